This design comes from an exercise in tuning for small area, a short achievable clock period and few clock cycles per item on the open sky130 flow, not from production work.
At most, simulation tests tie the RTL to the original design; equivalence was not proved.
Runs are listed by start time; runs that overlapped did not see each other's results, and the first one shown may already differ from the original design.
Not every run is shown, and edits may drop behaviour that the tests do not exercise.
No functional check of the RTL was part of run 2.
Power figures rest on the tool's default switching activity, not on a simulated workload.

==> design/flow/design.v <==
module magicgen (
    input  wire         clk,
    input  wire         rst,
    input  wire         cmd_valid,
    output wire         cmd_ready,
    input  wire [129:0] cmd_word,
    output wire         rsp_valid,
    input  wire         rsp_ready,
    output wire [40:0]  rsp_word
);
    localparam [1:0] OP_MUL32  = 2'd0;
    localparam [1:0] OP_SMAGIC = 2'd1;
    localparam [1:0] OP_UMAGIC = 2'd2;
    localparam [1:0] OP_MODINV = 2'd3;
    localparam [1:0] ERR_RANGE      = 2'd1;
    localparam [1:0] ERR_DEGENERATE = 2'd2;
    localparam [1:0] ERR_EVEN       = 2'd3;
    localparam [2:0] S_IDLE  = 3'd0;
    localparam [2:0] S_DIV   = 3'd1;   
    localparam [2:0] S_INIT  = 3'd2;   
    localparam [2:0] S_ITER  = 3'd3;   
    localparam [2:0] S_INV_X = 3'd4;   
    localparam [2:0] S_INV_T = 3'd5;   
    localparam [2:0] S_RESP  = 3'd6;
    reg [2:0]  state;
    reg [1:0]  w_op;
    reg        w_neg;
    reg [31:0] w_dv;
    reg [31:0] w_nc;
    reg [6:0]  w_p;
    reg [63:0] w_q1, w_r1, w_q2, w_r2;
    reg        w_af;
    reg [31:0] w_xn;
    reg [31:0] w_t;
    reg [40:0] rsp;
    assign cmd_ready = (state == S_IDLE);
    assign rsp_valid = (state == S_RESP);
    assign rsp_word  = rsp;
    wire [1:0]  c_op = cmd_word[129:128];
    wire [63:0] c_b  = cmd_word[127:64];
    wire [63:0] c_a  = cmd_word[63:0];
    wire [31:0] c_d  = c_a[31:0];
    wire c_in_range = (c_a[63:32] == 32'h0) || (c_a[63:31] == {33{1'b1}});
    wire c_s_degen  = (c_d == 32'h0) || (c_d == 32'h1) || (c_d == 32'hFFFFFFFF);
    wire c_u_degen  = (c_d == 32'h0) || (c_d == 32'h1);
    wire c_neg      = c_d[31];
    wire [31:0] c_abs = c_neg ? (32'h0 - c_d) : c_d;
    reg  [31:0] mul_x, mul_y;
    wire [31:0] mul_p = mul_x * mul_y;
    always @(*) begin
        case (state)
            S_INV_X: begin mul_x = w_xn; mul_y = 32'd2 - w_t; end
            S_INV_T: begin mul_x = w_dv; mul_y = w_xn;        end
            default: begin
                if (c_op == OP_MODINV) begin mul_x = c_d; mul_y = c_d; end
                else                   begin mul_x = c_d; mul_y = c_b[31:0]; end
            end
        endcase
    end
    wire [63:0] r2_dbl = {w_r2[62:0], (w_op == OP_UMAGIC)};
    wire        r2_ge  = (r2_dbl >= {32'h0, w_dv});
    wire [63:0] q2_nxt = {w_q2[62:0], 1'b0} + {63'h0, r2_ge};
    wire [63:0] r2_nxt = r2_ge ? (r2_dbl - {32'h0, w_dv}) : r2_dbl;
    wire [63:0] r1_dbl = {w_r1[62:0], 1'b0};
    wire        r1_ge  = (r1_dbl >= {32'h0, w_nc});
    wire [63:0] q1_nxt = {w_q1[62:0], 1'b0} + {63'h0, r1_ge};
    wire [63:0] r1_nxt = r1_ge ? (r1_dbl - {32'h0, w_nc}) : r1_dbl;
    wire [6:0]  p_nxt  = w_p + 7'd1;
    wire [63:0] delta  = (w_op == OP_UMAGIC) ? ({32'h0, w_dv} - 64'd1 - r2_nxt)
                                             : ({32'h0, w_dv} - r2_nxt);
    wire        go_on  = (q1_nxt < delta) || ((q1_nxt == delta) && (r1_nxt == 64'h0));
    wire        cont   = (w_op == OP_UMAGIC) ? ((p_nxt < 7'd64) && go_on) : go_on;
    wire        af_nxt = w_af | (w_q2 >= 64'h80000000);
    wire [63:0] m_full = q2_nxt + 64'd1;
    wire [31:0] s_val  = w_neg ? (32'h0 - m_full[31:0]) : m_full[31:0];
    wire [6:0]  sh7    = p_nxt - 7'd32;                  
    wire [5:0]  shift  = sh7[5:0];
    wire [63:0] dv64    = {32'h0, w_dv};
    wire [63:0] m31     = (w_op == OP_UMAGIC) ? ((w_r2 + 64'd1 == dv64) ? 64'd0 : w_r2 + 64'd1)
                                              : w_r2;
    wire [63:0] s_tmod  = w_neg ? ((m31 + 64'd1 == dv64) ? 64'd0 : m31 + 64'd1) : m31;
    wire [63:0] s_anc   = 64'h80000000 + {63'h0, w_neg} - 64'd1 - s_tmod;
    wire [63:0] m31x2   = {m31[62:0], 1'b0};
    wire [63:0] u_m32   = (m31x2 >= dv64) ? (m31x2 - dv64) : m31x2;
    wire [63:0] u_nc    = 64'hFFFFFFFF - u_m32;
    wire [63:0] bound   = (w_op == OP_UMAGIC) ? u_nc : s_anc;
    wire [63:0] b_r0    = 64'h80000000;
    wire        b_ge0   = (b_r0 >= bound);
    wire [63:0] b_r1    = b_ge0 ? (b_r0 - bound) : b_r0;
    wire        b_ge1   = (b_r1 >= bound);
    wire [63:0] b_r2    = b_ge1 ? (b_r1 - bound) : b_r1;
    wire [63:0] b_q     = {62'h0, 1'b0, b_ge0} + {62'h0, 1'b0, b_ge1};
    always @(posedge clk) begin
        if (rst) begin
            state <= S_IDLE;
        end else begin
            case (state)
            S_IDLE: if (cmd_valid) begin
                w_op <= c_op;
                case (c_op)
                OP_MUL32: begin
                    rsp   <= {2'd0, 1'b0, 6'd0, mul_p};
                    state <= S_RESP;
                end
                OP_SMAGIC: begin
                    if (!c_in_range) begin
                        rsp   <= {ERR_RANGE, 39'h0};
                        state <= S_RESP;
                    end else if (c_s_degen) begin
                        rsp   <= {ERR_DEGENERATE, 39'h0};
                        state <= S_RESP;
                    end else begin
                        w_neg <= c_neg;
                        w_dv  <= c_abs;
                        w_p   <= 7'd0;
                        w_q2  <= 64'd0;
                        w_r2  <= 64'd1;
                        state <= S_DIV;
                    end
                end
                OP_UMAGIC: begin
                    if (!c_in_range) begin
                        rsp   <= {ERR_RANGE, 39'h0};
                        state <= S_RESP;
                    end else if (c_u_degen) begin
                        rsp   <= {ERR_DEGENERATE, 39'h0};
                        state <= S_RESP;
                    end else begin
                        w_neg <= 1'b0;
                        w_dv  <= c_d;
                        w_p   <= 7'd0;
                        w_q2  <= 64'd0;
                        w_r2  <= 64'd0;
                        w_af  <= 1'b0;
                        state <= S_DIV;
                    end
                end
                default: begin  
                    if (!c_in_range) begin
                        rsp   <= {ERR_RANGE, 39'h0};
                        state <= S_RESP;
                    end else if (!c_d[0]) begin
                        rsp   <= {ERR_EVEN, 39'h0};
                        state <= S_RESP;
                    end else begin
                        w_dv  <= c_d;
                        w_xn  <= c_d;
                        w_t   <= mul_p;
                        state <= S_INV_X;
                    end
                end
                endcase
            end
            S_DIV: begin
                w_p  <= p_nxt;
                w_q2 <= q2_nxt;
                w_r2 <= r2_nxt;
                if (p_nxt == 7'd31)
                    state <= S_INIT;
            end
            S_INIT: begin
                w_nc  <= bound[31:0];
                w_q1  <= b_q;
                w_r1  <= b_r2;
                state <= S_ITER;
            end
            S_ITER: begin
                w_p  <= p_nxt;
                w_q1 <= q1_nxt;
                w_r1 <= r1_nxt;
                w_q2 <= q2_nxt;
                w_r2 <= r2_nxt;
                w_af <= af_nxt;
                if (!cont) begin
                    if (w_op == OP_UMAGIC)
                        rsp <= {2'd0, af_nxt, shift, m_full[31:0]};
                    else
                        rsp <= {2'd0, 1'b0, shift, s_val};
                    state <= S_RESP;
                end
            end
            S_INV_X: begin
                if (w_t == 32'd1) begin
                    rsp   <= {2'd0, 1'b0, 6'd0, w_xn};
                    state <= S_RESP;
                end else begin
                    w_xn  <= mul_p;
                    state <= S_INV_T;
                end
            end
            S_INV_T: begin
                w_t   <= mul_p;
                state <= S_INV_X;
            end
            S_RESP: if (rsp_ready) state <= S_IDLE;
            default: state <= S_IDLE;
            endcase
        end
    end
endmodule
==> design/flow/run.sh <==
#!/bin/bash
# synth_recipe.tcl (not shown) runs the flow's synth.tcl, then flattens the netlist and writes it again
# the make line also repeats each setting of config.mk as NAME=value (left out here)
make -C /OpenROAD-flow-scripts/flow DESIGN_CONFIG=/design/flow/config.mk WORK_HOME=/design/flow/orfs CLKGATE_MAP_FILE= SYNTH_SCRIPT=/design/flow/synth_recipe.tcl finish
==> design/flow/config.mk <==
export PLATFORM = sky130hd
export DESIGN_NAME = magicgen
export DESIGN_NICKNAME = magicgen
export VERILOG_FILES = /design/flow/design.v
export SDC_FILE = /design/flow/constraint.sdc
export NUM_CORES = 4
export LEC_CHECK = 0
export CAP_MARGIN = 20
export CORE_MARGIN = 2
export CORE_UTILIZATION = 40
export PLACE_DENSITY = 0.6
export SLEW_MARGIN = 20
==> design/flow/constraint.sdc <==
create_clock -name core_clock -period 20.0 [get_ports {clk}]
set_input_delay 4.0000 -clock core_clock [delete_from_list [all_inputs] [get_ports {clk}]]
set_output_delay 4.0000 -clock core_clock [all_outputs]
set_load 0.01 [all_outputs]
==> results by group, run 1 <==
Route
  – Wirelength per Cell: 24.8 µm
  – Wire length on met3: 19.4 mm
  – Via/cell ratio: 6.10
  – Metal2 WL: 124 mm
  – Vias post-DR: 65,860
  – Top Metal Used: met5
  – Drt first pass iters: 6
  – Initial DRC count: 6,778
  – Final WL: 267 mm
  – Wire length on met1: 105 mm
  – Antenna-violating nets left: 0
  – Drt drc: 0

Clock network
  – # H-tree levels: 2
  – CTS tree: done
  – Post-CTS Hold Fix Bufs: 0
  – TritonCTS buffer count: 55
  – Count of clock tree sinks: 437
  – Post-CTS Setup Bufs: 0
  – CTS clock-pin slew for the worst setup and hold paths: 60 ps
  – Worst skew pair latency: 730 ps
  – CTS Root Cell: clkbuf_16
  – Clock tree buffer depth: 3
  – Post_cts resized: 0

Layout
  – Final nets: 9,471
  – P&R area growth vs syn: 8.83%
  – Share of cells above drive strength 1: 5.70%
  – Post-route design area: 73,700 µm²
  – FILL cells: 16,903

Die
  – Die width: 415 µm
  – Total core area: 169,000 µm²
  – Die H: 415 µm
  – Ports: 177
  – Die area: 173,000 µm²
  – # rows: 151
  – Initial core utilization: 40.1%

Synthesis
  – Yosys warning count: 1
  – Syn_nets: 9,529
  – #FFs+latches synth: 437
  – Avg Inst Size Synth: 7.89 µm²
  – Synth cell types: 129
  – Asr flop ratio synth: 0%
  – Main synth FF type: edfxtp_1
  – Post-Synthesis Cells: 8,587
  – Post-synthesis cell area: 67,700 µm²
  – Seq/Total Area, Yosys: 19.3%
  – Count of flip-flops with a built-in enable after synthesis: 434

Placed design
  – IO Port Bufs: 144
  – Placed instance area: 71,800 µm²
  – RePlAce Congestion: 1.02
  – Dpl hpwl: 210 mm

Global routing
  – Largest net degree at the start of global routing: 131
  – First-pass GRT wire length: 400 mm
  – Vias in the first global route: 64,139
  – Initial antenna violation count: 12
  – Gr ovfl total: 0
  – GRT Total Usage: 30.2%

Status
  – Outcome: timing/DRC/antenna clean

Worst setup path
  – Critical Path Start Type: flip-flop
  – CP Max Fanout: 22
  – Type of element capturing the critical path: flip-flop
  – Critical Path RT: 20,390 ps
  – Worst path arrival time: 18,960 ps
  – Slowest cell on crit path: or4_1
  – Crit path kind: reg -> reg
  – Crit path largest cell delay: 790 ps

STA
  – Max Freq: 0.0538 GHz
  – Crit path time final: 18,580 ps
  – Final Hold Fails: 0
  – Worst-margin pin slew: 1170 ps
  – Clock skew: 66.8 ps
  – Rel. slew slack: 21.5%
  – Setup TNS: 0 ps
  – Fin crit share: 92.9%
  – Unrepaired setup endpoints after global routing: no
  – Final setup vio count: 0
  – Slew Limit Fails: 0

Flow run
  – Max-Cap Viols: 0

Worst hold path
  – Hold WC Path Type: reg -> reg
## through the flow
step	setup slack [ps]	hold WS (ps)	cells	utilization [%]
final	1420	556	10796	43.7
after floorplan	535	517	8587	-
after CTS	978	557	10789	43.6
after global placement	1410	535	10688	42.6
after global routing	160	575	10794	43.7
after detailed placement	1130	541	10688	42.6
## placed cells by master, fill, tap and decap left out, types with 53 or more instances in the layout
cell	count
a21boi_0	68
inv_1	754
o21a_1	55
nor3_1	259
clkbuf_16	55
fa_1	412
a21o_1	91
a21oi_1	394
and3_1	148
nand2_1	1071
or3_1	124
nor4_1	133
nor2_1	738
a31oi_1	87
nand3_1	281
o21ai_0	391
buf_4	186
nand2b_1	81
nand4_1	176
and2_1	172
clkdlybuf4s50_1	143
xor2_1	214
mux2i_1	125
o31ai_1	63
xnor2_1	507
ha_1	395
or4_1	53
edfxtp_1	434
nor2b_1	80
## worst paths after layout
check                                            start  cells after the start                endpoint  slack (ps)
worst min-delay path            w_q2[58]$_SDFFCE_PP0P_                      1  w_q2[59]$_SDFFCE_PP0P_         560
worst min register to register  w_q2[58]$_SDFFCE_PP0P_                      1  w_q2[59]$_SDFFCE_PP0P_         560
worst max-delay path            w_r2[32]$_SDFFCE_PP0P_                     61      w_r1[38]$_DFFE_PP_        1420
worst max register to register  w_r2[32]$_SDFFCE_PP0P_                     61      w_r1[38]$_DFFE_PP_        1420
## kinds of logic after synthesis
family                   share of synthesized area [%]
multiplexers                                      2.16
buffers and inverters                             6.92
adder cells (fa/ha/maj)                           19.5
AO/OA/AOI/OAI                                     16.5
AND/OR/NAND/NOR                                   25.9
flip-flops                                        19.3
XOR/XNOR                                          9.67
## cell type report
class	instances	area [µm²]	share of cell area (%)
diodes	5	12.5	0.0170
repair buffers	336	2950	4.01
clock buffers	61	1400	1.90
multi-input cells	6931	50200	68.1
flip-flops and latches	437	13100	17.8
inverters	768	2890	3.92
clock inverters	40	372	0.504
well taps	2218	2780	3.77
## critical path: cells and delay by family (launching register included)
kind                       cells  cell delay, ps
DFF                            1             710
buffers and inverters          9            1680
and+or+nand+nor               29           10260
adders and majority gates      4            1250
xor gates and xnor gates       1             250
AOI/OAI and AO/OA             18            4040
## cell usage after synthesis, types with 49 or more instances
master / n / share of area, %
edfxtp_1: 434 / 19
clkbuf_1: 362 / 2.0
or2_2: 49 / 0.45
a211oi_1: 50 / 0.55
o21a_1: 55 / 0.61
nand2_1: 1075 / 6.0
or4_1: 53 / 0.59
o21ai_0: 401 / 3.0
xnor2_1: 508 / 6.6
xor2_1: 214 / 2.8
and2_1: 172 / 1.6
nand4_1: 176 / 1.6
nor2b_1: 82 / 0.76
mux2i_1: 125 / 1.8
a21boi_0: 68 / 0.75
ha_1: 396 / 7.3
nand3_1: 282 / 2.1
and3_1: 148 / 1.4
o31ai_1: 64 / 0.71
nand2b_1: 81 / 0.75
a21o_1: 91 / 1.0
nor4_1: 137 / 1.3
inv_1: 755 / 4.2
or3_1: 124 / 1.1
nor3_1: 262 / 1.9
a31oi_1: 87 / 0.80
fa_1: 412 / 12
nor2_1: 744 / 4.1
a21oi_1: 400 / 3.0
## routing by layer
layer  global-route usage (%)  vias to the layer above
met5                   0.0278                        -
met4                     18.0                        4
met3                     4.19                      678
met2                     50.0                     2797
met1                     37.3                    32340
li1                         -                    30041
## flip-flops by register name, indices dropped and copies added (netlist names)
| register | cells |
|---|---|
| w_q2 | 64 |
| w_r2 | 64 |
| w_q1 | 63 |
| w_r1 | 63 |
| rsp | 41 |
| w_dv | 32 |
| w_nc | 32 |
| w_t | 32 |
| w_xn | 32 |
| w_p | 7 |
| state | 3 |
| w_op | 2 |
| w_af | 1 |
| w_neg | 1 |
Testbench counts, summed over its fixed seeds: cycles 97,261, cmds 2,400.
Power of run 1 is not shown: default switching activity piles up to over one toggle a cycle in this logic, so the estimate is an artifact.
==> run 2: changes to the inputs <==
==> design/flow/design.v (replaced) <==
module magicgen (
    input  wire         clk,
    input  wire         rst,
    input  wire         cmd_valid,
    output wire         cmd_ready,
    input  wire [129:0] cmd_word,
    output wire         rsp_valid,
    input  wire         rsp_ready,
    output wire [40:0]  rsp_word
);
    localparam [1:0] OP_MUL32  = 2'd0;
    localparam [1:0] OP_SMAGIC = 2'd1;
    localparam [1:0] OP_UMAGIC = 2'd2;
    localparam [1:0] OP_MODINV = 2'd3;
    reg s_idle, s_start, s_pha, s_init, s_phb, s_loop, s_resp;
    reg [1:0]  op;
    reg        rng_ok;      
    reg        neg;
    reg [31:0] dv;          
    reg [31:0] nc;          
    reg [31:0] q2;          
    reg        af;          
    reg [31:0] r2;
    reg [32:0] q1;          
    reg [31:0] r1;
    reg [1:0]  cc;          
    reg [6:0]  p;
    reg [1:0]  o_st;
    reg        o_add;
    reg [5:0]  o_sh;
    assign cmd_ready = s_idle;
    assign rsp_valid = s_resp;
    assign rsp_word  = {o_st, o_add, o_sh, q2};
    wire is_s = (op == OP_SMAGIC);
    wire is_u = (op == OP_UMAGIC);
    wire is_m = (op == OP_MUL32);
    wire is_i = (op == OP_MODINV);
    wire        st_neg = is_s & dv[31];
    wire [31:0] st_a   = st_neg ? ~dv : dv;
    wire [31:0] st_b   = (is_m | is_i) ? {dv[30:0], 1'b0} : 32'h0;
    wire [31:0] st_sum = st_a + st_b + {31'h0, st_neg};
    wire [31:0] sm0 = st_sum | (st_sum >> 1);
    wire [31:0] sm1 = sm0 | (sm0 >> 2);
    wire [31:0] sm2 = sm1 | (sm1 >> 4);
    wire [31:0] sm3 = sm2 | (sm2 >> 8);
    wire [31:0] smr = sm3 | (sm3 >> 16);
    wire [31:0] lead = smr ^ {1'b0, smr[31:1]};
    reg  [4:0]  st_L;
    integer k;
    always @(*) begin
        st_L = 5'd0;
        for (k = 0; k < 32; k = k + 1)
            if (lead[k]) st_L = st_L | k[4:0];
    end
    wire st_s_degen = (dv == 32'h0) || (dv == 32'h1) || (dv == 32'hFFFFFFFF);
    wire st_u_degen = (dv == 32'h0) || (dv == 32'h1);
    wire [32:0] l2_a1 = {r2, is_u};
    wire [33:0] l2_d1 = {1'b0, l2_a1} - {2'b0, dv};
    wire        l2_b1 = ~l2_d1[33];
    wire [31:0] r2_1  = l2_b1 ? l2_d1[31:0] : l2_a1[31:0];
    wire [31:0] q2_1  = {q2[30:0], l2_b1};
    wire [32:0] l2_a2 = {r2_1, is_u};
    wire [33:0] l2_d2 = {1'b0, l2_a2} - {2'b0, dv};
    wire        l2_b2 = ~l2_d2[33];
    wire [31:0] r2_2  = l2_b2 ? l2_d2[31:0] : l2_a2[31:0];
    wire [31:0] q2_2  = {q2_1[30:0], l2_b2};
    wire        div1 = s_phb;
    function [1:0] inv_dig(input [1:0] r, input d1);
        inv_dig = {r[1] ^ (r[0] & d1), r[0]};
    endfunction
    wire [1:0]  j1   = is_i ? inv_dig(r1[1:0], dv[1]) : q1[1:0];
    reg  [31:0] mul1;
    always @(*) case (j1)
        2'd0: mul1 = 32'h0;
        2'd1: mul1 = dv;
        2'd2: mul1 = {dv[30:0], 1'b0};
        default: mul1 = nc;
    endcase
    wire [32:0] l1_a1 = div1 ? {r1, 1'b0} : {1'b0, r1};
    wire [32:0] l1_bb1 = div1 ? {1'b0, nc} : {1'b0, mul1};
    wire        l1_sub = div1 | is_i;
    wire [33:0] l1_s1 = {1'b0, l1_a1} + {1'b0, l1_sub ? ~l1_bb1 : l1_bb1} + {33'h0, l1_sub};
    wire        l1_b1 = l1_s1[33];             
    wire [31:0] r1_1  = div1 ? (l1_b1 ? l1_s1[31:0] : l1_a1[31:0])
                             : {2'b00, l1_s1[31:2]};
    wire [32:0] q1_1  = {q1[31:0], l1_b1};
    wire [1:0]  o1    = is_i ? j1 : l1_s1[1:0];
    wire [1:0]  j2   = is_i ? inv_dig(r1_1[1:0], dv[1]) : q1[3:2];
    reg  [31:0] mul2;
    always @(*) case (j2)
        2'd0: mul2 = 32'h0;
        2'd1: mul2 = dv;
        2'd2: mul2 = {dv[30:0], 1'b0};
        default: mul2 = nc;
    endcase
    wire [32:0] l1_a2 = div1 ? {r1_1, 1'b0} : {1'b0, r1_1};
    wire [32:0] l1_bb2 = div1 ? {1'b0, nc} : {1'b0, mul2};
    wire [33:0] l1_s2 = {1'b0, l1_a2} + {1'b0, l1_sub ? ~l1_bb2 : l1_bb2} + {33'h0, l1_sub};
    wire        l1_b2 = l1_s2[33];
    wire [31:0] r1_2  = div1 ? (l1_b2 ? l1_s2[31:0] : l1_a2[31:0])
                             : {2'b00, l1_s2[31:2]};
    wire [32:0] q1_2  = {q1_1[31:0], l1_b2};
    wire [1:0]  o2    = is_i ? j2 : l1_s2[1:0];
    wire [34:0] c0 = {2'b0, q1} + {3'b0, r2} + {33'h0, cc};
    wire        stop0 = (p != 7'd31) && (c0 > {3'b0, dv});
    wire [34:0] c1 = {2'b0, q1_1} + {3'b0, r2_1} + {33'h0, cc};
    wire        stop1 = (is_u && p == 7'd63) || (c1 > {3'b0, dv});
    wire [31:0] q2_inc = q2 + 32'd1;
    wire [31:0] val0   = neg ? ~q2 : q2_inc;
    wire [31:0] q2_1i  = l2_b1 ? {q2_inc[30:0], 1'b0} : {q2[30:0], 1'b1};
    wire [31:0] val1   = neg ? ~q2_1 : q2_1i;
    wire        af_1   = af | q2[31];
    wire        af_2   = af_1 | q2[30];
    wire [6:0]  sh0    = p - 7'd32;
    wire [6:0]  sh1    = p - 7'd31;
    wire [31:0] in_inc = r2 + 32'd1;
    wire        in_eq  = (in_inc == dv);
    wire        s_sp   = neg & in_eq;                   
    wire        s_q2b  = ~s_sp & (r2 == 32'h3FFFFFFF);  
    wire [31:0] s_anc  = s_sp ? 32'h80000000 : {1'b0, ~r2[30:0]};
    wire [31:0] u_m31  = in_eq ? 32'h0 : in_inc;
    wire [32:0] u_dbl  = {u_m31, 1'b0};
    wire [33:0] u_df   = {1'b0, u_dbl} - {2'b0, dv};
    wire [31:0] u_m32  = u_df[33] ? u_dbl[31:0] : u_df[31:0];
    wire [31:0] u_nc   = ~u_m32;
    wire        u_z    = (u_m32 == 32'h7FFFFFFF);
    always @(posedge clk) begin
        if (rst) begin
            s_idle <= 1'b1; s_start <= 1'b0; s_pha <= 1'b0; s_init <= 1'b0;
            s_phb <= 1'b0; s_loop <= 1'b0; s_resp <= 1'b0;
        end else begin
            if (s_idle) begin
                op     <= cmd_word[129:128];
                dv     <= cmd_word[31:0];
                q1     <= {1'b0, cmd_word[95:64]};
                rng_ok <= (cmd_word[63:32] == 32'h0) || (cmd_word[63:31] == {33{1'b1}});
                if (cmd_valid) begin
                    s_idle  <= 1'b0;
                    s_start <= 1'b1;
                end
            end
            if (s_start) begin
                s_start <= 1'b0;
                o_st  <= 2'd0;
                o_add <= 1'b0;
                o_sh  <= 6'd0;
                p     <= 7'd0;
                if (is_m || (is_i && rng_ok && dv[0])) begin
                    nc     <= st_sum;
                    r1     <= is_i ? 32'd1 : 32'd0;
                    s_loop <= 1'b1;
                end else if (!rng_ok || (is_i && !dv[0]) ||
                             (is_s && st_s_degen) || (is_u && st_u_degen)) begin
                    o_st   <= !rng_ok ? 2'd1 : is_i ? 2'd3 : 2'd2;
                    q2     <= 32'h0;
                    s_resp <= 1'b1;
                end else begin
                    neg <= st_neg;
                    dv  <= st_sum;
                    q2  <= 32'h0;
                    af  <= 1'b0;
                    if (is_s) begin
                        r2 <= {1'b0, smr[31:1]} ^ {2'b0, smr[31:2]};
                        p  <= {2'b0, st_L} - 7'd1;
                    end else begin
                        r2 <= {1'b0, smr[31:1]};
                        p  <= {2'b0, st_L};
                    end
                    if (is_u && dv[31]) s_init <= 1'b1;
                    else                s_pha  <= 1'b1;
                end
            end
            if (s_pha) begin
                if (p == 7'd30) begin
                    r2 <= r2_1; q2 <= q2_1; af <= af_1;
                    p  <= 7'd31;
                    s_pha <= 1'b0; s_init <= 1'b1;
                end else begin
                    r2 <= r2_2; q2 <= q2_2; af <= af_2;
                    p  <= p + 7'd2;
                    if (p == 7'd29) begin s_pha <= 1'b0; s_init <= 1'b1; end
                end
            end
            if (s_init) begin
                s_init <= 1'b0;
                s_phb  <= 1'b1;
                if (is_s) begin
                    nc <= s_anc;
                    q1 <= s_q2b ? 33'd2 : 33'd1;
                    r1 <= (s_sp | s_q2b) ? 32'h0 : in_inc;
                    cc <= {1'b0, ~(s_sp | s_q2b)};
                end else begin
                    nc <= u_nc;
                    q1 <= u_z ? 33'd1 : 33'd0;
                    r1 <= u_z ? 32'h0 : 32'h80000000;
                    cc <= u_z ? 2'd1 : 2'd2;
                end
            end
            if (s_phb) begin
                r1 <= r1_2; q1 <= q1_2;
                r2 <= r2_2; q2 <= q2_2; af <= af_2;
                p  <= p + 7'd2;
                if (stop0) begin
                    q2    <= val0;
                    o_add <= is_u & af;
                    o_sh  <= sh0[5:0];
                    s_phb <= 1'b0; s_resp <= 1'b1;
                end else if (stop1) begin
                    q2    <= val1;
                    o_add <= is_u & af_1;
                    o_sh  <= sh1[5:0];
                    s_phb <= 1'b0; s_resp <= 1'b1;
                end
            end
            if (s_loop) begin
                r1 <= r1_2;
                q1 <= {4'h0, q1[32:4]};
                q2 <= {o2, o1, q2[31:4]};
                p  <= p + 7'd1;
                if (p == 7'd7) begin s_loop <= 1'b0; s_resp <= 1'b1; end
            end
            if (s_resp && rsp_ready) begin
                s_resp <= 1'b0;
                s_idle <= 1'b1;
            end
        end
    end
endmodule
==> run 2 against run 1 <==
Against the previous run:
- critical path depth is 12 lower
- die area shrank 48%
- hold slack improved by 2.9 ps
- via count shrank 47%
- synthesized cell count shrank 48%
- critical path type unchanged
- highest routed layer unchanged
==> results by group, run 2 <==
Status
  – Outcome: timing/DRC/antenna clean (unchanged)

STA
  – Final setup vio count: 0 (unchanged)
  – Setup TNS: 0 ps (unchanged)
  – Worst-margin pin slew: 1110 ps (was 1170 ps)
  – Max Freq: 0.0755 GHz (was 0.0538 GHz)
  – Crit path time final: 13,240 ps (was 18,580 ps)
  – Fin crit share: 66.2% (was 92.9%)
  – Rel. slew slack: 25.0% (was 21.5%)
  – Unrepaired setup endpoints after global routing: no (unchanged)
  – Clock skew: 27.2 ps (was 66.8 ps)
  – Final Hold Fails: 0 (unchanged)
  – Slew Limit Fails: 0 (unchanged)

Placed design
  – RePlAce Congestion: 1.01 (was 1.02)
  – IO Port Bufs: 144 (unchanged)
  – Dpl hpwl: 103 mm (was 210 mm)
  – Placed insts: 5,552 (was 10,688)

Worst setup path
  – Critical Path RT: 20,370 ps (was 20,390 ps)
  – Crit path top cell by count: a21oi_1
  – Worst r2r dst: q2[28]$_DFFE_PP_ (was w_r1[38]$_DFFE_PP_)
  – Crit path kind: reg -> reg (unchanged)
  – Crit path largest cell delay: 680 ps (was 790 ps)
  – Critical Path Start Type: flip-flop (unchanged)
  – CP Launch Point: op[0]$_DFFE_PP_ (was w_r2[32]$_SDFFCE_PP0P_)
  – Slowest cell on crit path: clkinv_1 (was or4_1)
  – CP Max Fanout: 59 (was 22)
  – R2r startpoint: op[0]$_DFFE_PP_ (was w_r2[32]$_SDFFCE_PP0P_)
  – R2R Setup Slk: 6760 ps (was 1420 ps)
  – Worst reg2reg path depth: 49 (was 61)
  – Worst path arrival time: 13,620 ps (was 18,960 ps)
  – Type of element capturing the critical path: flip-flop (unchanged)

Synthesis
  – Seq/Total Area, Yosys: 19.1% (was 19.3%)
  – Post-synth top cells: nor2_1 (447), nand2_1 (389), ha_1 (386) (was nand2_1 (1,075), inv_1 (755), nor2_1 (744))
  – Main synth FF type: edfxtp_1 (unchanged)
  – Synth cell types: 95 (was 129)
  – Post-synth top area share: 18.7% (was 19.2%)
  – Asr flop ratio synth: 0% (unchanged)
  – Post-synthesis cell area: 34,600 µm² (was 67,700 µm²)
  – Post-Synthesis Cells: 4,472 (was 8,587)
  – Synth top area cells: edfxtp_1 (19%), ha_1 (14%), xnor2_1 (7.4%) (was edfxtp_1 (19%), fa_1 (12%), ha_1 (7.3%))
  – Avg Inst Size Synth: 7.74 µm² (was 7.89 µm²)
  – Most common cell in the synthesized netlist: nor2_1 (was nand2_1)
  – Count of flip-flops with a built-in enable after synthesis: 216 (was 434)
  – Yosys warning count: 1 (unchanged)
  – Cell taking the most area after synthesis: edfxtp_1 (unchanged)
  – Syn_nets: 5,004 (was 9,529)
  – #FFs+latches synth: 223 (was 437)

Global routing
  – Vias in the first global route: 32,324 (was 64,139)
  – Most used routing layer: met2 (unchanged)
  – Initial antenna violation count: 2 (was 12)
  – Largest net degree at the start of global routing: 82 (was 131)
  – GRT met1 Usage: 40.8% (was 37.3%)
  – First-pass GRT wire length: 196 mm (was 400 mm)
  – GR Util met2: 44.2% (was 50.0%)
  – Grt met3 use: 2.98% (was 4.19%)
  – Gr ovfl total: 0 (unchanged)
  – GRT Total Usage: 28.1% (was 30.2%)

Route
  – Via/cell ratio: 6.22 (was 6.10)
  – Final WL: 130 mm (was 267 mm)
  – Drt drc: 0 (unchanged)
  – Vias post-DR: 34,927 (was 65,860)
  – Antenna-violating nets left: 0 (unchanged)
  – Drt first pass iters: 10 (was 6)
  – Wirelength per Cell: 23.3 µm (was 24.8 µm)
  – Initial DRC count: 3,949 (was 6,778)

Clock network
  – Post-CTS Hold Fix Bufs: 0 (unchanged)
  – CTS tree: done (unchanged)
  – TritonCTS buffer count: 31 (was 55)
  – Post-CTS Setup Bufs: 0 (unchanged)
  – Post_cts resized: 0 (unchanged)
  – Count of clock tree sinks: 223 (was 437)
  – CTS clock-pin slew for the worst setup and hold paths: 60 ps (about the same)
  – CTS Root Cell: clkbuf_16 (unchanged)
  – Worst skew pair latency: 620 ps (was 730 ps)
  – # H-tree levels: 1 (was 2)
  – Clock tree buffer depth: 3 (unchanged)

Power and ir drop
  – Leak Pwr: 15.4 nW
  – P per Cell Area: 81.2 nW/µm²
  – Peak supply drop: 0.0646 mV

Layout
  – Commonest non-fill, non-tap cell in the layout: nor2_1 (was nand2_1)
  – Max reg flops: 33
  – Top reg by flops: q1
  – Post-Layout Cell Count: 5,611 (was 10,796)
  – P&R area growth vs syn: 10.2% (was 8.83%)
  – Final nets: 4,973 (was 9,471)
  – Most frequent cells in the layout: nor2_1 (443), nand2_1 (388), ha_1 (384) (was nand2_1 (1,071), inv_1 (754), nor2_1 (738))
  – Share of cells above drive strength 1: 5.94% (was 5.70%)

Die
  – # rows: 107 (was 151)
  – Total core area: 85,400 µm² (was 169,000 µm²)
  – Ports: 177 (unchanged)
  – Die H: 298 µm (was 415 µm)
  – Initial core utilization: 40.5% (was 40.1%)
  – Die area: 88,900 µm² (was 173,000 µm²)
  – Die width: 298 µm (was 415 µm)

Worst hold path
  – Min-Delay Path Depth: 1 (unchanged)
  – Worst hold start: s_resp$_SDFF_PP0_ (was w_q2[58]$_SDFFCE_PP0P_)
  – Worst hold endpoint: s_resp$_SDFF_PP0_ (was w_q2[59]$_SDFFCE_PP0P_)
  – Hold WC Path Type: reg -> reg (unchanged)

Flow run
  – Max-Cap Viols: 0 (unchanged)
run 2: cell count changes after synthesis, sizes merged, moves of 215 or more:
cell    delta
nand2    -689
edfxtp   -218
xnor2    -215
inv      -600
fa       -400
nor2     -300
run 2: cells by family (layout without fill, tap and decap cells):
group	Yosys count	count (layout)	synth area share [%]
AOI/OAI and AO/OA	1455	1455	27.7
xor gates and xnor gates	399	399	10.1
adders and majority gates	398	398	14.6
buffers and inverters	446	439	4.92
DFF	223	223	19.1
muxes	141	141	4.30
other	0	2	0
and+or+nand+nor	1410	1410	19.2
run 2: cell type report:
class                      count  area [µm²]
clock inverter                18         190
tap                         1144        1430
fill                        8785       47300
inverter                     162         608
multi-input combinational   3803       26400
timing repair buffer         220        2010
antenna                        2        5.00
sequential                   223        6640
clock buffer                  39         836
run 2: power breakdown:
group / internal [mW] / leakage, nW / switching (mW)
Sequential: 0.551 / 2.08 / 0.0501
Clock: 0.334 / 0.497 / 0.235
Combinational: 0.768 / 12.8 / 1.16
Total: 1.65 / 15.4 / 1.45
run 2: per-layer routing:
layer | vias up | wire length [µm] | part of all wire, %
met5 | - | 17 | 0.013
met4 | 2 | 3420 | 2.6
met3 | 163 | 10800 | 8.3
met2 | 1469 | 57200 | 44
met1 | 16660 | 59100 | 45
li1 | 16633 | - | -
run 2: worst max path at each step:
stage / endpoint / slack, ps / depth (start not counted)
floorplan: o_sh[2]$_DFFE_PN_ / 9450 / 50
global placement: q2[28]$_DFFE_PP_ / 6900 / 49
detailed placement: q2[28]$_DFFE_PP_ / 6740 / 49
CTS: q2[28]$_DFFE_PP_ / 6720 / 49
global route: q2[28]$_DFFE_PP_ / 5870 / 49
finish: q2[28]$_DFFE_PP_ / 6760 / 49
run 2: critical path, delay by kind of cell, from the launching register on:
| family | cells | cell delay, ps |
|---|---|---|
| compound gates | 30 | 7130 |
| buf+inv | 7 | 2600 |
| fa+ha+maj | 6 | 1720 |
| simple gates | 5 | 960 |
| flops | 1 | 390 |
| xor+xnor | 1 | 110 |
run 2: through the flow:
step / util, % / power [mW] / hold slack, ps / cell area, µm² / worst slack [ps]
5_1_grt: 44.7 / 3.32 / 595 / 38200 / 5870
4_1_cts: 44.7 / 3.07 / 566 / 38200 / 6720
6_report: 44.7 / 3.10 / 559 / 38200 / 6760
2_1_floorplan: - / 2.01 / 532 / 34600 / 9450
3_3_place_gp: 43.5 / 2.48 / 539 / 37100 / 6900
3_5_place_dp: 43.5 / 2.50 / 547 / 37100 / 6740
==> run 3: changes to the inputs <==
==> design/flow/design.v (replaced) <==
module magicgen (
    input  wire         clk,
    input  wire         rst,
    input  wire         cmd_valid,
    output wire         cmd_ready,
    input  wire [129:0] cmd_word,
    output wire         rsp_valid,
    input  wire         rsp_ready,
    output wire [40:0]  rsp_word
);
    localparam [1:0] OP_MUL32  = 2'd0;
    localparam [1:0] OP_SMAGIC = 2'd1;
    localparam [1:0] OP_UMAGIC = 2'd2;
    localparam [1:0] OP_MODINV = 2'd3;
    reg s_idle, s_start, s_pha, s_phb, s_loop, s_resp;
    reg [1:0]  op;
    reg        rng_ok;      
    reg        neg;
    reg [31:0] dv;          
    reg [31:0] nc;          
    reg [31:0] q2;          
    reg        af;          
    reg [31:0] r2;
    reg [32:0] q1;          
    reg [31:0] r1;
    reg [6:0]  p;
    reg [1:0]  o_st;
    reg        o_add;
    reg [5:0]  o_sh;
    assign cmd_ready = s_idle;
    assign rsp_valid = s_resp;
    assign rsp_word  = {o_st, o_add, o_sh, q2};
    wire is_s = (op == OP_SMAGIC);
    wire is_u = (op == OP_UMAGIC);
    wire is_m = (op == OP_MUL32);
    wire is_i = (op == OP_MODINV);
    integer k;
    wire        st_neg = is_s & dv[31];
    wire [31:0] st_a   = st_neg ? ~dv : dv;
    wire [31:0] st_b   = (is_m | is_i) ? {dv[30:0], 1'b0} : 32'h0;
    wire [31:0] st_sum = st_a + st_b + {31'h0, st_neg};
    wire [31:0] st_x = st_neg ? ~dv : dv;
    wire [31:0] sm0 = st_x | (st_x >> 1);
    wire [31:0] sm1 = sm0 | (sm0 >> 2);
    wire [31:0] sm2 = sm1 | (sm1 >> 4);
    wire [31:0] sm3 = sm2 | (sm2 >> 8);
    wire [31:0] smr = sm3 | (sm3 >> 16);
    wire [31:0] lead = smr ^ {1'b0, smr[31:1]};      
    reg  [4:0]  st_L;
    always @(*) begin
        st_L = 5'd0;
        for (k = 0; k < 32; k = k + 1)
            if (lead[k]) st_L = st_L | k[4:0];
    end
    wire        st_pow2 = !st_neg && (((smr >> 1) & dv) == 32'h0);
    reg  [31:0] st_urev;                              
    always @(*) for (k = 0; k < 32; k = k + 1) st_urev[k] = lead[31 - k];
    wire st_s_degen = (dv == 32'h0) || (dv == 32'h1) || (dv == 32'hFFFFFFFF);
    wire st_u_degen = (dv == 32'h0) || (dv == 32'h1);
    wire st_err     = !is_m && (!rng_ok || (is_i && !dv[0]) ||
                      (is_s && st_s_degen) || (is_u && st_u_degen));
    wire st_upow    = is_u && st_pow2;
    wire st_lp      = is_m || is_i;
    wire st_now     = st_err || st_upow;              
    wire [31:0] st_r2 = st_pow2 ? {1'b0, lead[31:1]} : lead;
    wire [6:0]  st_p  = {2'b0, st_L} - {6'h0, st_pow2};
    wire [32:0] l2_a1 = {r2, 1'b0};
    wire [33:0] l2_d1 = {1'b0, l2_a1} - {2'b0, dv};
    wire        l2_b1 = ~l2_d1[33];
    wire [31:0] r2_1  = l2_b1 ? l2_d1[31:0] : l2_a1[31:0];
    wire [31:0] q2_1  = {q2[30:0], l2_b1};
    wire        af_1  = af | q2[31];
    wire        div1 = s_phb;
    wire [1:0]  j1   = is_i ? {r1[1] ^ (r1[0] & dv[1]), r1[0]} : q1[1:0];
    reg  [31:0] mul1;
    always @(*) case (j1)
        2'd0: mul1 = 32'h0;
        2'd1: mul1 = dv;
        2'd2: mul1 = {dv[30:0], 1'b0};
        default: mul1 = nc;
    endcase
    wire [32:0] l1_a1  = div1 ? {r1, 1'b1} : {1'b0, r1};
    wire [32:0] l1_bb1 = div1 ? {1'b0, nc} : {1'b0, mul1};
    wire        l1_sub = div1 | is_i;
    wire [33:0] l1_s1  = {1'b0, l1_a1} + {1'b0, l1_sub ? ~l1_bb1 : l1_bb1} + {33'h0, l1_sub};
    wire        l1_b1  = l1_s1[33];             
    wire [31:0] r1_1   = div1 ? (l1_b1 ? l1_s1[31:0] : l1_a1[31:0])
                              : {2'b00, l1_s1[31:2]};
    wire [32:0] q1_1   = {q1[31:0], l1_b1};
    wire [1:0]  o1     = is_i ? j1 : l1_s1[1:0];
    wire [34:0] ck_x = {2'b0, q1};
    wire [34:0] ck_y = {3'b0, r2};
    wire [34:0] ck_w = {3'b111, ~dv};
    wire [34:0] ck_s = ck_x ^ ck_y ^ ck_w;
    wire [34:0] ck_c = (ck_x & ck_y) | (ck_x & ck_w) | (ck_y & ck_w);
    wire [36:0] ck_f = {2'b0, ck_s} + {1'b0, ck_c, 1'b1};
    wire        stop = (is_u && p == 7'd64) || ((p != 7'd31) && ck_f[35]);
    wire [31:0] val  = neg ? ~q2 : q2 + 32'd1;
    wire [6:0]  sh   = p - 7'd32;
    wire        pa_end = (p == (is_s ? 7'd30 : 7'd31));
    wire        pa_sp  = neg && ({r2, 1'b1} == {1'b0, dv});
    always @(posedge clk) begin
        if (rst) begin
            s_idle <= 1'b1; s_start <= 1'b0; s_pha <= 1'b0;
            s_phb <= 1'b0; s_loop <= 1'b0; s_resp <= 1'b0;
        end else begin
            if (s_idle) begin
                op     <= cmd_word[129:128];
                dv     <= cmd_word[31:0];
                q1     <= {1'b0, cmd_word[95:64]};
                rng_ok <= (cmd_word[63:32] == 32'h0) || (cmd_word[63:31] == {33{1'b1}});
                if (cmd_valid) begin
                    s_idle  <= 1'b0;
                    s_start <= 1'b1;
                end
            end
            if (s_start) begin
                s_start <= 1'b0;
                o_st  <= st_err ? (!rng_ok ? 2'd1 : is_i ? 2'd3 : 2'd2) : 2'd0;
                o_add <= 1'b0;
                o_sh  <= 6'd0;
                p     <= st_lp ? 7'd0 : st_p;
                q2    <= (st_err || !st_upow) ? 32'h0 : {st_urev[30:0], 1'b0};
                nc    <= st_sum;
                dv    <= st_lp ? dv : st_sum;
                r1    <= {31'h0, is_i};
                r2    <= st_r2;
                af    <= 1'b0;
                neg   <= st_neg;
                if (st_lp && !st_err) s_loop <= 1'b1;
                else if (st_now)      s_resp <= 1'b1;
                else                  s_pha  <= 1'b1;
            end
            if (s_pha) begin
                r2 <= r2_1; q2 <= q2_1; af <= af_1;
                p  <= p + 7'd1;
                if (pa_end) begin
                    s_pha <= 1'b0;
                    s_phb <= 1'b1;
                    if (is_s) begin
                        nc <= pa_sp ? 32'h80000000 : {1'b0, ~r2_1[30:0]};
                        q1 <= {32'h0, ~pa_sp};
                        r1 <= pa_sp ? 32'h7FFFFFFF : r2_1;
                    end else begin
                        nc <= ~r2_1;
                        q1 <= 33'd1;
                        r1 <= r2_1;
                    end
                end
            end
            if (s_phb) begin
                r1 <= r1_1; q1 <= q1_1;
                r2 <= r2_1; q2 <= q2_1; af <= af_1;
                p  <= p + 7'd1;
                if (stop) begin
                    q2    <= val;
                    o_add <= is_u & af;
                    o_sh  <= sh[5:0];
                    s_phb <= 1'b0; s_resp <= 1'b1;
                end
            end
            if (s_loop) begin
                r1 <= r1_1;
                q1 <= {2'h0, q1[32:2]};
                q2 <= {o1, q2[31:2]};
                p  <= p + 7'd1;
                if (p == 7'd15) begin s_loop <= 1'b0; s_resp <= 1'b1; end
            end
            if (s_resp && rsp_ready) begin
                s_resp <= 1'b0;
                s_idle <= 1'b1;
            end
        end
    end
endmodule
==> design/flow/flow/run.sh (new file) <==
#!/bin/bash
# Standard ORFS layout (standard.sh, unchanged synthesis), with the
# timing repair after placement, CTS and global routing aimed at 15 ns of setup
# slack on the 20 ns clock instead of 0, so that the resizer sizes the
# critical paths. The SDC and all constraints are the design's.
set -euo pipefail
bash standard.sh synth > synth.log 2>&1
bash standard.sh SETUP_SLACK_MARGIN=15 finish > layout.log 2>&1
==> design/flow/standard.sh (new file) <==
#!/bin/bash
# synth_recipe.tcl (not shown) runs the flow's synth.tcl, then flattens the netlist and writes it again
# the make line also repeats each setting of config.mk as NAME=value (left out here)
make -C /OpenROAD-flow-scripts/flow DESIGN_CONFIG=/design/flow/config.mk WORK_HOME=/design/flow/orfs CLKGATE_MAP_FILE= SYNTH_SCRIPT=/design/flow/synth_recipe.tcl "${@:-finish}"
--- a/design/flow/config.mk
+++ b/design/flow/config.mk
@@ -8,5 +8,5 @@
 export CAP_MARGIN = 20
 export CORE_MARGIN = 2
-export CORE_UTILIZATION = 40
-export PLACE_DENSITY = 0.6
+export CORE_UTILIZATION = 55
+export PLACE_DENSITY = 0.7
 export SLEW_MARGIN = 20
removed: design/flow/run.sh
==> run 3 against run 2 <==
Against the previous run:
- global-route usage rose by 11 points
- largest cell class unchanged
- sequential power about the same
- core utilization rose by 22 points
- synthesized cell count is 32% lower
- clock power down 9.3%
- area after synthesis is 30% lower
- hold slack gained 28 ps
- count of clock-buffer cells in the layout down 5
- via count is 26% lower
- maximum frequency grew to 2.5 times the previous value
- design area shrank 25%
==> results by group, run 3 <==
Route
  – Wire length on met1: 37.2 mm (was 59.1 mm)
  – Antenna-violating nets left: 0 (unchanged)
  – Wirelength per Cell: 25.7 µm (was 23.3 µm)
  – Wire length on met3: 11.4 mm (was 10.8 mm)
  – Metal2 WL: 42.7 mm (was 57.2 mm)
  – Top Metal Used: met5 (unchanged)
  – Drt first pass iters: 7 (was 10)
  – Via/cell ratio: 6.82 (was 6.22)
  – Final WL: 97.4 mm (was 130 mm)
  – Initial DRC count: 3,920 (was 3,949)
  – Vias post-DR: 25,882 (was 34,927)
  – Drt drc: 0 (unchanged)

Synthesis
  – #FFs+latches synth: 220 (was 223)
  – Count of flip-flops with a built-in enable after synthesis: 214 (was 216)
  – Post-synth top cells: a21oi_1 (352), inv_1 (258), nand2_1 (237) (was nor2_1 (447), nand2_1 (389), ha_1 (386))
  – Seq/Total Area, Yosys: 27.0% (was 19.1%)
  – Yosys warning count: 1 (unchanged)
  – Avg Inst Size Synth: 7.98 µm² (was 7.74 µm²)
  – Post-Synthesis Cells: 3,037 (was 4,472)
  – Post-synth top area share: 26.5% (was 18.7%)
  – Cell taking the most area after synthesis: edfxtp_1 (unchanged)
  – Main synth FF type: edfxtp_1 (unchanged)
  – Post-synthesis cell area: 24,200 µm² (was 34,600 µm²)
  – Most common cell in the synthesized netlist: a21oi_1 (was nor2_1)
  – Synth cell types: 84 (was 95)
  – Synth top area cells: edfxtp_1 (27%), a21oi_1 (7.3%), ha_1 (6.9%) (was edfxtp_1 (19%), ha_1 (14%), xnor2_1 (7.4%))
  – Asr flop ratio synth: 0% (unchanged)
  – Syn_nets: 3,340 (was 5,004)

Worst setup path
  – Type of element capturing the critical path: primary output (was flip-flop)
  – Worst path arrival time: 1210 ps (was 13,620 ps)
  – CP Max Fanout: 3 (was 59)
  – Crit path kind: reg -> out (was reg -> reg)
  – Slowest cell on crit path: edfxtp_1 (was clkinv_1)
  – Critical Path RT: 16,000 ps (was 20,370 ps)
  – CP top delay family: flip-flops (was compound AO/OA/AOI/OAI gates)
  – CP cell instances: buf_2
  – Crit path largest cell delay: 440 ps (was 680 ps)
  – Crit path buffers/inverters: 1 (was 7)
  – Critical Path Start Type: flip-flop (unchanged)

Layout
  – Ant. Diodes: 0 (was 2)
  – P&R area growth vs syn: 18.7% (was 10.2%)
  – Post-route design area: 28,800 µm² (was 38,200 µm²)
  – Final nets: 3,496 (was 4,973)
  – Commonest non-fill, non-tap cell in the layout: a21oi_1 (was nor2_1)
  – Top reg by flops: q1 (unchanged)
  – Max reg flops: 33 (unchanged)
  – Final Util: 66.5% (was 44.7%)
  – Most frequent cells in the layout: a21oi_1 (344), inv_1 (254), nand2_1 (233) (was nor2_1 (443), nand2_1 (388), ha_1 (384))
  – Share of cells above drive strength 1: 14.3% (was 5.94%)

STA
  – Setup WS post-layout: 14,790 ps (was 6760 ps)
  – Worst-margin pin slew: 1250 ps (was 1110 ps)
  – Clock skew: 35.2 ps (was 27.2 ps)
  – Slew Limit Fails: 0 (unchanged)
  – Fin crit share: 26.1% (was 66.2%)
  – Final Hold Fails: 0 (unchanged)
  – Final setup vio count: 0 (unchanged)
  – Max Freq: 0.192 GHz (was 0.0755 GHz)
  – Unrepaired setup endpoints after global routing: yes (was no)
  – Crit path time final: 5210 ps (was 13,240 ps)
  – Rel. slew slack: 16.5% (was 25.0%)
  – Setup TNS: 0 ps (unchanged)

Worst hold path
  – Hold WC Path Type: reg -> reg (unchanged)

Placed design
  – RePlAce Congestion: 1.06 (was 1.01)
  – Worst slack, placed: 12,900 ps (was 6740 ps)
  – Dpl hpwl: 69.3 mm (was 103 mm)
  – Placed instance area: 26,000 µm² (was 37,100 µm²)
  – IO Port Bufs: 144 (unchanged)

Power and ir drop
  – P per Cell Area: 69.3 nW/µm² (was 81.2 nW/µm²)
  – Peak supply drop: 0.0454 mV (was 0.0646 mV)
  – Leak Pwr: 11.8 nW (was 15.4 nW)
  – Pwr Total: 1.99 mW (was 3.10 mW)

Global routing
  – Initial antenna violation count: 3 (was 2)
  – Largest net degree at the start of global routing: 100 (was 82)
  – GRT Total Usage: 39.3% (was 28.1%)
  – Gr ovfl total: 0 (unchanged)
  – First-pass GRT wire length: 141 mm (was 196 mm)
  – Vias in the first global route: 23,787 (was 32,324)

Die
  – Total core area: 43,300 µm² (was 85,400 µm²)
  – Die area: 45,800 µm² (was 88,900 µm²)
  – Initial core utilization: 56.0% (was 40.5%)
  – Die H: 214 µm (was 298 µm)
  – # rows: 76 (was 107)
  – Die width: 214 µm (was 298 µm)
  – Ports: 177 (unchanged)

Clock network
  – CTS tree: done (unchanged)
  – Count of clock tree sinks: 220 (was 223)
  – CTS Root Cell: clkbuf_16 (unchanged)
  – Clock tree buffer depth: 3 (unchanged)
  – Post-CTS Hold Fix Bufs: 0 (unchanged)
  – TritonCTS buffer count: 28 (was 31)
  – Worst skew pair latency: 600 ps (was 620 ps)
  – # H-tree levels: 1 (unchanged)
  – CTS clock-pin slew for the worst setup and hold paths: 60 ps (about the same)

Flow run
  – Max-Cap Viols: 0 (unchanged)

Status
  – Outcome: timing/DRC/antenna clean (unchanged)
## run 3: cell count changes after synthesis, sizes merged, moves of 30 or more
cell / previous run / this run
o221ai: 70 / 18
xor2: 106 / 30
xnor2: 293 / 101
a21o: 117 / 68
nor2: 447 / 217
o21ai: 331 / 178
a22oi: 78 / 42
ha: 386 / 134
nand2: 389 / 237
clkbuf: 245 / 173
o21a: 51 / 21
a222oi: 53 / 1
inv: 161 / 258
## run 3: logic make-up (layout without fill, tap and decap cells)
group                      count (synthesis)  in the layout  synth area share (%)
DFF                                      220            220                  27.0
xor gates and xnor gates                 131            131                  4.73
muxes                                    140            140                  6.04
buffers and inverters                    471            645                  7.54
AOI/OAI and AO/OA                       1020           1021                  27.2
adders and majority gates                170            170                  9.85
and+or+nand+nor                          885            885                  17.6
## run 3: final timing paths
kind / end / startpoint / cells after the start / slack [ps]
setup / recovery: rsp_word[6] / q2[6]$_DFFE_PP_ / 1 / 14790
hold / removal: o_st[0]$_SDFFCE_PN0P_ / rng_ok$_DFFE_PP_ / 1 / 590
setup reg to reg: r1[21]$_DFFE_PN_ / dv[2]$_DFFE_PP_ / 13 / 15020
hold reg to reg: o_st[0]$_SDFFCE_PN0P_ / rng_ok$_DFFE_PP_ / 1 / 590
## run 3: repair_timing
action | in CTS | in global routing
pin swaps | 8 | 31
setup buffers | 48 | 91
setup endpoints to repair | 375 | 154
gates cloned | 6 | 9
gates resized for setup | 265 | 96
## run 3: area by class of cell
| cell class | instances | area (µm²) |
|---|---|---|
| clock buffer | 34 | 723 |
| clock inverter | 15 | 165 |
| fill | 3651 | 14500 |
| inverter | 258 | 972 |
| multi-input combinational | 2347 | 16500 |
| sequential | 220 | 6560 |
| tap | 585 | 732 |
| timing repair buffer | 335 | 3090 |
| timing repair inverter | 3 | 22.5 |
## run 3: where the power goes
| part | total (mW) | switching (mW) | internal, mW |
|---|---|---|---|
| Clock | 0.516 | 0.222 | 0.294 |
| Combinational | 0.875 | 0.518 | 0.357 |
| Sequential | 0.602 | 0.0481 | 0.554 |
| Total | 1.99 | 0.788 | 1.21 |
## run 3: metrics by stage
step	hold WS, ps	instances
floorplan	533	3037
global placement	533	3594
detailed placement	550	3594
CTS	536	3697
global route	600	3797
finish	587	3797
## run 3: per-layer routing
metal  up-vias  GRT usage (%)
met3       359           7.37
met5         -              0
li1      11528              -
met2      1861           61.3
met4         6           19.0
met1     12128           52.6
Testbench counts for the RTL of run 3, summed over its fixed seeds: cycles 74,144, cmds 2,400.
==> run 4: changes to the inputs <==
==> design/flow/design.v (replaced) <==
module magicgen (
    input  wire         clk,
    input  wire         rst,
    input  wire         cmd_valid,
    output wire         cmd_ready,
    input  wire [129:0] cmd_word,
    output wire         rsp_valid,
    input  wire         rsp_ready,
    output wire [40:0]  rsp_word
);
    localparam [1:0] OP_MUL32  = 2'd0;
    localparam [1:0] OP_SMAGIC = 2'd1;
    localparam [1:0] OP_UMAGIC = 2'd2;
    localparam [1:0] OP_MODINV = 2'd3;
    reg s_idle, s_start, s_pha, s_phb, s_loop, s_resp;
    reg pre;                
    reg [1:0]  op;
    reg        rng_ok;      
    reg        neg;         
    reg [31:0] dv;          
    reg [31:0] nc;          
    reg [31:0] q2;          
    reg        af;          
    reg [31:0] r2;
    reg [32:0] q1;          
    reg [31:0] r1;
    reg [6:0]  p;
    reg [1:0]  o_st;
    reg        o_add;
    assign cmd_ready = s_idle;
    assign rsp_valid = s_resp;
    assign rsp_word  = {o_st, o_add, p[6], p[4:0], q2};
    wire is_s = (op == OP_SMAGIC);
    wire is_u = (op == OP_UMAGIC);
    wire is_m = (op == OP_MUL32);
    wire is_i = (op == OP_MODINV);
    integer k;
    wire        go     = s_start | (s_idle & pre);
    wire        st_neg = is_s & dv[31];
    wire [31:0] st_3d  = dv + {dv[30:0], 1'b0};
    wire [31:0] st_x = st_neg ? ~dv : dv;
    wire [31:0] sm0 = st_x | (st_x >> 1);
    wire [31:0] sm1 = sm0 | (sm0 >> 2);
    wire [31:0] sm2 = sm1 | (sm1 >> 4);
    wire [31:0] sm3 = sm2 | (sm2 >> 8);
    wire [31:0] smr = sm3 | (sm3 >> 16);
    wire [31:0] lead = smr ^ {1'b0, smr[31:1]};      
    reg  [4:0]  st_L;
    always @(*) begin
        st_L = 5'd0;
        for (k = 0; k < 32; k = k + 1)
            if (lead[k]) st_L = st_L | k[4:0];
    end
    wire        st_pow2 = !st_neg && (((smr >> 1) & dv) == 32'h0);
    reg  [31:0] st_urev;                              
    always @(*) for (k = 0; k < 32; k = k + 1) st_urev[k] = lead[31 - k];
    wire st_s_degen = (dv == 32'h0) || (dv == 32'h1) || (dv == 32'hFFFFFFFF);
    wire st_u_degen = (dv == 32'h0) || (dv == 32'h1);
    wire st_err     = !is_m && (!rng_ok || (is_i && !dv[0]) ||
                      (is_s && st_s_degen) || (is_u && st_u_degen));
    wire st_upow    = is_u && st_pow2;
    wire st_lp      = is_m || is_i;
    wire st_now     = st_err || st_upow;              
    wire [31:0] st_r2   = st_pow2 ? {1'b0, lead[31:1]} : lead;
    wire [6:0]  st_p    = {2'b0, st_L} - {6'h0, st_pow2};
    wire [34:0] md   = neg ? {3'b111, dv} : ~{3'b000, dv};
    wire        mcin = ~neg;
    wire [34:0] t1  = {2'b0, r2, 1'b0} + md + {34'h0, mcin};
    wire        b1  = ~t1[34];
    wire [31:0] r2h = b1 ? t1[31:0] : {r2[30:0], 1'b0};    
    wire        m_i  = s_loop & is_i;
    wire [1:0]  j1   = is_i ? {r1[1] ^ (r1[0] & dv[1]), r1[0]} : q1[1:0];
    reg  [31:0] mul1;
    always @(*) case (j1)
        2'd0: mul1 = 32'h0;
        2'd1: mul1 = dv;
        2'd2: mul1 = {dv[30:0], 1'b0};
        default: mul1 = nc[31:0];
    endcase
    reg  [34:0] l1_a, l1_b;
    reg         l1_c;
    always @(*) begin
        if (s_phb) begin
            l1_a = {2'b0, r1, 1'b1};  l1_b = ~{3'b0, nc[31:0]};  l1_c = 1'b1;
        end else begin
            l1_a = {3'b0, r1};
            l1_b = m_i ? ~{3'b0, mul1} : {3'b0, mul1};
            l1_c = m_i;
        end
    end
    wire [34:0] t2   = l1_a + l1_b + {34'h0, l1_c};
    wire        bq   = ~t2[34];                         
    wire [31:0] r1b  = bq ? t2[31:0] : {r1[30:0], 1'b1};
    wire [31:0] r1l  = {2'b00, t2[31:2]};
    wire [1:0]  o1   = is_i ? j1 : t2[1:0];
    wire [34:0] ck_x = {2'b0, q1};
    wire [34:0] ck_y = {3'b0, r2};
    wire [34:0] ck_s = ck_x ^ ck_y ^ md;
    wire [34:0] ck_c = (ck_x & ck_y) | (ck_x & md) | (ck_y & md);
    wire [36:0] ck_f = {2'b0, ck_s} + {1'b0, ck_c, mcin};
    wire        stop = (is_u && p == 7'd64) || ((p != 7'd31) && ck_f[35]);
    wire [31:0] val  = neg ? ~q2 : q2 + 32'd1;
    wire        pa_end = (p == (is_s ? 7'd30 : 7'd31));
    wire        pa_sp  = neg && ({r2, 1'b0} == {1'b0, ~dv});
    always @(posedge clk) begin
        if (rst) begin
            s_idle <= 1'b1; s_start <= 1'b0; s_pha <= 1'b0;
            s_phb <= 1'b0; s_loop <= 1'b0; s_resp <= 1'b0;
            pre <= 1'b0;
        end else begin
            if ((s_idle && !pre) || s_resp) begin
                op     <= cmd_word[129:128];
                dv     <= cmd_word[31:0];
                q1     <= {1'b0, cmd_word[95:64]};
                rng_ok <= (cmd_word[63:32] == 32'h0) || (cmd_word[63:31] == {33{1'b1}});
            end
            if (s_resp) pre <= cmd_valid;
            if (s_idle) pre <= 1'b0;
            if (s_idle && !pre && cmd_valid) begin
                s_idle  <= 1'b0;
                s_start <= 1'b1;
            end
            if (go) begin
                o_st  <= st_err ? (!rng_ok ? 2'd1 : is_i ? 2'd3 : 2'd2) : 2'd0;
                o_add <= 1'b0;
                p     <= st_now ? 7'd32 : st_lp ? 7'd16 : st_p;
                q2    <= (st_err || !st_upow) ? 32'h0 : {st_urev[30:0], 1'b0};
                nc    <= st_3d;
                r1    <= {31'h0, is_i};
                r2    <= st_r2;
                af    <= 1'b0;
                neg   <= st_neg;
                if (s_start || cmd_valid) begin
                    s_idle  <= 1'b0;
                    s_start <= 1'b0;
                    if (st_lp && !st_err) s_loop <= 1'b1;
                    else if (st_now)      s_resp <= 1'b1;
                    else                  s_pha  <= 1'b1;
                end
            end
            if (s_pha) begin
                r2 <= r2h;
                q2 <= {q2[30:0], b1};
                af <= af | q2[31];
                p  <= p + 7'd1;
                if (pa_end) begin
                    s_pha <= 1'b0;
                    s_phb <= 1'b1;
                    if (is_s) begin
                        nc <= pa_sp ? 32'h80000000 : {1'b0, ~r2h[30:0]};
                        q1 <= {32'h0, ~pa_sp};
                        r1 <= pa_sp ? 32'h7FFFFFFF : r2h;
                    end else begin
                        nc <= ~r2h;
                        q1 <= 33'd1;
                        r1 <= r2h;
                    end
                end
            end
            if (s_phb) begin
                if (stop) begin
                    q2    <= val;
                    o_add <= is_u & af;
                    s_phb <= 1'b0; s_resp <= 1'b1;
                end else begin
                    r1 <= r1b; q1 <= {q1[31:0], bq};
                    r2 <= r2h; q2 <= {q2[30:0], b1}; af <= af | q2[31];
                    p  <= p + 7'd1;
                end
            end
            if (s_loop) begin
                r1 <= r1l;
                q1 <= {2'h0, q1[32:2]};
                q2 <= {o1, q2[31:2]};
                p  <= p + 7'd1;
                if (p == 7'd31) begin s_loop <= 1'b0; s_resp <= 1'b1; end
            end
            if (s_resp && rsp_ready) begin
                s_resp <= 1'b0;
                s_idle <= 1'b1;
            end
        end
    end
endmodule
--- a/design/flow/config.mk
+++ b/design/flow/config.mk
@@ -9,4 +9,6 @@
 export CORE_MARGIN = 2
 export CORE_UTILIZATION = 55
+export CTS_CLUSTER_DIAMETER = 100
+export CTS_CLUSTER_SIZE = 60
 export PLACE_DENSITY = 0.7
 export SLEW_MARGIN = 20
==> run 4 against run 3 <==
Against the previous run:
- worst setup slack better by 9.7 ps
- maximum frequency grew 0.19%
- register-to-register slack improved by 50 ps
- core utilization fell by 2.4 points
- design area down 1.8%
- count of clock-buffer cells in the layout decreased by 18
- sequential share of layout area fell by 0.16 points
- first-iteration DRC count decreased by 17%
- critical path depth unchanged
- cell count down 1.5%
==> results by group, run 4 <==
Layout
  – Max reg flops: 33 (unchanged)
  – Final nets: 3,461 (was 3,496)
  – Share of cells above drive strength 1: 12.7% (was 14.3%)
  – Most frequent cells in the layout: a21oi_1 (300), nand2_1 (248), inv_1 (243) (was a21oi_1 (344), inv_1 (254), nand2_1 (233))
  – Top reg by flops: q1 (unchanged)
  – Post-route design area: 28,200 µm² (was 28,800 µm²)
  – P&R area growth vs syn: 15.3% (was 18.7%)
  – Commonest non-fill, non-tap cell in the layout: a21oi_1 (unchanged)

Power and ir drop
  – Pwr Total: 1.79 mW (was 1.99 mW)
  – Leak Pwr: 11.6 nW (was 11.8 nW)
  – P per Cell Area: 63.4 nW/µm² (was 69.3 nW/µm²)
  – Peak supply drop: 0.0892 mV (was 0.0454 mV)

Worst setup path
  – Crit path kind: reg -> out (unchanged)
  – Worst r2r dst: r2[29]$_DFFE_PN_ (was r1[21]$_DFFE_PN_)
  – Critical Path RT: 16,000 ps (about the same)
  – Worst reg2reg path depth: 17 (was 13)
  – Critical Path Start Type: flip-flop (unchanged)
  – CP top delay family: flip-flops (unchanged)
  – Type of element capturing the critical path: primary output (unchanged)
  – CP Max Fanout: 2 (was 3)
  – Crit path buffers/inverters: 1 (unchanged)
  – Crit path largest cell delay: 470 ps (was 440 ps)
  – CP cell instances: buf_2 (unchanged)
  – Slowest cell on crit path: edfxtp_1 (unchanged)
  – Worst path arrival time: 1200 ps (was 1210 ps)
  – R2R Setup Slk: 15,070 ps (was 15,020 ps)
  – R2r startpoint: neg$_DFFE_PP_ (was dv[2]$_DFFE_PP_)

Synthesis
  – Synth cell types: 97 (was 84)
  – Syn_nets: 3,357 (was 3,340)
  – Main synth FF type: edfxtp_1 (unchanged)
  – Most common cell in the synthesized netlist: a21oi_1 (unchanged)
  – Post-synth top area share: 25.5% (was 26.5%)
  – Post-synth top cells: a21oi_1 (307), nand2_1 (254), inv_1 (245) (was a21oi_1 (352), inv_1 (258), nand2_1 (237))
  – Post-synthesis cell area: 24,500 µm² (was 24,200 µm²)
  – Seq/Total Area, Yosys: 26.1% (was 27.0%)
  – Yosys warning count: 1 (unchanged)
  – Synth top area cells: edfxtp_1 (25%), ha_1 (7.8%), a21oi_1 (6.3%) (was edfxtp_1 (27%), a21oi_1 (7.3%), ha_1 (6.9%))
  – Asr flop ratio synth: 0% (unchanged)
  – #FFs+latches synth: 215 (was 220)
  – Count of flip-flops with a built-in enable after synthesis: 208 (was 214)
  – Avg Inst Size Synth: 8.07 µm² (was 7.98 µm²)
  – Post-Synthesis Cells: 3,035 (was 3,037)
  – Cell taking the most area after synthesis: edfxtp_1 (unchanged)

Clock network
  – Count of clock tree sinks: 215 (was 220)
  – Worst skew pair latency: 560 ps (was 600 ps)
  – TritonCTS buffer count: 15 (was 28)
  – CTS Root Cell: clkbuf_16 (unchanged)
  – Clock tree buffer depth: 3 (unchanged)
  – CTS tree: done (unchanged)
  – CTS clock-pin slew for the worst setup and hold paths: 110 ps (was 60 ps)
  – # H-tree levels: 1 (unchanged)

STA
  – Setup TNS: 0 ps (unchanged)
  – Final Hold Fails: 0 (unchanged)
  – Slew Limit Fails: 0 (unchanged)
  – Clock skew: 38.9 ps (was 35.2 ps)
  – Crit path time final: 5200 ps (was 5210 ps)
  – Unrepaired setup endpoints after global routing: yes (unchanged)
  – Setup WS post-layout: 14,800 ps (was 14,790 ps)
  – Rel. slew slack: 24.4% (was 16.5%)
  – Final setup vio count: 0 (unchanged)
  – Fin crit share: 26.0% (was 26.1%)
  – Max Freq: 0.192 GHz (about the same)
  – Worst-margin pin slew: 1130 ps (was 1250 ps)

Placed design
  – RePlAce Congestion: 1.02 (was 1.06)
  – Placed instance area: 26,400 µm² (was 26,000 µm²)
  – Worst slack, placed: 12,920 ps (was 12,900 ps)
  – IO Port Bufs: 144 (unchanged)
  – Dpl hpwl: 72.5 mm (was 69.3 mm)

Worst hold path
  – Worst hold start: pre$_SDFFE_PP0P_ (was rng_ok$_DFFE_PP_)
  – Min-Delay Path Depth: 2 (was 1)
  – Hold WC Path Type: reg -> reg (unchanged)
  – Worst hold endpoint: pre$_SDFFE_PP0P_ (was o_st[0]$_SDFFCE_PN0P_)

Flow run
  – Max-Cap Viols: 0 (unchanged)

Die
  – Initial core utilization: 55.5% (was 56.0%)
  – Ports: 177 (unchanged)
  – Die width: 215 µm (was 214 µm)
  – Die area: 46,200 µm² (was 45,800 µm²)
  – Total core area: 44,100 µm² (was 43,300 µm²)
  – # rows: 77 (was 76)
  – Die H: 215 µm (was 214 µm)

Route
  – Initial DRC count: 3,253 (was 3,920)
  – Drt drc: 0 (unchanged)
  – Drt first pass iters: 9 (was 7)
  – Vias post-DR: 26,004 (was 25,882)
  – Wirelength per Cell: 27.2 µm (was 25.7 µm)
  – Final WL: 102 mm (was 97.4 mm)
  – Antenna-violating nets left: 0 (unchanged)
  – Via/cell ratio: 6.95 (was 6.82)

Global routing
  – First-pass GRT wire length: 151 mm (was 141 mm)
  – GRT Total Usage: 42.2% (was 39.3%)
  – Vias in the first global route: 24,765 (was 23,787)
  – Initial antenna violation count: 4 (was 3)
  – Largest net degree at the start of global routing: 73 (was 100)
  – Gr ovfl total: 0 (unchanged)

Status
  – Outcome: timing/DRC/antenna clean (unchanged)
-- run 4: cell count changes after synthesis, moves of 24 or more --
cell,change
a21oi_1,-45
a31oi_1,+25
and2_1,-24
nor2_1,-36
nor2b_1,-37
nor3_1,+48
o21ai_0,-54
o32ai_1,-27
xor2_1,+41
-- run 4: layout make-up --
type	count	area, µm²
Antenna cell	1	2.50
Clock buffer	16	389
Fill cell	3876	15900
Tap cell	592	741
Sequential cell	215	6400
Timing Repair Buffer	297	2700
Inverter	249	950
Multi-Input combinational cell	2361	16900
Clock inverter	9	149
-- run 4: logic make-up (layout without fill, tap and decap cells) --
family                   Yosys count  after routing  share of synthesized area, %
AO/OA/AOI/OAI                    972            972                          26.4
AND/OR/NAND/NOR                  912            913                          18.3
buffers and inverters            460            571                          7.39
flip-flops                       215            215                          26.1
adder cells (fa/ha/maj)          188            188                          10.7
XOR/XNOR                         167            167                          5.97
multiplexers                     121            121                          5.19
other                              0              1                             0
-- run 4: worst register-to-register path: cells and delay by family, from the launching register on --
kind	cells	cell delay [ps]
fa+ha+maj	2	800
compound gates	5	1150
xor+xnor	1	310
simple gates	4	1070
buf+inv	5	930
flops	1	430
-- run 4: metrics by stage --
step / cells / hold WS (ps) / utilization [%]
after floorplan: 3035 / 519 / -
after global placement: 3630 / 565 / 59.9
after detailed placement: 3630 / 579 / 59.9
after CTS: 3713 / 602 / 62.7
after global routing: 3740 / 637 / 64.0
final: 3740 / 608 / 64.0
-- run 4: what timing repair did --
action / in CTS / in global routing
endpoints found under the setup margin: 424 / 129
setup buffers: 54 / 23
pin swaps: 15 / 11
resized for setup: 283 / 70
hold buffers: 0 / 0
gates cloned: 4 / 3
-- run 4: per-layer routing --
layer  global-route usage [%]  wire, µm
met5                        0        31
met2                     65.8     44600
met3                     10.2     12100
met1                     53.8     38000
met4                     23.8      7110
-- run 4: worst max path at each step --
| stage | slack [ps] | cells after the start | from | endpoint |
|---|---|---|---|---|
| 2_1_floorplan | 13450 | 2 | rst | af$_DFFE_PN_ |
| 6_report | 14800 | 1 | q2[8]$_DFFE_PP_ | rsp_word[8] |
| 5_1_grt | 14790 | 1 | q2[8]$_DFFE_PP_ | rsp_word[8] |
| 3_5_place_dp | 12920 | 4 | rst | q1[24]$_DFFE_PN_ |
| 4_1_cts | 14800 | 1 | q2[8]$_DFFE_PP_ | rsp_word[8] |
| 3_3_place_gp | 12940 | 4 | rst | q1[24]$_DFFE_PN_ |
-- run 4: power breakdown --
group	internal, mW	leakage [nW]	switching (mW)
registers	0.543	2.08	0.0379
logic	0.322	9.22	0.511
clock network	0.176	0.256	0.203
total	1.04	11.6	0.751
Testbench counts for the RTL of run 4, summed over its fixed seeds: cycles 71,752, cmds 2,400.
==> run 5: changes to the inputs <==
--- a/design/flow/design.v
+++ b/design/flow/design.v
@@ -38,5 +38,4 @@
     wire        go     = s_start | (s_idle & pre);
     wire        st_neg = is_s & dv[31];
-    wire [31:0] st_3d  = dv + {dv[30:0], 1'b0};
     wire [31:0] st_x = st_neg ? ~dv : dv;
     wire [31:0] sm0 = st_x | (st_x >> 1);
@@ -69,6 +68,7 @@
     wire        b1  = ~t1[34];
     wire [31:0] r2h = b1 ? t1[31:0] : {r2[30:0], 1'b0};    
-    wire        m_i  = s_loop & is_i;
-    wire [1:0]  j1   = is_i ? {r1[1] ^ (r1[0] & dv[1]), r1[0]} : q1[1:0];
+    wire        lp0  = !p[4];                       
+    wire        m_i  = s_loop & is_i & !lp0;
+    wire [1:0]  j1   = lp0 ? 2'd2 : is_i ? {r1[1] ^ (r1[0] & dv[1]), r1[0]} : q1[1:0];
     reg  [31:0] mul1;
     always @(*) case (j1)
@@ -124,10 +124,6 @@
                 o_st  <= st_err ? (!rng_ok ? 2'd1 : is_i ? 2'd3 : 2'd2) : 2'd0;
                 o_add <= 1'b0;
-                p     <= st_now ? 7'd32 : st_lp ? 7'd16 : st_p;
+                p     <= st_now ? 7'd32 : st_lp ? 7'd15 : st_p;
                 q2    <= (st_err || !st_upow) ? 32'h0 : {st_urev[30:0], 1'b0};
-                nc    <= st_3d;
-                r1    <= {31'h0, is_i};
-                r2    <= st_r2;
-                af    <= 1'b0;
                 neg   <= st_neg;
                 if (s_start || cmd_valid) begin
@@ -140,7 +136,5 @@
             end
             if (s_pha) begin
-                r2 <= r2h;
                 q2 <= {q2[30:0], b1};
-                af <= af | q2[31];
                 p  <= p + 7'd1;
                 if (pa_end) begin
@@ -150,9 +144,7 @@
                         nc <= pa_sp ? 32'h80000000 : {1'b0, ~r2h[30:0]};
                         q1 <= {32'h0, ~pa_sp};
-                        r1 <= pa_sp ? 32'h7FFFFFFF : r2h;
                     end else begin
                         nc <= ~r2h;
                         q1 <= 33'd1;
-                        r1 <= r2h;
                     end
                 end
@@ -164,11 +156,14 @@
                     s_phb <= 1'b0; s_resp <= 1'b1;
                 end else begin
-                    r1 <= r1b; q1 <= {q1[31:0], bq};
-                    r2 <= r2h; q2 <= {q2[30:0], b1}; af <= af | q2[31];
+                    q1 <= {q1[31:0], bq};
+                    q2 <= {q2[30:0], b1};
                     p  <= p + 7'd1;
                 end
             end
-            if (s_loop) begin
-                r1 <= r1l;
+            if (s_loop && lp0) begin
+                nc <= t2[31:0];
+                p  <= p + 7'd1;
+            end
+            if (s_loop && !lp0) begin
                 q1 <= {2'h0, q1[32:2]};
                 q2 <= {o1, q2[31:2]};
@@ -182,3 +177,15 @@
         end
     end
+    always @(posedge clk) begin
+        r2 <= go ? st_r2 : r2h;
+        af <= go ? 1'b0 : (af | q2[31]);
+        if (go)
+            r1 <= dv;
+        else if (s_pha)
+            r1 <= (is_s && pa_sp) ? 32'h7FFFFFFF : r2h;
+        else if (s_phb)
+            r1 <= r1b;
+        else
+            r1 <= lp0 ? {31'h0, is_i} : r1l;
+    end
 endmodule
--- a/design/flow/config.mk
+++ b/design/flow/config.mk
@@ -9,6 +9,4 @@
 export CORE_MARGIN = 2
 export CORE_UTILIZATION = 55
-export CTS_CLUSTER_DIAMETER = 100
-export CTS_CLUSTER_SIZE = 60
 export PLACE_DENSITY = 0.7
 export SLEW_MARGIN = 20
==> run 5 against run 4 <==
Against the previous run:
- still clean on timing, DRC and antenna
- hold slack got worse by 130 ps
- register-to-register slack got worse by 50 ps
- sequential cell count unchanged
- routed wire length decreased by 18%
- synthesized cell count decreased by 9.5%
- count of clock-buffer cells in the layout increased by 14
- worst setup slack got worse by 13 ps
- cell count decreased by 8.2%
- largest cell class unchanged
==> results by group, run 5 <==
Status
  – Outcome: timing/DRC/antenna clean (unchanged)

Worst setup path
  – Crit path largest cell delay: 460 ps (was 470 ps)
  – Crit path kind: reg -> out (unchanged)
  – Slowest cell on crit path: edfxtp_1 (unchanged)
  – Crit path buffers/inverters: 1 (unchanged)
  – CP cell instances: buf_2 (unchanged)
  – CP Max Fanout: 2 (unchanged)
  – Type of element capturing the critical path: primary output (unchanged)
  – Critical Path RT: 16,000 ps (about the same)
  – Worst path arrival time: 1220 ps (was 1200 ps)
  – CP top delay family: flip-flops (unchanged)
  – Critical Path Start Type: flip-flop (unchanged)

STA
  – Slew Limit Fails: 0 (unchanged)
  – Fin crit share: 26.1% (was 26.0%)
  – Max Freq: 0.192 GHz (about the same)
  – Rel. slew slack: 16.4% (was 24.4%)
  – Clock skew: 25.3 ps (was 38.9 ps)
  – Worst-margin pin slew: 1240 ps (was 1130 ps)
  – Final setup vio count: 0 (unchanged)
  – Unrepaired setup endpoints after global routing: yes (unchanged)
  – Final Hold Fails: 0 (unchanged)
  – Crit path time final: 5220 ps (was 5200 ps)
  – Setup TNS: 0 ps (unchanged)

Die
  – Ports: 177 (unchanged)
  – Die H: 202 µm (was 215 µm)
  – Die area: 40,900 µm² (was 46,200 µm²)
  – Initial core utilization: 55.7% (was 55.5%)
  – Die width: 202 µm (was 215 µm)
  – # rows: 72 (was 77)
  – Total core area: 38,700 µm² (was 44,100 µm²)

Synthesis
  – Post-synth top cells: nor2_1 (330), a21oi_1 (319), nand2_1 (229) (was a21oi_1 (307), nand2_1 (254), inv_1 (245))
  – #FFs+latches synth: 215 (unchanged)
  – Avg Inst Size Synth: 7.86 µm² (was 8.07 µm²)
  – Post-synth top area share: 19.9% (was 25.5%)
  – Post-synthesis cell area: 21,600 µm² (was 24,500 µm²)
  – Post-Synthesis Cells: 2,746 (was 3,035)
  – Yosys warning count: 1 (unchanged)
  – Most common cell in the synthesized netlist: nor2_1 (was a21oi_1)
  – Main synth FF type: edfxtp_1 (unchanged)
  – Synth top area cells: edfxtp_1 (20%), a21oi_1 (7.4%), dfxtp_1 (6.7%) (was edfxtp_1 (25%), ha_1 (7.8%), a21oi_1 (6.3%))
  – Count of flip-flops with a built-in enable after synthesis: 143 (was 208)
  – Synth cell types: 95 (was 97)
  – Asr flop ratio synth: 0% (unchanged)
  – Seq/Total Area, Yosys: 26.6% (was 26.1%)
  – Syn_nets: 3,019 (was 3,357)
  – Cell taking the most area after synthesis: edfxtp_1 (unchanged)

Clock network
  – Worst skew pair latency: 580 ps (was 560 ps)
  – CTS Root Cell: clkbuf_16 (unchanged)
  – Count of clock tree sinks: 215 (unchanged)
  – Clock tree buffer depth: 3 (unchanged)
  – CTS tree: done (unchanged)
  – CTS clock-pin slew for the worst setup and hold paths: 70 ps (was 110 ps)
  – Post-CTS Hold Fix Bufs: 0 (unchanged)
  – TritonCTS buffer count: 26 (was 15)
  – # H-tree levels: 1 (unchanged)

Layout
  – Final Util: 66.9% (was 64.0%)
  – Max reg flops: 33 (unchanged)
  – FILL cells: 3,323 (was 3,876)
  – P&R area growth vs syn: 20.0% (was 15.3%)
  – Share of cells above drive strength 1: 14.4% (was 12.7%)
  – Final nets: 3,166 (was 3,461)
  – Commonest non-fill, non-tap cell in the layout: nor2_1 (was a21oi_1)
  – Top reg by flops: q1 (unchanged)
  – Most frequent cells in the layout: nor2_1 (327), a21oi_1 (299), nand2_1 (225) (was a21oi_1 (300), nand2_1 (248), inv_1 (243))

Global routing
  – GRT Total Usage: 38.8% (was 42.2%)
  – Vias in the first global route: 20,943 (was 24,765)
  – Initial antenna violation count: 2 (was 4)
  – Largest net degree at the start of global routing: 84 (was 73)
  – First-pass GRT wire length: 124 mm (was 151 mm)
  – Gr ovfl total: 0 (unchanged)

Route
  – Antenna-violating nets left: 0 (unchanged)
  – Drt first pass iters: 6 (was 9)
  – Via/cell ratio: 6.63 (was 6.95)
  – Initial DRC count: 3,003 (was 3,253)
  – Final WL: 83.9 mm (was 102 mm)
  – Drt drc: 0 (unchanged)
  – Wirelength per Cell: 24.4 µm (was 27.2 µm)
  – Vias post-DR: 22,769 (was 26,004)

Power and ir drop
  – Combinational share of power: 59.0% (was 46.5%)
  – Psw: 1.36 mW (was 0.751 mW)
  – Sw frac: 46.0% (was 41.9%)
  – Sequential share of power: 23.3% (was 32.4%)
  – Leak Pwr: 10.6 nW (was 11.6 nW)
  – Clock share of power: 17.8% (was 21.1%)
  – Peak supply drop: 0.0755 mV (was 0.0892 mV)
  – Int Pwr: 1.60 mW (was 1.04 mW)
  – P per Cell Area: 114 nW/µm² (was 63.4 nW/µm²)

Flow run
  – Max-Cap Viols: 0 (unchanged)

Placed design
  – IO Port Bufs: 144 (unchanged)
  – RePlAce Congestion: 0.973 (was 1.02)
  – Dpl hpwl: 57.1 mm (was 72.5 mm)

Worst hold path
  – Hold WC Path Type: reg -> reg (unchanged)
## run 5: cell types whose count changed in the layout (fill, tap and decap cells not counted), sizes merged, moves of 25 or more
| cell | previous run | this run |
|---|---|---|
| nor2 | 182 | 332 |
| ha | 152 | 104 |
| nor3 | 131 | 41 |
| nand2 | 254 | 229 |
| a211oi | 89 | 51 |
| edfxtp | 208 | 143 |
| xnor2 | 96 | 131 |
| nand3 | 96 | 48 |
| xor2 | 71 | 45 |
| inv | 248 | 222 |
| mux2i | 72 | 125 |
| dfxtp | 7 | 72 |
| a22oi | 37 | 6 |
## run 5: cell families after synthesis
| group | after synthesis | synth area share, % |
|---|---|---|
| adders and majority gates | 139 | 9.27 |
| AOI/OAI and AO/OA | 776 | 22.9 |
| and+or+nand+nor | 861 | 18.7 |
| DFF | 215 | 26.6 |
| xor gates and xnor gates | 176 | 7.14 |
| buffers and inverters | 414 | 7.56 |
| muxes | 165 | 7.88 |
## run 5: path summary, 6_finish.rpt
kind	start	slack (ps)	cells past startpoint	end
worst min-delay path	af$_SDFF_PN0_	480	2	af$_SDFF_PN0_
worst max-delay path	q2[31]$_DFFE_PP_	14780	1	rsp_word[31]
worst min register to register	af$_SDFF_PN0_	480	2	af$_SDFF_PN0_
worst max register to register	op[0]$_DFFE_PP_	15020	17	p[4]$_DFFE_PN_
## run 5: layer usage
metal  GRT usage [%]  part of all wire [%]
met4            18.2                   6.0
met1            51.8                    39
met3            9.00                    13
met5               0                 0.019
met2            59.7                    42
## run 5: through the flow
step           std cells  setup slack (ps)  hold slack [ps]  instance area (µm²)  power, mW
2_1_floorplan       2746             14830              435                21700       1.80
3_3_place_gp        3258             13260              450                23300       2.21
3_5_place_dp        3259             13200              464                23300       2.26
4_1_cts             3375             14790              474                24900       2.82
5_1_grt             3431             14740              525                25900       3.13
6_report            3432             14780              478                25900       2.96
## run 5: power by group through the flow
| stage | clock (mW) | sequential [mW] | combinational, mW |
|---|---|---|---|
| CTS | 0.526 | 0.685 | 1.61 |
| finish | 0.526 | 0.690 | 1.75 |
| global route | 0.542 | 0.696 | 1.89 |
| floorplan | 0 | 0.647 | 1.15 |
| global placement | 0 | 0.698 | 1.52 |
| detailed placement | 0 | 0.701 | 1.56 |
## run 5: what timing repair did
item / in CTS / in global routing
resized for setup: 271 / 99
cloned: 7 / 9
setup endpoints to repair: 353 / 193
setup buffers: 61 / 46
pin swaps: 16 / 28
## run 5: layout make-up
class                   count  area [µm²]  share of cell area [%]
repair inverters            3        22.5                  0.0869
clock inverters            18         230                   0.889
inverters                 223         843                    3.25
flip-flops and latches    215        5750                    22.2
multi-input cells        2119       14900                    57.6
clock buffers              30         687                    2.65
diodes                      1        2.50                 0.00966
well taps                 518         648                    2.50
repair buffers            305        2810                    10.8
Testbench counts for the RTL of run 5, summed over its fixed seeds: cycles 72,385, cmds 2,400.
==> run 6: changes to the inputs <==
--- a/design/flow/design.v
+++ b/design/flow/design.v
@@ -68,7 +68,6 @@
     wire        b1  = ~t1[34];
     wire [31:0] r2h = b1 ? t1[31:0] : {r2[30:0], 1'b0};    
-    wire        lp0  = !p[4];                       
-    wire        m_i  = s_loop & is_i & !lp0;
-    wire [1:0]  j1   = lp0 ? 2'd2 : is_i ? {r1[1] ^ (r1[0] & dv[1]), r1[0]} : q1[1:0];
+    wire        m_i  = s_loop & is_i;
+    wire [1:0]  j1   = go ? 2'd2 : is_i ? {r1[1] ^ (r1[0] & dv[1]), r1[0]} : q1[1:0];
     reg  [31:0] mul1;
     always @(*) case (j1)
@@ -124,5 +123,6 @@
                 o_st  <= st_err ? (!rng_ok ? 2'd1 : is_i ? 2'd3 : 2'd2) : 2'd0;
                 o_add <= 1'b0;
-                p     <= st_now ? 7'd32 : st_lp ? 7'd15 : st_p;
+                p     <= st_now ? 7'd32 : st_lp ? 7'd16 : st_p;
+                nc    <= t2[31:0];
                 q2    <= (st_err || !st_upow) ? 32'h0 : {st_urev[30:0], 1'b0};
                 neg   <= st_neg;
@@ -161,9 +161,5 @@
                 end
             end
-            if (s_loop && lp0) begin
-                nc <= t2[31:0];
-                p  <= p + 7'd1;
-            end
-            if (s_loop && !lp0) begin
+            if (s_loop) begin
                 q1 <= {2'h0, q1[32:2]};
                 q2 <= {o1, q2[31:2]};
@@ -180,6 +176,8 @@
         r2 <= go ? st_r2 : r2h;
         af <= go ? 1'b0 : (af | q2[31]);
-        if (go)
-            r1 <= dv;
+        if ((s_idle && !pre) || s_resp)
+            r1 <= cmd_word[31:0];
+        else if (go)
+            r1 <= {31'h0, is_i};
         else if (s_pha)
             r1 <= (is_s && pa_sp) ? 32'h7FFFFFFF : r2h;
@@ -187,5 +185,5 @@
             r1 <= r1b;
         else
-            r1 <= lp0 ? {31'h0, is_i} : r1l;
+            r1 <= r1l;
     end
 endmodule
==> run 6 against run 5 <==
Against the previous run:
- sequential cell count is the same
- count of clock-buffer cells in the layout up 9
- clock skew up 9.9 ps
- combinational power about the same
- first-iteration DRC count down 3.6%
- maximum frequency is essentially flat
==> results by group, run 6 <==
Layout
  – Final Util: 65.6% (was 66.9%)
  – Sequential standard cell area: 5750 µm² (about the same)
  – Most frequent cells in the layout: nand2_1 (301), a21oi_1 (270), inv_1 (209) (was nor2_1 (327), a21oi_1 (299), nand2_1 (225))
  – Top reg by flops: q1 (unchanged)
  – Commonest non-fill, non-tap cell in the layout: nand2_1 (was nor2_1)
  – Final nets: 3,112 (was 3,166)
  – Post-Layout Cell Count: 3,378 (was 3,432)
  – Share of cells above drive strength 1: 13.4% (was 14.4%)
  – Ant. Diodes: 0 (was 1)
  – FILL cells: 3,329 (was 3,323)
  – Max reg flops: 33 (unchanged)
  – Area of the multi-input gates: 14,600 µm² (was 14,900 µm²)
  – P&R area growth vs syn: 18.4% (was 20.0%)
  – Post-route design area: 25,200 µm² (was 25,900 µm²)

Worst setup path
  – CP top delay family: flip-flops (unchanged)
  – CP cell instances: buf_2 (unchanged)
  – Worst path arrival time: 1220 ps (about the same)
  – Slowest cell on crit path: edfxtp_1 (unchanged)
  – R2R Setup Slk: 15,080 ps (was 15,020 ps)
  – Crit path kind: reg -> out (unchanged)
  – Crit path largest cell delay: 470 ps (was 460 ps)
  – Critical Path RT: 16,000 ps (about the same)
  – Worst reg2reg path depth: 15 (was 17)
  – Type of element capturing the critical path: primary output (unchanged)
  – R2r startpoint: dv[0]$_DFFE_PP_ (was op[0]$_DFFE_PP_)
  – CP Max Fanout: 4 (was 2)
  – Critical Path Start Type: flip-flop (unchanged)
  – Worst r2r dst: r1[17]$_DFF_P_ (was p[4]$_DFFE_PN_)
  – Crit path buffers/inverters: 1 (unchanged)

Clock network
  – Clock tree buffer depth: 3 (unchanged)
  – Post-CTS Hold Fix Bufs: 0 (unchanged)
  – Worst skew pair latency: 590 ps (was 580 ps)
  – CTS clock-pin slew for the worst setup and hold paths: 60 ps (was 70 ps)
  – CTS Root Cell: clkbuf_16 (unchanged)
  – TritonCTS buffer count: 27 (was 26)
  – CTS tree: done (unchanged)
  – Count of clock tree sinks: 215 (unchanged)
  – # H-tree levels: 1 (unchanged)

STA
  – WHS: 474 ps (was 478 ps)
  – Rel. slew slack: 23.2% (was 16.4%)
  – Fin crit share: 26.1% (about the same)
  – Unrepaired setup endpoints after global routing: yes (unchanged)
  – Slew Limit Fails: 0 (unchanged)
  – Setup TNS: 0 ps (unchanged)
  – Final Hold Fails: 0 (unchanged)
  – Worst-margin pin slew: 1140 ps (was 1240 ps)
  – Clock skew: 35.1 ps (was 25.3 ps)
  – Setup WS post-layout: 14,780 ps (about the same)
  – Final setup vio count: 0 (unchanged)
  – Crit path time final: 5220 ps (about the same)
  – Max Freq: 0.192 GHz (about the same)

Power and ir drop
  – Clock share of power: 17.2% (was 17.8%)
  – Leak Pwr: 10.4 nW (was 10.6 nW)
  – Psw: 1.38 mW (was 1.36 mW)
  – Pwr Total: 2.92 mW (was 2.96 mW)
  – Sw frac: 47.4% (was 46.0%)
  – Peak supply drop: 0.0888 mV (was 0.0755 mV)
  – Int Pwr: 1.54 mW (was 1.60 mW)
  – Combinational share of power: 59.7% (was 59.0%)
  – P per Cell Area: 116 nW/µm² (was 114 nW/µm²)
  – Sequential share of power: 23.1% (was 23.3%)

Status
  – Outcome: timing/DRC/antenna clean (unchanged)

Route
  – Via/cell ratio: 6.52 (was 6.63)
  – Antenna-violating nets left: 0 (unchanged)
  – Drt drc: 0 (unchanged)
  – Final WL: 78.9 mm (was 83.9 mm)
  – Initial DRC count: 2,895 (was 3,003)
  – Vias post-DR: 22,029 (was 22,769)
  – Drt first pass iters: 6 (unchanged)
  – Wirelength per Cell: 23.4 µm (was 24.4 µm)

Placed design
  – Worst slack, placed: 13,670 ps (was 13,200 ps)
  – Dpl hpwl: 53.9 mm (was 57.1 mm)
  – Placed insts: 3,219 (was 3,259)
  – IO Port Bufs: 144 (unchanged)
  – Placed instance area: 23,000 µm² (was 23,300 µm²)
  – RePlAce Congestion: 0.935 (was 0.973)

Die
  – Die area: 40,300 µm² (was 40,900 µm²)
  – Ports: 177 (unchanged)
  – # rows: 72 (unchanged)
  – Die H: 201 µm (was 202 µm)
  – Die width: 201 µm (was 202 µm)
  – Total core area: 38,500 µm² (was 38,700 µm²)
  – Initial core utilization: 55.4% (was 55.7%)

Global routing
  – GRT Total Usage: 36.9% (was 38.8%)
  – Largest net degree at the start of global routing: 103 (was 84)
  – Vias in the first global route: 20,113 (was 20,943)
  – Initial antenna violation count: 1 (was 2)
  – First-pass GRT wire length: 118 mm (was 124 mm)
  – Gr ovfl total: 0 (unchanged)

Synthesis
  – Post-synthesis cell area: 21,300 µm² (was 21,600 µm²)
  – #FFs+latches synth: 215 (unchanged)
  – Avg Inst Size Synth: 7.84 µm² (was 7.86 µm²)
  – Count of flip-flops with a built-in enable after synthesis: 143 (unchanged)
  – Most common cell in the synthesized netlist: nand2_1 (was nor2_1)
  – Synth top area cells: edfxtp_1 (20%), a21oi_1 (6.8%), dfxtp_1 (6.8%) (was edfxtp_1 (20%), a21oi_1 (7.4%), dfxtp_1 (6.7%))
  – Yosys warning count: 1 (unchanged)
  – Asr flop ratio synth: 0% (unchanged)
  – Main synth FF type: edfxtp_1 (unchanged)
  – Post-synth top cells: nand2_1 (302), a21oi_1 (291), inv_1 (210) (was nor2_1 (330), a21oi_1 (319), nand2_1 (229))
  – Seq/Total Area, Yosys: 26.9% (was 26.6%)
  – Synth cell types: 91 (was 95)
  – Post-Synthesis Cells: 2,717 (was 2,746)
  – Post-synth top area share: 20.2% (was 19.9%)
  – Syn_nets: 2,990 (was 3,019)
  – Cell taking the most area after synthesis: edfxtp_1 (unchanged)

Worst hold path
  – Worst hold start: af$_SDFF_PN0_ (unchanged)
  – Worst hold endpoint: af$_SDFF_PN0_ (unchanged)
  – Min-Delay Path Depth: 2 (unchanged)
  – Hold WC Path Type: reg -> reg (unchanged)

Flow run
  – Max-Cap Viols: 0 (unchanged)
-- run 6: changes by cell type after synthesis, sizes merged, moves of 29 or more --
cell,before,now
a221oi,36,7
mux2i,125,84
nand2,229,302
nor2,330,200
o21ai,104,151
o221ai,5,37
xnor2,131,80
xor2,45,104
-- run 6: cell type report --
type,instances,share of cell area (%)
inverter,213,3.20
multi-input combinational,2092,57.8
clock inverter,11,0.461
clock buffer,39,3.02
sequential,215,22.8
timing repair buffer,290,10.2
tap,518,2.57
-- run 6: power by group through the flow --
| stage | Combinational [mW] | Sequential, mW | Clock (mW) |
|---|---|---|---|
| 2_1_floorplan | 1.12 | 0.639 | 0 |
| 3_3_place_gp | 1.51 | 0.680 | 0 |
| 3_5_place_dp | 1.54 | 0.681 | 0 |
| 4_1_cts | 1.59 | 0.666 | 0.502 |
| 5_1_grt | 1.90 | 0.683 | 0.519 |
| 6_report | 1.74 | 0.674 | 0.502 |
-- run 6: how the worst max path moves through the flow --
stage / startpoint / to / cells past startpoint
floorplan: rst / nc[0]$_DFFE_PN_ / 2
global placement: rst / q1[17]$_DFFE_PN_ / 3
detailed placement: dv[1]$_DFFE_PP_ / r1[15]$_DFF_P_ / 21
CTS: q2[12]$_DFFE_PP_ / rsp_word[12] / 1
global route: q2[2]$_DFFE_PP_ / rsp_word[2] / 1
finish: q2[2]$_DFFE_PP_ / rsp_word[2] / 1
-- run 6: per-layer routing --
layer,up-vias,share of wire (%),track usage (%),wire length [µm]
li1,10074,-,-,-
met1,10346,40,51.3,31400
met2,1368,44,57.2,34600
met3,239,12,6.93,9170
met4,2,4.8,14.1,3800
met5,-,0.015,0,12
-- run 6: logic make-up after synthesis --
logic type	Yosys count	synth area share [%]
fa+ha+maj	139	9.40
mux	118	5.74
simple gates	808	17.6
xor+xnor	184	7.56
flops	215	26.9
buf+inv	412	7.47
compound gates	841	25.3
-- run 6: what timing repair did --
| item | 4_1_cts | 5_1_grt |
|---|---|---|
| setup endpoints to repair | 305 | 147 |
| gates cloned | 2 | 5 |
| pin swaps | 9 | 27 |
| endpoints found under the hold margin | 0 | 0 |
| setup buffers | 57 | 45 |
| gates resized for setup | 243 | 94 |
Testbench counts for the RTL of run 6, summed over its fixed seeds: cycles 71,752, cmds 2,400.
==> run 7: changes to the inputs <==
--- a/design/flow/config.mk
+++ b/design/flow/config.mk
@@ -8,5 +8,5 @@
 export CAP_MARGIN = 20
 export CORE_MARGIN = 2
-export CORE_UTILIZATION = 55
-export PLACE_DENSITY = 0.7
+export CORE_UTILIZATION = 62
+export PLACE_DENSITY = 0.72
 export SLEW_MARGIN = 20
==> run 7 against run 6 <==
Against the previous run:
- maximum frequency is 1.4% higher
- register-to-register slack worse by 140 ps
- core utilization is 9.5 points higher
- via count is 3.9% higher
- critical path depth stayed put
- clock skew is 18 ps lower
- routed wire length is 1.7% higher
- power hardly changed
- sequential cell count stayed put
- sequential power is 1% higher
==> results by group, run 7 <==
Clock network
  – TritonCTS buffer count: 24 (was 27)
  – CTS Root Cell: clkbuf_16 (unchanged)
  – # H-tree levels: 1 (unchanged)
  – Worst skew pair latency: 560 ps (was 590 ps)
  – CTS clock-pin slew for the worst setup and hold paths: 60 ps (about the same)
  – Clock tree buffer depth: 3 (unchanged)
  – CTS tree: done (unchanged)
  – Count of clock tree sinks: 215 (unchanged)

Worst setup path
  – Crit path buffers/inverters: 1 (unchanged)
  – Slowest cell on crit path: edfxtp_1 (unchanged)
  – CP Max Fanout: 2 (was 4)
  – CP Launch Point: p[6]$_DFFE_PN_ (was q2[2]$_DFFE_PP_)
  – Worst path arrival time: 1150 ps (was 1220 ps)
  – Worst Setup EP: rsp_word[37] (was rsp_word[2])
  – Worst r2r dst: r1[26]$_DFF_P_ (was r1[17]$_DFF_P_)
  – Number of cells on the critical path: 1 (unchanged)
  – Crit path kind: reg -> out (unchanged)
  – Type of element capturing the critical path: primary output (unchanged)
  – CP top delay family: flip-flops (unchanged)
  – CP cell instances: buf_2 (unchanged)
  – R2R Setup Slk: 14,940 ps (was 15,080 ps)
  – R2r startpoint: op[1]$_DFFE_PP_ (was dv[0]$_DFFE_PP_)
  – Critical Path RT: 16,000 ps (about the same)
  – Critical Path Start Type: flip-flop (unchanged)
  – Worst reg2reg path depth: 25 (was 15)
  – Crit path largest cell delay: 430 ps (was 470 ps)

Power and ir drop
  – P per Cell Area: 115 nW/µm² (was 116 nW/µm²)
  – Sw frac: 47.4% (about the same)
  – Combinational share of power: 59.9% (was 59.7%)
  – Psw: 1.38 mW (about the same)
  – Leak Pwr: 10.4 nW (about the same)
  – Clock share of power: 16.8% (was 17.2%)
  – Sequential share of power: 23.3% (was 23.1%)
  – Int Pwr: 1.54 mW (about the same)
  – Peak supply drop: 0.0924 mV (was 0.0888 mV)

STA
  – Setup TNS: 0 ps (unchanged)
  – Unrepaired setup endpoints after global routing: yes (unchanged)
  – Clock skew: 17.2 ps (was 35.1 ps)
  – Rel. slew slack: 20.5% (was 23.2%)
  – Crit path time final: 5150 ps (was 5220 ps)
  – Final Hold Fails: 0 (unchanged)
  – Fin crit share: 25.7% (was 26.1%)
  – Worst-margin pin slew: 1190 ps (was 1140 ps)
  – Max Freq: 0.194 GHz (was 0.192 GHz)
  – Final setup vio count: 0 (unchanged)
  – Slew Limit Fails: 0 (unchanged)

Synthesis
  – Synth cell types: 91 (unchanged)
  – Most common cell in the synthesized netlist: nand2_1 (unchanged)
  – Synth top area cells: edfxtp_1 (20%), a21oi_1 (6.8%), dfxtp_1 (6.8%) (unchanged)
  – #FFs+latches synth: 215 (unchanged)
  – Yosys warning count: 1 (unchanged)
  – Avg Inst Size Synth: 7.84 µm² (unchanged)
  – Post-synth top area share: 20.2% (unchanged)
  – Asr flop ratio synth: 0% (unchanged)
  – Post-synth top cells: nand2_1 (302), a21oi_1 (291), inv_1 (210) (unchanged)
  – Seq/Total Area, Yosys: 26.9% (unchanged)
  – Post-synthesis cell area: 21,300 µm² (unchanged)
  – Post-Synthesis Cells: 2,717 (unchanged)
  – Main synth FF type: edfxtp_1 (unchanged)
  – Cell taking the most area after synthesis: edfxtp_1 (unchanged)
  – Count of flip-flops with a built-in enable after synthesis: 143 (unchanged)
  – Syn_nets: 2,990 (unchanged)

Route
  – Initial DRC count: 3,166 (was 2,895)
  – Vias post-DR: 22,899 (was 22,029)
  – Via/cell ratio: 6.92 (was 6.52)
  – Antenna-violating nets left: 0 (unchanged)
  – Final WL: 80.2 mm (was 78.9 mm)
  – Drt first pass iters: 9 (was 6)
  – Wirelength per Cell: 24.2 µm (was 23.4 µm)
  – Drt drc: 0 (unchanged)

Layout
  – Most frequent cells in the layout: nand2_1 (299), a21oi_1 (259), inv_1 (209) (was nand2_1 (301), a21oi_1 (270), inv_1 (209))
  – Share of cells above drive strength 1: 14.0% (was 13.4%)
  – Final nets: 3,116 (was 3,112)
  – Commonest non-fill, non-tap cell in the layout: nand2_1 (unchanged)
  – Final Util: 75.1% (was 65.6%)
  – Max reg flops: 33 (unchanged)
  – Top reg by flops: q1 (unchanged)
  – P&R area growth vs syn: 18.8% (was 18.4%)

Global routing
  – Gr ovfl total: 0 (unchanged)
  – Largest net degree at the start of global routing: 94 (was 103)
  – Vias in the first global route: 21,151 (was 20,113)
  – GRT Total Usage: 41.4% (was 36.9%)
  – Initial antenna violation count: 0 (was 1)
  – First-pass GRT wire length: 117 mm (was 118 mm)

Placed design
  – Dpl hpwl: 54.6 mm (was 53.9 mm)
  – RePlAce Congestion: 0.963 (was 0.935)
  – IO Port Bufs: 144 (unchanged)

Die
  – # rows: 67 (was 72)
  – Initial core utilization: 63.2% (was 55.4%)
  – Ports: 177 (unchanged)
  – Die width: 189 µm (was 201 µm)
  – Die H: 189 µm (was 201 µm)
  – Die area: 35,900 µm² (was 40,300 µm²)
  – Total core area: 33,700 µm² (was 38,500 µm²)

Flow run
  – Max-Cap Viols: 0 (unchanged)

Worst hold path
  – Hold WC Path Type: reg -> reg (unchanged)

Status
  – Outcome: timing/DRC/antenna clean (unchanged)
[run 7: cell counts after synthesis]
No cell type changed its count.
[run 7: kinds of logic after synthesis]
family	synth area share, %
DFF	26.9
adders and majority gates	9.40
buffers and inverters	7.47
muxes	5.74
AOI/OAI and AO/OA	25.3
xor gates and xnor gates	7.56
and+or+nand+nor	17.6
[run 7: power by group through the flow]
stage | combinational [mW] | clock, mW | sequential (mW)
floorplan | 1.12 | 0 | 0.639
global placement | 1.48 | 0 | 0.683
detailed placement | 1.53 | 0 | 0.687
CTS | 1.58 | 0.483 | 0.672
global route | 1.88 | 0.500 | 0.687
finish | 1.75 | 0.489 | 0.681
[run 7: what timing repair did]
action                     in CTS  in global routing
hold buffers                    0                  0
setup endpoints to repair     276                198
gates cloned                    2                  4
setup buffers                  66                 46
pin swaps                      15                 29
resized for setup             248                121
hold endpoints to repair        0                  0
[run 7: area by class of cell]
cell class,instances,area (µm²)
tap,448,561
clock inverter,10,164
inverter,213,806
timing repair inverter,1,7.51
timing repair buffer,297,2700
antenna,1,2.50
fill,2539,8390
multi-input combinational,2091,14600
clock buffer,33,674
sequential,215,5750
[run 7: stage by stage]
stage	setup slack, ps	area [µm²]	power, mW	cells	hold WS [ps]
6_report	14850	25300	2.92	3309	475
2_1_floorplan	14440	21300	1.76	2717	435
3_5_place_dp	13620	22900	2.22	3147	461
3_3_place_gp	13620	22900	2.16	3147	449
5_1_grt	14800	25300	3.07	3308	497
4_1_cts	14870	24300	2.73	3258	474
[run 7: how the worst min path moves through the flow]
| stage | cells past startpoint | end | from |
|---|---|---|---|
| after global routing | 2 | af$_SDFF_PN0_ | af$_SDFF_PN0_ |
| final | 2 | af$_SDFF_PN0_ | af$_SDFF_PN0_ |
| after floorplan | 2 | af$_SDFF_PN0_ | af$_SDFF_PN0_ |
| after CTS | 2 | af$_SDFF_PN0_ | af$_SDFF_PN0_ |
| after detailed placement | 2 | af$_SDFF_PN0_ | af$_SDFF_PN0_ |
| after global placement | 2 | af$_SDFF_PN0_ | af$_SDFF_PN0_ |
[run 7: per-layer routing]
metal	track usage, %	vias to the layer above	routed length (µm)
met1	54.6	10580	29700
li1	-	10078	-
met2	62.8	1833	34800
met3	8.54	408	10000
met4	24.4	0	5710
met5	0	-	0

what the ideal ports hide:
The results above use ideal ports. As a check the final layouts listed here were re-extracted and re-timed, cells and wires unchanged. Step 1, drivers: a clkbuf_16 drives clk and a buf_2 each remaining input, both assumed. Step 2, shift: input delay + t, output delay - t, t = (earliest + latest rising clock arrival at the registers) / 2. This alone moves slack from input paths to output paths. a / b / c = ideal / step 1 / step 2; a / b = the first two.
run	t, ns	setup WS [ns]	worst setup path at the end	worst data-port slew with drivers (ns)	cell pins on the clock port's net
run 1	0.787	1.422 / 1.422 / 1.422	register to register	0.22	1
run 2	0.674	6.756 / 6.756 / 6.756	register to register	0.06	1
run 3	0.646	14.786 / 14.725 / 14.454	input to register	0.06	1
run 4	0.599	14.795 / 14.732 / 14.555	input to register	0.12	1
run 5	0.621	14.783 / 14.726 / 14.460	input to register	0.07	1
run 6	0.633	14.780 / 14.722 / 14.402	input to register	0.05	1
run 7	0.607	14.854 / 14.798 / 14.472	input to register	0.05	1
After both steps setup and hold are still met in every run listed. For run 7, which loses most, drivers alone change the setup slack by -0.056 ns; drivers and shift together by -0.382 ns.
